What follows belongs to an exercise in optimizing a design on an open flow for small area; a production flow would make more cautious choices. Where RTL was checked, it was by simulation tests only, not by an equivalence proof against the original. Order is by start time. A run may have started before the one above it ended, and the first run may already hold edits. The series may have gaps, and a smaller design here may also do less where the tests do not look. The RTL of run 1 was laid out without a check of its function. Power figures rest on the tool's default switching activity, not on a simulated workload.

==> design/flow/run.sh <==
#!/bin/bash
# synth_recipe.tcl (not shown) runs the flow's synth.tcl, then flattens the netlist and writes it again
# the make line also repeats each setting of config.mk as NAME=value (left out here)
make -C /OpenROAD-flow-scripts/flow DESIGN_CONFIG=/design/flow/config.mk WORK_HOME=/design/flow/orfs CLKGATE_MAP_FILE= SYNTH_SCRIPT=/design/flow/synth_recipe.tcl finish
==> design/flow/config.mk <==
export PLATFORM = sky130hd
export DESIGN_NAME = qspi_core
export DESIGN_NICKNAME = qspi_core
export VERILOG_FILES = /design/flow/design.v
export SDC_FILE = /design/flow/constraint.sdc
export NUM_CORES = 4
export LEC_CHECK = 0
export CAP_MARGIN = 20
export CORE_AREA = 10 10 430 430
export DIE_AREA = 0 0 440 440
export SLEW_MARGIN = 20
==> design/flow/constraint.sdc <==
create_clock -name core_clock -period 5.0 [get_ports {clk}]
set_input_delay 1.0000 -clock core_clock [delete_from_list [all_inputs] [get_ports {clk}]]
set_output_delay 1.0000 -clock core_clock [all_outputs]
set_load 0.01 [all_outputs]
==> design/flow/design.v <==
module qspi_cond (
    input  wire clk,
    input  wire rst,
    input  wire cs_raw,
    input  wire clk_raw,
    output wire cs_s,
    output wire cs_fall,
    output wire cs_rise,
    output wire clk_rise,
    output wire clk_fall
);
    reg cs_ff0, cs_ff1, cs_prev;
    reg clk_ff0, clk_ff1, clk_prev;
    always @(posedge clk) begin
        if (rst) begin
            cs_ff0   <= 1'b1;
            cs_ff1   <= 1'b1;
            cs_prev  <= 1'b1;
            clk_ff0  <= 1'b0;
            clk_ff1  <= 1'b0;
            clk_prev <= 1'b0;
        end else begin
            cs_ff0   <= cs_raw;
            cs_ff1   <= cs_ff0;
            cs_prev  <= cs_ff1;
            clk_ff0  <= clk_raw;
            clk_ff1  <= clk_ff0;
            clk_prev <= clk_ff1;
        end
    end
    assign cs_s     = cs_ff1;
    assign cs_fall  =  cs_prev & ~cs_ff1;
    assign cs_rise  = ~cs_prev &  cs_ff1;
    assign clk_rise = ~clk_prev &  clk_ff1;
    assign clk_fall =  clk_prev & ~clk_ff1;
endmodule
module qspi_rx #(
    parameter W     = 128,
    parameter QW    = 4,
    parameter CNT_W = 6,
    parameter N_SYM = 32
) (
    input  wire             clk,
    input  wire             rst,
    input  wire             cs_s,
    input  wire             clk_rise,
    input  wire [QW-1:0]    dq_in,
    output reg  [W-1:0]     rx_buf,
    output reg  [CNT_W-1:0] rx_cnt,
    output wire             rx_ready
);
    always @(posedge clk) begin
        if (rst) begin
            rx_buf <= {W{1'b0}};
            rx_cnt <= {CNT_W{1'b0}};
        end else if (cs_s) begin
            rx_buf <= {W{1'b0}};
            rx_cnt <= {CNT_W{1'b0}};
        end else if (clk_rise) begin
            rx_buf <= {dq_in, rx_buf[W-1:QW]};
            rx_cnt <= rx_cnt + 1'b1;
        end
    end
    assign rx_ready = (rx_cnt == N_SYM);
endmodule
module qspi_tx #(
    parameter W     = 128,
    parameter QW    = 4,
    parameter CNT_W = 6
) (
    input  wire          clk,
    input  wire          rst,
    input  wire          cs_s,
    input  wire          cs_fall,
    input  wire          clk_fall,
    input  wire [W-1:0]  tx_pkt,
    output wire [QW-1:0] dq_out
);
    reg [W-1:0]     tx_sh;
    reg [CNT_W-1:0] tx_cnt;
    always @(posedge clk) begin
        if (rst) begin
            tx_sh  <= {W{1'b0}};
            tx_cnt <= {CNT_W{1'b0}};
        end else if (cs_s) begin
            tx_sh  <= {W{1'b0}};
            tx_cnt <= {CNT_W{1'b0}};
        end else if (cs_fall) begin
            tx_sh  <= tx_pkt;
            tx_cnt <= {CNT_W{1'b0}};
        end else if (clk_fall) begin
            tx_sh  <= {tx_sh[W-QW-1:0], {QW{1'b0}}};
            tx_cnt <= tx_cnt + 1'b1;
        end
    end
    assign dq_out = tx_sh[W-1:W-QW];
endmodule
module qspi_disp #(
    parameter W     = 128,
    parameter CNT_W = 6,
    parameter BC_W  = 5,
    parameter NP    = 8
) (
    input  wire             clk,
    input  wire             rst,
    input  wire             cs_fall,
    input  wire             cs_rise,
    input  wire [W-1:0]     rx_buf,
    input  wire [CNT_W-1:0] rx_cnt,
    input  wire [NP-1:0]    p_valid,
    input  wire [NP*W-1:0]  p_pkt,
    input  wire [NP*BC_W-1:0] p_bc,
    input  wire [NP-1:0]    p_ready,
    output reg  [W-1:0]     tx_pkt,
    output reg  [W-1:0]     rx_pkt,
    output reg  [BC_W-1:0]  rx_bc,
    output reg  [3:0]       rx_flags,
    output wire [NP-1:0]    valid,
    output wire [NP-1:0]    ack,
    output reg              dir,
    output reg              oe
);
    localparam [3:0] S_START         = 4'd0,
                     S_IDLE          = 4'd1,
                     S_OK_TO_SEND    = 4'd2,
                     S_WAIT_STM_DATA = 4'd3,
                     S_RECEIVING     = 4'd4,
                     S_RECV_HANDSH   = 4'd5,
                     S_WAIT_FOR_TXN  = 4'd6,
                     S_SEND_EVENT    = 4'd7,
                     S_SENDING_EVENT = 4'd8,
                     S_PERIPH_EVENT  = 4'd9,
                     S_SEND_DATA     = 4'd10,
                     S_SENDING       = 4'd11;
    localparam [7:0] HDR_OK_TO_SEND = 8'hF0,
                     HDR_NOT_READY  = 8'hFF;
    reg [3:0] fsm;
    reg       rx_valid;
    reg [3:0] dest_id;
    reg [3:0] evt_id;
    reg          any_valid;
    reg [3:0]    poll_id;
    reg [BC_W-1:0] poll_bc;
    integer i;
    always @(*) begin
        any_valid = 1'b0;
        poll_id   = 4'd0;
        poll_bc   = {BC_W{1'b0}};
        for (i = NP - 1; i >= 0; i = i - 1) begin
            if (p_valid[i]) begin
                any_valid = 1'b1;
                poll_id   = i[3:0];
                poll_bc   = p_bc[i*BC_W +: BC_W];
            end
        end
    end
    wire ready_eff = (dest_id < NP) ? p_ready[dest_id[2:0]] : 1'b0;
    wire [W-1:0] evt_pkt = p_pkt[evt_id[2:0]*W +: W];
    always @(posedge clk) begin
        if (rst) begin
            fsm      <= S_START;
            tx_pkt   <= {W{1'b0}};
            rx_pkt   <= {W{1'b0}};
            rx_valid <= 1'b0;
            dest_id  <= 4'd0;
            rx_flags <= 4'd0;
            rx_bc    <= {BC_W{1'b0}};
            evt_id   <= 4'd0;
            dir      <= 1'b0;
            oe       <= 1'b1;
        end else begin
            case (fsm)
                S_START: begin
                    tx_pkt[W-1:W-8] <= HDR_OK_TO_SEND;
                    fsm <= S_IDLE;
                end
                S_IDLE: begin
                    if (cs_fall) begin
                        fsm <= S_OK_TO_SEND;
                    end else if (any_valid) begin
                        evt_id <= poll_id;
                        tx_pkt[W-1:W-8] <= {poll_bc[3:0], poll_id};
                        dir <= 1'b1;
                        fsm <= S_SEND_EVENT;
                    end
                end
                S_OK_TO_SEND: begin
                    if (cs_rise) fsm <= S_WAIT_STM_DATA;
                end
                S_WAIT_STM_DATA: begin
                    oe <= 1'b0;
                    if (cs_fall) fsm <= S_RECEIVING;
                end
                S_RECEIVING: begin
                    if (cs_rise) begin
                        rx_valid <= 1'b1;
                        rx_pkt   <= rx_buf;
                        oe       <= 1'b1;
                        tx_pkt[W-1:W-8] <= HDR_NOT_READY;
                        dest_id  <= rx_buf[W-1:W-4];
                        rx_flags <= rx_buf[W-5:W-8];
                        rx_bc    <= rx_cnt[CNT_W-1:1] - 1'b1;
                        fsm      <= S_RECV_HANDSH;
                    end
                end
                S_RECV_HANDSH: begin
                    if (ready_eff) begin
                        rx_valid <= 1'b0;
                        fsm      <= S_WAIT_FOR_TXN;
                    end
                end
                S_WAIT_FOR_TXN: begin
                    if (cs_rise) begin
                        tx_pkt[W-1:W-8] <= HDR_OK_TO_SEND;
                        fsm <= S_IDLE;
                    end
                end
                S_SEND_EVENT: begin
                    if (cs_fall) fsm <= S_SENDING_EVENT;
                end
                S_SENDING_EVENT: begin
                    if (cs_rise) fsm <= S_PERIPH_EVENT;
                end
                S_PERIPH_EVENT: begin
                    tx_pkt <= evt_pkt;
                    fsm    <= S_SEND_DATA;
                end
                S_SEND_DATA: begin
                    if (cs_fall) fsm <= S_SENDING;
                end
                S_SENDING: begin
                    if (cs_rise) begin
                        tx_pkt[W-1:W-8] <= HDR_OK_TO_SEND;
                        dir <= 1'b0;
                        fsm <= S_IDLE;
                    end
                end
                default: fsm <= S_IDLE;
            endcase
        end
    end
    genvar g;
    generate
        for (g = 0; g < NP; g = g + 1) begin : g_slot
            assign valid[g] = rx_valid & (dest_id == g);
            assign ack[g]   = (fsm == S_PERIPH_EVENT) & (evt_id == g);
        end
    endgenerate
endmodule
module qspi_core (
    input  wire           clk,
    input  wire           rst,
    input  wire           cs_raw,
    input  wire           clk_raw,
    input  wire [3:0]     dq_in,
    output wire [3:0]     dq_out,
    output wire           dq_oe,
    output wire           dir_out,
    input  wire [7:0]     p_valid,
    input  wire [1023:0]  p_pkt,
    input  wire [39:0]    p_bc,
    output wire [7:0]     ack,
    output wire [127:0]   pkt_out,
    output wire [4:0]     bc_out,
    output wire [3:0]     flags_out,
    output wire [7:0]     valid,
    input  wire [7:0]     p_ready,
    output wire           rx_ready
);
    wire cs_s, cs_fall, cs_rise, clk_rise, clk_fall;
    wire [127:0] rx_buf;
    wire [5:0]   rx_cnt;
    wire [127:0] tx_pkt;
    qspi_cond u_cond (
        .clk(clk), .rst(rst), .cs_raw(cs_raw), .clk_raw(clk_raw),
        .cs_s(cs_s), .cs_fall(cs_fall), .cs_rise(cs_rise),
        .clk_rise(clk_rise), .clk_fall(clk_fall)
    );
    qspi_rx u_rx (
        .clk(clk), .rst(rst), .cs_s(cs_s), .clk_rise(clk_rise),
        .dq_in(dq_in), .rx_buf(rx_buf), .rx_cnt(rx_cnt), .rx_ready(rx_ready)
    );
    qspi_tx u_tx (
        .clk(clk), .rst(rst), .cs_s(cs_s), .cs_fall(cs_fall),
        .clk_fall(clk_fall), .tx_pkt(tx_pkt), .dq_out(dq_out)
    );
    qspi_disp u_disp (
        .clk(clk), .rst(rst), .cs_fall(cs_fall), .cs_rise(cs_rise),
        .rx_buf(rx_buf), .rx_cnt(rx_cnt),
        .p_valid(p_valid), .p_pkt(p_pkt), .p_bc(p_bc), .p_ready(p_ready),
        .tx_pkt(tx_pkt), .rx_pkt(pkt_out), .rx_bc(bc_out), .rx_flags(flags_out),
        .valid(valid), .ack(ack), .dir(dir_out), .oe(dq_oe)
    );
endmodule
==> results of run 1 <==
==> worst max path at each step <==
stage          cells after the start  endpoint          start
2_1_floorplan                      6    ack[4]  u_disp.fsm[0]
3_3_place_gp                       4    ack[1]  u_disp.fsm[3]
3_5_place_dp                       4    ack[0]  u_disp.fsm[3]
4_1_cts                            4    ack[0]  u_disp.fsm[3]
5_1_grt                            4    ack[0]  u_disp.fsm[3]
6_report                           4    ack[4]  u_disp.fsm[3]
==> critical path: stages (launching register included) <==
cell and delay, ns:
dfxtp_1 0.77, and4bb_4 0.54, nand2_1 0.25, nor3_1 0.23, clkdlybuf4s50_1 0.61
==> flip-flops by register name, indices dropped and copies added, names as in the netlist <==
name,flops
u_cond.clk_ff0,1
u_disp.rx_flags,3
u_disp.evt_id,3
u_rx.rx_cnt,6
u_cond.cs_ff0,1
u_cond.clk_prev,1
u_cond.cs_prev,1
u_rx.rx_buf,128
u_disp.rx_pkt,121
u_disp.rx_valid,1
u_disp.dir,1
u_disp.oe,1
u_disp.dest_id,4
u_cond.clk_ff1,1
u_cond.cs_ff1,1
u_tx.tx_sh,128
u_disp.fsm,4
u_disp.rx_bc,5
u_disp.tx_pkt,128
==> per-layer routing <==
metal / up-vias / track usage (%) / wire length (um)
met1: 13500 / 21.2 / 70900
li1: 12500 / - / -
met4: 80 / 3.85 / 4240
met5: - / 0 / 523
met3: 261 / 7.38 / 19100
met2: 1064 / 31.1 / 91200
==> cells in the final DEF (no fill, tap or decap), types with 4 or more instances in the layout <==
| master | n |
|---|---|
| nor3_1 | 10 |
| nand2_1 | 523 |
| inv_1 | 11 |
| clkdlybuf4s50_1 | 1238 |
| inv_6 | 4 |
| a31oi_1 | 8 |
| a21oi_1 | 284 |
| mux4_2 | 258 |
| xnor2_1 | 5 |
| o311ai_0 | 4 |
| o21ai_0 | 7 |
| a311oi_1 | 5 |
| nand3_1 | 6 |
| nor2_1 | 285 |
| o22ai_1 | 4 |
| a221oi_1 | 5 |
| a22oi_1 | 8 |
| nor2b_1 | 11 |
| ha_1 | 4 |
| clkbuf_1 | 12 |
| a211oi_1 | 253 |
| buf_4 | 14 |
| clkinv_2 | 8 |
| or2_2 | 5 |
| nand2b_1 | 8 |
| buf_12 | 14 |
| clkbuf_8 | 14 |
| mux2i_1 | 248 |
| dfxtp_1 | 536 |
| diode_2 | 34 |
| clkbuf_16 | 66 |
==> cell type report <==
class                           count  area, um^2
Fill cell                       18900      131000
Timing Repair Buffer             1267       12800
Tap cell                         2340        2930
Clock buffer                       92        1890
Sequential cell                   539       10800
Multi-Input combinational cell   1996       15800
Inverter                           11        41.3
Antenna cell                       34        85.1
Clock inverter                     25         328
==> logic make-up after synthesis <==
| family | Yosys count | synth area share, % |
|---|---|---|
| xor gates and xnor gates | 8 | 0.250 |
| adders and majority gates | 4 | 0.179 |
| AOI/OAI and AO/OA | 590 | 13.3 |
| buffers and inverters | 293 | 5.25 |
| and+or+nand+nor | 886 | 12.8 |
| muxes | 508 | 29.7 |
| DFF | 539 | 38.5 |
==> power groups by stage <==
stage	combinational, mW	clock (mW)	sequential, mW
2_1_floorplan	1.91	0	4.51
3_3_place_gp	3.35	0	4.62
3_5_place_dp	3.37	0	4.62
4_1_cts	3.38	5.08	4.53
5_1_grt	3.53	5.24	4.54
6_report	3.33	4.93	4.53
==> per-stage QoR <==
stage | hold WS [ns] | power [mW]
after floorplan | 0.389 | 6.42
after global placement | 0.410 | 7.98
after detailed placement | 0.399 | 7.99
after CTS | 0.416 | 13.0
after global routing | 0.429 | 13.3
final | 0.412 | 12.8
==> impl_metrics.tcl, run 1 <==
set metrics [dict create \
    finalNonFillerCells 6304 \
    cts_sinks 539 \
    critPathRequiredTime_ns 4.00 \
    path_max_fanout 19 \
    yosysUniqueCellTypes 65 \
    drt-total-wl_mm 186 \
    fin_crit_ns 4.07 \
    port_buffers 1239 \
    netlist_instances 2828 \
    avgSynthCellArea_um2 9.91 \
    power_frac_seq_pct 35.4 \
    p_switching_mw 3.74 \
    hold_viol_final 0 \
    post_cts_resized 0 \
    worstMarginPinSlew_ns 1.07 \
    critical_path.startpoint_type "flop" \
    netlist_area_um2 28000 \
    path_class "flop to primary output" \
    drtIter0Drc 2236 \
    synth-seq-area-share_pct 38.5 \
    antenna_found_initial 136 \
    ys_seq_elements 539 \
    ff2ff_setup_slack_ns 1.80 \
    grt_pass1_wl_mm 241 \
    placed_area_um2 42400 \
    synth-edff-count 0 \
    final_util_pct 25.4 \
    grt_overflow 0 \
    whs_endpoint "u_cond.cs_ff1" \
    initial_utilization_pct 16.0 \
    place_congestion 0.933 \
    yosys-top-cells-count "dfxtp_1 (539), nand2_1 (524), nor2_1 (285)" \
    htree_num_levels 3 \
    finalSetupViolations 0 \
    areaGrowthSynthToFinish_pct 59.4 \
    hold_start "u_cond.cs_ff0" \
    worst_skew_pair.late_latency_ns 0.65 \
    vdd_ir_drop_max_uv 244 \
    synth_area_leaders "dfxtp_1 (38%), mux4_2 (21%), mux2i_1 (8.9%)" \
    synth_area_leader_cell "dfxtp_1" \
    yosysWarnings 4 \
    dp_slack_ns 1.67 \
    core-area_um2 176000 \
    io_pins 1248 \
    clock-root-buffer "clkbuf_16" \
    yosysMostFrequentCell "dfxtp_1" \
    power.share.switching_pct 29.2 \
    comb_power_share_pct 26.0 \
    post-cts-setup-buffers 0 \
    dp_hpwl_mm 154 \
    rr_endpoint "u_disp.tx_pkt[39]" \
    via_per_inst 4.35 \
    hp-class "flop to flop" \
    drv_cap 0 \
    yosysTopAreaCellShare_pct 38.5 \
    layout_setup_ws_ns 0.934 \
    route.detailed.drc 0 \
    rsz0062_at_grt "no" \
    grt_usage_pct 18.1 \
    cp_data_arrival_time_ns 3.07 \
    post_drt_wl_per_cell_um 29.5 \
    dpl.cell_count 6153 \
    first_global_vias 27500 \
    grt_max_degree 174 \
    rr_worst_depth 5 \
    rows 154 \
    slew_violations 0 \
    postCtsHoldBufs 0 \
    cts_buffer_depth 3 \
    drive_gt1_share_pct 10.9 \
    final_nets 4973 \
    fmax_ghz 0.246 \
    syn_nets 3920 \
    rr_startpoint "u_disp.fsm[3]" \
    vias 27400 \
    tritoncts "done" \
    path_clk_slew_ns 0.06 \
    ant_nets 0 \
    final_cell_area_um2 44700 \
    p_per_area_nw_per_um2 286 \
    die_h_um 440 \
    status "complete, no violations" \
    worstHoldPathCells 1 \
    die-area_um2 194000 \
    async_flop_share_pct 0 \
    slew_headroom_pct 28.2 \
    setup_tns_ns 0 \
    dieWidth_um 440 \
    numCtsBuffers 66 \
    period_share_pct 81.3 \
    power_frac_clock_pct 38.6 \
    power.leakage_nw 14.6 \
    synth_ff_type "dfxtp_1" \
    worst_clock_skew_ns 0.0207 \
    endpoint_kind "primary output" \
    first_pass_iters 5 \
    internal_power_mw 9.06 \
]
==> run 2: changes to the inputs <==
==> design/flow/design.v (replaced) <==
module qspi_core (
    input  wire           clk,
    input  wire           rst,
    input  wire           cs_raw,
    input  wire           clk_raw,
    input  wire [3:0]     dq_in,
    output wire [3:0]     dq_out,
    output wire           dq_oe,
    output wire           dir_out,
    input  wire [7:0]     p_valid,
    input  wire [1023:0]  p_pkt,
    input  wire [39:0]    p_bc,
    output wire [7:0]     ack,
    output wire [127:0]   pkt_out,
    output wire [4:0]     bc_out,
    output wire [3:0]     flags_out,
    output wire [7:0]     valid,
    input  wire [7:0]     p_ready,
    output wire           rx_ready
);
    reg cs_ff0, cs_ff1, cs_prev;
    reg clk_ff0, clk_ff1, clk_prev;
    always @(posedge clk) begin
        if (rst) begin
            cs_ff0   <= 1'b1;
            cs_ff1   <= 1'b1;
            cs_prev  <= 1'b1;
            clk_ff0  <= 1'b0;
            clk_ff1  <= 1'b0;
            clk_prev <= 1'b0;
        end else begin
            cs_ff0   <= cs_raw;
            cs_ff1   <= cs_ff0;
            cs_prev  <= cs_ff1;
            clk_ff0  <= clk_raw;
            clk_ff1  <= clk_ff0;
            clk_prev <= clk_ff1;
        end
    end
    wire cs_s     = cs_ff1;
    wire cs_fall  =  cs_prev & ~cs_ff1;
    wire cs_rise  = ~cs_prev &  cs_ff1;
    wire clk_rise = ~clk_prev &  clk_ff1;
    wire clk_fall =  clk_prev & ~clk_ff1;
    reg [5:0] rx_cnt;
    always @(posedge clk) begin
        if (rst | cs_s)
            rx_cnt <= 6'd0;
        else if (clk_rise)
            rx_cnt <= rx_cnt + 1'b1;
    end
    assign rx_ready = (rx_cnt == 6'd32);
    localparam [3:0] S_START  = 4'd0,
                     S_IDLE   = 4'd1,
                     S_OK     = 4'd2,
                     S_WSD1   = 4'd3,
                     S_WSD2   = 4'd4,
                     S_RECV   = 4'd5,
                     S_HSH    = 4'd6,
                     S_WTXN   = 4'd7,
                     S_SEVT   = 4'd8,
                     S_SNEVT  = 4'd9,
                     S_PEVT   = 4'd10,
                     S_SDATA  = 4'd11,
                     S_SEND   = 4'd12;
    reg [3:0]   fsm;
    reg [2:0]   evt_id;
    reg [127:0] pk;
    reg [127:0] buf_q;
    reg [3:0]   nib;
    reg [3:0]   bc_q;
    wire st_wsd2  = (fsm == S_WSD2);
    wire st_recv  = (fsm == S_RECV);
    wire st_hsh   = (fsm == S_HSH);
    wire st_wtxn  = (fsm == S_WTXN);
    wire st_snevt = (fsm == S_SNEVT);
    wire st_pevt  = (fsm == S_PEVT);
    wire st_sdata = (fsm == S_SDATA);
    wire st_send  = (fsm == S_SEND);
    wire st_wsd   = (fsm == S_WSD1) | st_wsd2;
    reg       any_valid;
    reg [2:0] poll_id;
    integer i;
    always @(*) begin
        any_valid = 1'b0;
        poll_id   = 3'd0;
        for (i = 7; i >= 0; i = i - 1) begin
            if (p_valid[i]) begin
                any_valid = 1'b1;
                poll_id   = i[2:0];
            end
        end
    end
    wire [2:0] dest_id   = pk[126:124];
    wire       ready_eff = p_ready[dest_id];
    always @(posedge clk) begin
        if (rst) begin
            fsm <= S_START;
        end else begin
            case (fsm)
                S_START: fsm <= S_IDLE;
                S_IDLE: begin
                    if (cs_fall)        fsm <= S_OK;
                    else if (any_valid) fsm <= S_SEVT;
                end
                S_OK:    if (cs_rise) fsm <= S_WSD1;
                S_WSD1:  fsm <= cs_fall ? S_RECV : S_WSD2;
                S_WSD2:  if (cs_fall) fsm <= S_RECV;
                S_RECV:  if (cs_rise) fsm <= S_HSH;
                S_HSH:   if (ready_eff) fsm <= S_WTXN;
                S_WTXN:  if (cs_rise) fsm <= S_IDLE;
                S_SEVT:  if (cs_fall) fsm <= S_SNEVT;
                S_SNEVT: if (cs_rise) fsm <= S_PEVT;
                S_PEVT:  fsm <= S_SDATA;
                S_SDATA: if (cs_fall) fsm <= S_SEND;
                S_SEND:  if (cs_rise) fsm <= S_IDLE;
                default: fsm <= S_IDLE;
            endcase
        end
    end
    always @(posedge clk) begin
        if ((fsm == S_IDLE) & ~cs_fall & any_valid)
            evt_id <= poll_id;
    end
    wire [127:0] evt_pkt = p_pkt[evt_id*128 +: 128];
    wire [127:0] evt_rev;
    genvar g;
    generate
        for (g = 0; g < 32; g = g + 1) begin : g_rev
            assign evt_rev[4*g +: 4] = evt_pkt[4*(31-g) +: 4];
        end
    endgenerate
    wire rx_sh = st_recv & clk_rise;
    wire tx_sh = st_send & clk_fall;
    always @(posedge clk) begin
        if (st_pevt)
            buf_q <= evt_rev;
        else if (st_wsd)
            buf_q <= 128'd0;
        else if (rx_sh)
            buf_q <= {dq_in, buf_q[127:4]};
        else if (tx_sh)
            buf_q <= {4'd0, buf_q[127:4]};
    end
    always @(posedge clk) begin
        if (rst) begin
            pk   <= 128'd0;
            bc_q <= 4'd0;
        end else if (st_recv & cs_rise) begin
            pk   <= buf_q;
            bc_q <= rx_cnt[4:1] - 1'b1;
        end
    end
    always @(posedge clk) begin
        if (rst)
            nib <= 4'd0;
        else if (st_sdata)
            nib <= buf_q[11:8];
    end
    wire [3:0] evt_bc = p_bc[evt_id*5 +: 4];
    wire [3:0] hdr_hi = st_snevt ? evt_bc : 4'hF;
    wire [3:0] hdr_lo = st_snevt ? {1'b0, evt_id} : ((st_hsh | st_wtxn) ? 4'hF : 4'h0);
    wire [1:0] rc     = rx_cnt[1:0];
    wire       k0     = (rc == 2'd0) | ((rc == 2'd1) & clk_prev);
    wire       k2     = (rc == 2'd2) & ~clk_prev;
    wire [3:0] hdr_nib = k0 ? hdr_hi : (k2 ? nib : hdr_lo);
    assign dq_out  = cs_prev ? 4'd0 : (st_send ? buf_q[3:0] : hdr_nib);
    assign dq_oe   = ~(st_wsd2 | st_recv);
    assign dir_out = fsm[3];
    assign pkt_out   = pk;
    assign flags_out = pk[123:120];
    assign bc_out    = {1'b0, bc_q};
    generate
        for (g = 0; g < 8; g = g + 1) begin : g_slot
            assign valid[g] = st_hsh & (dest_id == g);
            assign ack[g]   = st_pevt & (evt_id == g);
        end
    endgenerate
endmodule
==> run 2 against run 1 <==
Critical path depth rose by 1. Routed wire length fell by 5.8%. Maximum frequency fell by 8.4%. Largest cell class is now buffers. Still clean. Non-clock buffer count rose by 1. Power fell by 13%.
==> impl_metrics.tcl, run 2 <==
set metrics [dict create \
    path_max_fanout 66 \
    post_cts_resized 0 \
    fmax_ghz 0.225 \
    tritoncts "done" \
    synth-edff-count 131 \
    post-cts-setup-buffers 0 \
    status "complete, no violations" \
    critical_path.startpoint_type "flop" \
    critPathTopFamily "buffers and inverters" \
    dp_hpwl_mm 148 \
    final_cell_mix "clkdlybuf4s50_1 (1237), nand2_1 (287), mux4_2 (265)" \
    top_regs "buf_q (128), pk (128), rx_cnt (6)" \
    power.leakage_nw 11.4 \
    clock-root-buffer "clkbuf_16" \
    grt_pass1_wl_mm 217 \
    worst_clock_skew_ns 0.0263 \
    path_class "flop to primary output" \
    synth_ff_type "dfxtp_1" \
    placed_area_um2 33200 \
    num-fill-cells 19200 \
    grt_max_degree 110 \
    route.detailed.drc 0 \
    hp-class "flop to flop" \
    die-area_um2 194000 \
    async_flop_share_pct 0 \
    path_clk_slew_ns 0.06 \
    fin_crit_ns 4.44 \
    final_nets 3789 \
    endpoint_kind "primary output" \
    grt_usage_pct 17.0 \
    numCtsBuffers 43 \
    worstMarginPinSlew_ns 0.928 \
    core-area_um2 176000 \
    vdd_ir_drop_max_uv 203 \
    rsz0062_at_grt "no" \
    cp_data_arrival_time_ns 3.44 \
    dpl.cell_count 4990 \
    netlist_area_um2 18200 \
    ant_nets 0 \
    dp_slack_ns 1.12 \
    initial_utilization_pct 10.4 \
    htree_num_levels 2 \
    via_per_inst 3.93 \
    post_drt_wl_per_cell_um 34.2 \
    die_h_um 440 \
    io_pins 1248 \
    dieWidth_um 440 \
    final_util_pct 19.8 \
    setup_tns_ns 0 \
    yosysWarnings 1 \
    first_pass_iters 6 \
    rows 154 \
    areaGrowthSynthToFinish_pct 90.9 \
    p_per_area_nw_per_um2 320 \
    synth-seq-area-share_pct 38.3 \
    port_buffers 1238 \
    path_buf_inv 3 \
    vias 20100 \
    ys_seq_elements 283 \
    p_total_mw 11.1 \
    crit_slowest_cell "dfxtp_1" \
    drt-total-wl_mm 175 \
    synth_area_leaders "mux4_2 (33%), edfxtp_1 (22%), dfxtp_1 (17%)" \
    yosysTopAreaCellShare_pct 32.7 \
    worst_skew_pair.late_latency_ns 0.62 \
    finalNonFillerCells 5114 \
    first_global_vias 20600 \
    avgSynthCellArea_um2 11.8 \
    hold_viol_final 0 \
    synth_area_leader_cell "mux4_2" \
    layout_setup_ws_ns 0.561 \
    drv_cap 0 \
    yosysMostFrequentCell "nand2_1" \
    postCtsHoldBufs 0 \
    yosys-top-cells-count "nand2_1 (287), mux4_2 (265), dfxtp_1 (152)" \
    whs_ns 0.408 \
    final_cell_area_um2 34800 \
    syn_nets 2638 \
    netlist_instances 1544 \
    drtIter0Drc 2096 \
    drive_gt1_share_pct 14.2 \
    cts_sinks 283 \
    path_cells "inv_2 -> nor4_2 -> buf_12 -> and3_1 -> clkdlybuf4s50_1" \
    yosysUniqueCellTypes 50 \
    cts_buffer_depth 3 \
    antenna_found_initial 138 \
    finalSetupViolations 0 \
    slew_headroom_pct 38.1 \
    slew_violations 0 \
    slowest_delay_ns 0.67 \
    critPathRequiredTime_ns 4.00 \
    period_share_pct 88.8 \
    grt_overflow 0 \
    final_common_cell "clkdlybuf4s50_1" \
    place_congestion 0.946 \
]
==> run 2: cell types whose count changed after synthesis, moves of 29 or more <==
cell and delta:
nor2_1 -251, a21oi_1 -142, buf_4 -29, dfxtp_1 -387, buf_2 -29, inv_1 +121, a222oi_1 +124, mux2i_1 -236
clkbuf_1 -55, nand2_1 -237, edfxtp_1 +131, a211oi_1 -249
==> run 2: final timing paths <==
kind	from	to	slack, ns	depth (start not counted)
max reg2reg	fsm[3]	buf_q[5]	1.63	6
max	fsm[3]	ack[3]	0.56	5
min	cs_ff0	cs_ff1	0.41	1
min reg2reg	cs_ff0	cs_ff1	0.41	1
==> run 2: cell type report <==
type / instances / area, um^2 / area share (%)
timing repair buffer: 1268 / 12700 / 36.6
clock buffer: 62 / 1300 / 3.75
clock inverter: 18 / 175 / 0.504
tap: 2340 / 2930 / 8.42
multi-input combinational: 966 / 10100 / 28.9
sequential: 283 / 6980 / 20.1
inverter: 133 / 499 / 1.43
antenna: 44 / 110 / 0.316
==> run 2: per-layer routing <==
| metal | global-route usage, % | wire length (um) | vias to the layer above |
|---|---|---|---|
| li1 | - | - | 8457 |
| met1 | 17.9 | 58800 | 10200 |
| met2 | 31.1 | 92300 | 1115 |
| met3 | 6.58 | 18700 | 273 |
| met4 | 4.98 | 4870 | 64 |
| met5 | 0 | 390 | - |
==> run 2: report_power, final <==
group | leakage (nW) | total (mW) | switching, mW | internal (mW)
clock | 0.732 | 3.29 | 1.36 | 1.93
sequential | 2.42 | 3.33 | 0.418 | 2.91
combinational | 8.26 | 4.52 | 2.05 | 2.46
total | 11.4 | 11.1 | 3.83 | 7.30
==> run 2: cell families (layout without fill, tap and decap cells) <==
family,after synthesis,in the layout,share of synthesized area (%)
muxes,277,277,33.4
other,1,45,0.0206
DFF,283,283,38.3
and+or+nand+nor,375,375,8.46
adders and majority gates,6,6,0.412
buffers and inverters,295,1481,6.83
xor gates and xnor gates,9,9,0.474
AOI/OAI and AO/OA,298,298,12.1
==> run 3: changes to the inputs <==
--- a/design/flow/design.v
+++ b/design/flow/design.v
@@ -122,34 +122,46 @@
         if ((fsm == S_IDLE) & ~cs_fall & any_valid)
             evt_id <= poll_id;
     end
-    wire [127:0] evt_pkt = p_pkt[evt_id*128 +: 128];
-    wire [127:0] evt_rev;
+    wire [7:0] ld;
     genvar g;
     generate
-        for (g = 0; g < 32; g = g + 1) begin : g_rev
-            assign evt_rev[4*g +: 4] = evt_pkt[4*(31-g) +: 4];
+        for (g = 0; g < 8; g = g + 1) begin : g_ld
+            assign ld[g] = st_pevt & (evt_id == g);
         end
     endgenerate
-    wire rx_sh = st_recv & clk_rise;
-    wire tx_sh = st_send & clk_fall;
-    always @(posedge clk) begin
-        if (st_pevt)
-            buf_q <= evt_rev;
-        else if (st_wsd)
-            buf_q <= 128'd0;
-        else if (rx_sh)
-            buf_q <= {dq_in, buf_q[127:4]};
-        else if (tx_sh)
-            buf_q <= {4'd0, buf_q[127:4]};
-    end
-    always @(posedge clk) begin
-        if (rst) begin
-            pk   <= 128'd0;
+    wire rx_sh  = st_recv & clk_rise;
+    wire tx_sh  = st_send & clk_fall;
+    wire b_sh   = rx_sh | tx_sh;
+    wire b_hold = ~(b_sh | st_pevt | st_wsd);
+    wire [127:0] b_in = {dq_in & {4{rx_sh}}, buf_q[127:4]};
+    wire a_ld   = st_recv & cs_rise & ~rst;
+    wire a_hold = ~(st_recv & cs_rise) & ~rst;
+    wire [127:0] b_d, a_d;
+    generate
+        for (g = 0; g < 128; g = g + 1) begin : g_bit
+            wire [7:0] pb;
+            wire y0, y1, y2, y3;
+            assign pb = {p_pkt[7*128 + 4*(31-g/4) + g%4], p_pkt[6*128 + 4*(31-g/4) + g%4],
+                         p_pkt[5*128 + 4*(31-g/4) + g%4], p_pkt[4*128 + 4*(31-g/4) + g%4],
+                         p_pkt[3*128 + 4*(31-g/4) + g%4], p_pkt[2*128 + 4*(31-g/4) + g%4],
+                         p_pkt[1*128 + 4*(31-g/4) + g%4], p_pkt[0*128 + 4*(31-g/4) + g%4]};
+            qspi_aoi222 u_y0 (.a1(ld[0]), .a2(pb[0]), .b1(ld[1]), .b2(pb[1]), .c1(ld[2]), .c2(pb[2]), .y(y0));
+            qspi_aoi222 u_y1 (.a1(ld[3]), .a2(pb[3]), .b1(ld[4]), .b2(pb[4]), .c1(ld[5]), .c2(pb[5]), .y(y1));
+            qspi_aoi222 u_y2 (.a1(ld[6]), .a2(pb[6]), .b1(ld[7]), .b2(pb[7]), .c1(b_sh), .c2(b_in[g]), .y(y2));
+            qspi_nand2  u_y3 (.a(b_hold), .b(buf_q[g]), .y(y3));
+            qspi_nand4  u_d  (.a(y0), .b(y1), .c(y2), .d(y3), .y(b_d[g]));
+            qspi_ao22   u_a  (.a1(a_ld), .a2(buf_q[g]), .b1(a_hold), .b2(pk[g]), .y(a_d[g]));
+        end
+    endgenerate
+    always @(posedge clk) begin
+        buf_q <= b_d;
+        pk    <= a_d;
+    end
+    always @(posedge clk) begin
+        if (rst)
             bc_q <= 4'd0;
-        end else if (st_recv & cs_rise) begin
-            pk   <= buf_q;
+        else if (st_recv & cs_rise)
             bc_q <= rx_cnt[4:1] - 1'b1;
-        end
     end
     always @(posedge clk) begin
         if (rst)
@@ -173,7 +185,19 @@
     generate
         for (g = 0; g < 8; g = g + 1) begin : g_slot
             assign valid[g] = st_hsh & (dest_id == g);
-            assign ack[g]   = st_pevt & (evt_id == g);
+            assign ack[g]   = ld[g];
         end
     endgenerate
 endmodule
+module qspi_aoi222 (input wire a1, a2, b1, b2, c1, c2, output wire y);
+    assign y = ~((a1 & a2) | (b1 & b2) | (c1 & c2));
+endmodule
+module qspi_ao22 (input wire a1, a2, b1, b2, output wire y);
+    assign y = (a1 & a2) | (b1 & b2);
+endmodule
+module qspi_nand2 (input wire a, b, output wire y);
+    assign y = ~(a & b);
+endmodule
+module qspi_nand4 (input wire a, b, c, d, output wire y);
+    assign y = ~(a & b & c & d);
+endmodule
--- a/design/flow/config.mk
+++ b/design/flow/config.mk
@@ -9,3 +9,5 @@
 export CORE_AREA = 10 10 430 430
 export DIE_AREA = 0 0 440 440
 export SLEW_MARGIN = 20
+export SYNTH_HIERARCHICAL = 1
+export SYNTH_MINIMUM_KEEP_SIZE = 0
==> run 3 against run 2 <==
Still clean. Sequential share of layout area is 1.7 points lower. First-iteration DRC count is 94% higher. Final area is 11% lower. Setup slack better by 0.035 ns. Non-clock buffer count is 38 higher. Area after synthesis is 26% lower. Register-to-register slack worse by 0.16 ns. Power is 18% lower. Flip-flop and latch count stayed put. Routed wire length is 13% higher. Maximum frequency is 0.81% higher. Utilization is 2.1 points lower. Critical endpoint is now dq_out[0]. Largest power group is now sequential cells.
==> impl_metrics.tcl, run 3 <==
set metrics [dict create \
    initial_utilization_pct 7.68 \
    p_switching_mw 3.10 \
    drive_gt1_share_pct 6.36 \
    yosys-top-cells-count "a222oi_1 (384), dfxtp_1 (280), nand2_1 (144)" \
    via_per_inst 4.38 \
    yosysTopAreaCellShare_pct 41.5 \
    path_clk_slew_ns 0.06 \
    dieWidth_um 440 \
    dp_hpwl_mm 168 \
    ff2ff_setup_slack_ns 1.47 \
    final_util_pct 17.7 \
    areaGrowthSynthToFinish_pct 130 \
    top_regs "buf_q (128), pk (128), rx_cnt (6)" \
    power.leakage_nw 10.4 \
    clock-root-buffer "clkbuf_16" \
    rows 154 \
    grt_pass1_wl_mm 239 \
    whs_endpoint "cs_ff1" \
    die-area_um2 194000 \
    worstHoldPathCells 1 \
    synth_area_leader_cell "dfxtp_1" \
    drv_cap 0 \
    rr_worst_depth 9 \
    worstMarginPinSlew_ns 1.32 \
    status "complete, no violations" \
    critPathRequiredTime_ns 4.00 \
    power.share.switching_pct 33.8 \
    netlist_area_um2 13500 \
    io_pins 1248 \
    port_buffers 1238 \
    antenna_found_initial 211 \
    cts_sinks 283 \
    vdd_ir_drop_max_uv 201 \
    final_cell_mix "clkdlybuf4s50_1 (1238), a222oi_1 (384), dfxtp_1 (280)" \
    first_pass_iters 10 \
    path_class "flop to primary output" \
    rr_startpoint "fsm[0]" \
    hold_start "cs_ff0" \
    cts_buffer_depth 3 \
    layout_setup_ws_ns 0.597 \
    route.detailed.drc 0 \
    power_frac_clock_pct 37.0 \
    yosysMostFrequentCell "a222oi_1" \
    htree_num_levels 2 \
    finalSetupViolations 0 \
    vias 22100 \
    comb_power_share_pct 23.8 \
    async_flop_share_pct 0 \
    netlist_instances 1285 \
    synth-seq-area-share_pct 42.2 \
    die_h_um 440 \
    grt_overflow 0 \
    synth_ff_type "dfxtp_1" \
    fmax_ghz 0.227 \
    cp_data_arrival_time_ns 3.40 \
    grt_usage_pct 19.0 \
    hold_viol_final 0 \
    synth-edff-count 3 \
    first_global_vias 20800 \
    power_frac_seq_pct 39.3 \
    final_nets 3705 \
    slew_headroom_pct 11.7 \
    internal_power_mw 6.08 \
    worst_clock_skew_ns 0.0341 \
    p_per_area_nw_per_um2 295 \
    path_max_fanout 8 \
    setup_tns_ns 0 \
    rr_endpoint "buf_q[81]" \
    period_share_pct 88.1 \
    endpoint_kind "primary output" \
    slew_violations 0 \
    syn_nets 2379 \
    drt-total-wl_mm 197 \
    yosysWarnings 7 \
    post-cts-setup-buffers 0 \
    worst_skew_pair.late_latency_ns 0.62 \
    synth_area_leaders "dfxtp_1 (42%), a222oi_1 (28%), a22o_1 (8.3%)" \
    tritoncts "done" \
    grt_max_degree 129 \
    post_drt_wl_per_cell_um 39.2 \
    critical_path.startpoint_type "flop" \
    ys_seq_elements 283 \
    post_cts_resized 0 \
    postCtsHoldBufs 0 \
    place_congestion 0.990 \
    hp-class "flop to flop" \
    fin_crit_ns 4.40 \
    core-area_um2 176000 \
    rsz0062_at_grt "no" \
    avgSynthCellArea_um2 10.5 \
    drtIter0Drc 4070 \
    numCtsBuffers 42 \
    yosysUniqueCellTypes 49 \
    final_common_cell "clkdlybuf4s50_1" \
    dp_slack_ns 0.861 \
    ant_nets 0 \
]
==> run 3: cell count changes after synthesis, sizes merged, moves of 128 or more <==
cell | previous run | this run
nand4 | 1 | 130
nand2 | 287 | 144
mux4 | 265 | 10
a22o | 0 | 128
edfxtp | 131 | 3
a21oi | 143 | 14
a222oi | 124 | 384
dfxtp | 152 | 280
==> run 3: power by group through the flow <==
stage,Combinational [mW],Sequential [mW],Clock (mW)
after detailed placement,2.15,3.66,0
final,2.19,3.60,3.39
after global placement,2.13,3.65,0
after global routing,2.35,3.65,3.56
after floorplan,0.866,3.12,0
after CTS,2.16,3.61,3.52
==> run 3: metal layers <==
| metal | up-vias | track usage, % | share of wire, % |
|---|---|---|---|
| li1 | 8839 | - | - |
| met4 | 88 | 5.87 | 3.4 |
| met3 | 429 | 8.01 | 11 |
| met1 | 11000 | 20.5 | 35 |
| met5 | - | 0 | 0.28 |
| met2 | 1667 | 33.3 | 50 |
==> run 3: critical path: stages (launching register included) <==
cell             delay (ns)
edfxtp_1               0.92
buf_4                  0.34
mux4_2                 0.52
mux2i_1                0.21
nand2_1                0.09
nand3_1                0.09
a21oi_1                0.09
clkdlybuf4s50_1        0.54
==> run 3: final cells by class <==
type	count	area, um^2
multi-input combinational	972	7750
clock inverter	19	303
sequential	283	5700
antenna	53	133
clock buffer	56	1180
inverter	6	22.5
fill	19600	145000
tap	2340	2930
timing repair buffer	1306	13100
==> run 3: worst max path at each step <==
stage | end | start | cells past startpoint
2_1_floorplan | ack[1] | fsm[1] | 4
3_3_place_gp | dq_out[3] | p_bc[33] | 7
3_5_place_dp | dq_out[3] | p_bc[33] | 7
4_1_cts | dq_out[0] | evt_id[0] | 7
5_1_grt | dq_out[0] | evt_id[0] | 7
6_report | dq_out[0] | evt_id[0] | 7
==> run 3: logic make-up (layout without fill, tap and decap cells) <==
logic type | Yosys count | after routing | share of synthesized area, %
mux | 18 | 18 | 2.26
xor+xnor | 9 | 9 | 0.584
flops | 283 | 283 | 42.2
fa+ha+maj | 6 | 6 | 0.556
compound gates | 551 | 551 | 38.7
other cells | 1 | 54 | 0.0278
simple gates | 387 | 387 | 14.6
buf+inv | 30 | 1387 | 1.07
==> run 3: per-stage QoR <==
stage               instance area [um^2]  hold WS, ns  instances  total power, mW
global route                       31000        0.439       5000             9.56
global placement                   29400        0.406       4895             5.78
finish                             31100        0.416       5035             9.18
detailed placement                 29400        0.403       4904             5.81
CTS                                30900        0.415       4979             9.29
floorplan                          13500        0.389       1285             3.98
==> run 3: per-module statistics from Yosys, one instance, submodules excluded <==
module | times used | cell area (um^2) | flip-flops and latches
qspi_ao22 | 128 | 8.76 | 0
qspi_aoi222 | 384 | 10.0 | 0
qspi_nand4 | 128 | 6.26 | 0
qspi_nand2 | 128 | 3.75 | 0
qspi_core | 1 | 7250 | 283
==> run 4: changes to the inputs <==
==> design/flow/flow/run.sh (new file) <==
#!/bin/bash
# Layout flow: the standard ORFS flow, with the port buffers made of
# the smallest buffer cell instead of the resizer's default choice.
set -euo pipefail
export BUFFER_PORTS_ARGS="-buffer_cell sky130_fd_sc_hd__buf_1"
bash standard.sh finish > standard_flow.log 2>&1
==> design/flow/standard.sh (new file) <==
#!/bin/bash
# synth_recipe.tcl (not shown) runs the flow's synth.tcl, then flattens the netlist and writes it again
# the make line also repeats each setting of config.mk as NAME=value (left out here)
make -C /OpenROAD-flow-scripts/flow DESIGN_CONFIG=/design/flow/config.mk WORK_HOME=/design/flow/orfs CLKGATE_MAP_FILE= SYNTH_SCRIPT=/design/flow/synth_recipe.tcl "${@:-finish}"
removed: design/flow/run.sh
==> run 4 against run 3 <==
Still clean on timing, DRC and antenna. Register-to-register slack worse by 0.23 ns. Sequential power grew 1%. Final area shrank 24%. Global-route usage fell by 0.41 points. Maximum frequency shrank 0.46%. Power shrank 7.4%. Clock skew down 0.0047 ns. Critical endpoint is now ack[4].
==> impl_metrics.tcl, run 4 <==
set metrics [dict create \
    cts_buffer_depth 3 \
    synth-adder-area-share_pct 0.556 \
    p_per_area_nw_per_um2 362 \
    grt_overflow 0 \
    fmax_ghz 0.226 \
    power.leakage_nw 7.10 \
    via_per_inst 4.42 \
    netlist_area_um2 13500 \
    vdd_ir_drop_max_uv 209 \
    synth_comb_area_leader "compound AO/OA/AOI/OAI gates" \
    ant_nets 0 \
    post_drt_wl_per_cell_um 38.2 \
    top_regs "buf_q (128), pk (128), rx_cnt (6)" \
    grt_pass1_wl_mm 234 \
    finalSetupViolations 0 \
    avgSynthCellArea_um2 10.5 \
    power_frac_seq_pct 43.0 \
    vias 22400 \
    tritoncts "done" \
    route.met3.wl_mm 22.1 \
    critical_path.startpoint_type "flop" \
    slowest_delay_ns 0.73 \
    die-area_um2 194000 \
    worstMarginPinSlew_ns 1.26 \
    synth_xor_xnor_area_share_pct 0.584 \
    route.detailed.drc 0 \
    hold_viol_final 0 \
    async_flop_share_pct 0 \
    numCtsBuffers 43 \
    grt_usage_pct 18.6 \
    synth-edff-count 3 \
    power.share.switching_pct 37.1 \
    core-area_um2 176000 \
    final_util_pct 13.4 \
    yosysUniqueCellTypes 49 \
    synth.area.mux_share_pct 2.26 \
    synthSimpleGateAreaFrac_pct 14.6 \
    crit_slowest_cell "dfxtp_1" \
    port_buffers 1238 \
    synth_area_leaders "dfxtp_1 (42%), a222oi_1 (28%), a22o_1 (8.3%)" \
    setup_tns_ns 0 \
    worst_skew_pair.late_latency_ns 0.66 \
    syn_nets 2379 \
    synth_area_leader_cell "dfxtp_1" \
    rows 154 \
    areaGrowthSynthToFinish_pct 74.0 \
    dp_hpwl_mm 166 \
    internal_power_mw 5.35 \
    die_h_um 440 \
    final_cell_mix "buf_1 (1238), a222oi_1 (384), dfxtp_1 (280)" \
    wirelength_met1_mm 67.7 \
    final_common_cell "buf_1" \
    netlist_instances 1285 \
    critPathRequiredTime_ns 4.00 \
    synth-seq-area-share_pct 42.2 \
    multi_input_comb_area_um2 7750 \
    power_frac_clock_pct 38.8 \
    dieWidth_um 440 \
    drv_cap 0 \
    yosysWarnings 7 \
    io_pins 1248 \
    hp-class "flop to flop" \
    num-fill-cells 20400 \
    htree_num_levels 2 \
    first_pass_iters 11 \
    initial_utilization_pct 7.68 \
    path_clk_slew_ns 0.05 \
    highest_layer "met5" \
    p_switching_mw 3.16 \
    slew_headroom_pct 16.3 \
    cts_sinks 283 \
    first_global_vias 20600 \
    path_class "flop to primary output" \
    post-cts-setup-buffers 0 \
    rsz0062_at_grt "no" \
    yosysMostFrequentCell "a222oi_1" \
    seq_area_um2 5700 \
    layout_setup_ws_ns 0.577 \
    place_congestion 1.07 \
    period_share_pct 88.5 \
    dp_slack_ns 1.15 \
    path_max_fanout 20 \
    fin_crit_ns 4.42 \
    drtIter0Drc 4177 \
    synth-compound-area-share_pct 38.7 \
    comb_power_share_pct 18.2 \
    grt_max_degree 94 \
    wl_met2_mm 96.9 \
    final_nets 3711 \
    yosys-top-cells-count "a222oi_1 (384), dfxtp_1 (280), nand2_1 (144)" \
    yosysTopAreaCellShare_pct 41.5 \
    clock-root-buffer "clkbuf_16" \
    synth_ff_type "dfxtp_1" \
    drive_gt1_share_pct 6.75 \
    worst_clock_skew_ns 0.0295 \
    drt-total-wl_mm 194 \
    endpoint_kind "primary output" \
    ff2ff_setup_slack_ns 1.24 \
    antenna_found_initial 215 \
    postCtsHoldBufs 0 \
    cp_data_arrival_time_ns 3.42 \
    status "complete, no violations" \
    path_cells "nor2b_1 -> nand4b_1 -> nor3_4 -> buf_4 -> buf_1" \
    ys_seq_elements 283 \
    slew_violations 0 \
    post_cts_resized 0 \
]
==> run 4: changes by cell type in the layout (fill, tap and decap cells not counted), sizes merged <==
cell,change
buf,+1243
clkdlybuf4s50,-1238
diode,+19
bufinv,-4
clkinvlp,+4
inv,+4
clkbuf,-1
clkinv,+1
==> run 4: cell type report <==
class                           instances  area share [%]
Clock inverter                         24            1.15
Inverter                                6          0.0959
Tap cell                             2340            12.5
Multi-Input combinational cell        972            33.0
Sequential cell                       283            24.3
Clock buffer                           55            5.12
Timing Repair Buffer                 1311            23.1
Antenna cell                           72           0.767
==> run 4: Yosys stat by module, one instance, submodules excluded <==
| module | flip-flops and latches | copies in the design | cells |
|---|---|---|---|
| qspi_core | 283 | 1 | 517 |
| qspi_aoi222 | 0 | 384 | 1 |
| qspi_ao22 | 0 | 128 | 1 |
| qspi_nand4 | 0 | 128 | 1 |
| qspi_nand2 | 0 | 128 | 1 |
==> run 4: critical path: cells and delay by family (launching register included) <==
family        cells  cell delay (ns)
buf+inv           2             0.50
simple gates      3             1.54
flops             1             0.73
==> run 4: per-layer routing <==
metal | global-route usage (%) | vias up
li1 | - | 8885
met1 | 20.3 | 11100
met2 | 32.6 | 1921
met3 | 7.64 | 422
met4 | 5.59 | 88
met5 | 0 | -
==> run 4: path summary, 6_finish.rpt <==
path / startpoint / end / depth (start not counted)
min: cs_ff0 / cs_ff1 / 1
max: fsm[1] / ack[4] / 5
min reg2reg: cs_ff0 / cs_ff1 / 1
max reg2reg: fsm[3] / buf_q[106] / 6
==> run 4: cell families (layout without fill, tap and decap cells) <==
family	after synthesis	in the layout
muxes	18	18
DFF	283	283
AOI/OAI and AO/OA	551	551
and+or+nand+nor	387	387
xor gates and xnor gates	9	9
other	1	73
buffers and inverters	30	1396
adders and majority gates	6	6
==> run 4: power groups by stage <==
stage	Clock, mW	Sequential [mW]	Combinational [mW]
3_3_place_gp	0	3.68	1.51
3_5_place_dp	0	3.68	1.54
5_1_grt	3.49	3.70	1.71
2_1_floorplan	0	3.12	0.866
6_report	3.30	3.65	1.55
4_1_cts	3.45	3.64	1.55
==> run 4: metrics by stage <==
step                      power (mW)  area [um^2]  cells  hold slack, ns
final                           8.51        23500   5063           0.416
after detailed placement        5.23        21800   4909           0.405
after global placement          5.20        21800   4901           0.410
after CTS                       8.64        23300   4988           0.420
after global routing            8.90        23400   5013           0.445
after floorplan                 3.98        13500   1285           0.389
==> run 5: changes to the inputs <==
--- a/design/flow/config.mk
+++ b/design/flow/config.mk
@@ -5,9 +5,10 @@
 export SDC_FILE = /design/flow/constraint.sdc
 export NUM_CORES = 4
 export LEC_CHECK = 0
-export CAP_MARGIN = 20
+export CAP_MARGIN = 10
 export CORE_AREA = 10 10 430 430
+export CTS_BUF_LIST = sky130_fd_sc_hd__clkbuf_4
 export DIE_AREA = 0 0 440 440
-export SLEW_MARGIN = 20
+export SLEW_MARGIN = 10
 export SYNTH_HIERARCHICAL = 1
 export SYNTH_MINIMUM_KEEP_SIZE = 0
==> run 5 against run 4 <==
Still clean. Flip-flop and latch count did not move. Global-route usage rose by 0.18 points. Final area rose by 4.1%. Utilization rose by 0.55 points. Clock power fell by 17%. Critical endpoint is now ack[3]. Highest routed layer unchanged.
==> impl_metrics.tcl, run 5 <==
set metrics [dict create \
    vias 23100 \
    final_cell_area_um2 24400 \
    slew_headroom_pct 1.68 \
    worst_clock_skew_ns 0.120 \
    synthSimpleGateAreaFrac_pct 14.6 \
    num-fill-cells 20500 \
    tritoncts "done" \
    grt_pass1_wl_mm 236 \
    die-area_um2 194000 \
    synth-edff-count 3 \
    worstMarginPinSlew_ns 1.47 \
    htree_num_levels 3 \
    p_switching_mw 3.14 \
    drt-total-wl_mm 195 \
    io_pins 1248 \
    rsz0062_at_grt "no" \
    path_clk_slew_ns 0.06 \
    p_per_area_nw_per_um2 333 \
    final_cell_mix "buf_1 (1237), a222oi_1 (384), dfxtp_1 (280)" \
    critPathRequiredTime_ns 4.00 \
    drtIter0Drc 4739 \
    yosysTopAreaCellShare_pct 41.5 \
    core-area_um2 176000 \
    fmax_ghz 0.216 \
    dieWidth_um 440 \
    clock-root-buffer "clkbuf_4" \
    drv_cap 0 \
    worst_skew_pair.late_latency_ns 1.08 \
    finalSetupViolations 0 \
    yosys-top-cells-count "a222oi_1 (384), dfxtp_1 (280), nand2_1 (144)" \
    syn_nets 2379 \
    first_pass_iters 10 \
    yosysUniqueCellTypes 49 \
    async_flop_share_pct 0 \
    antenna_found_initial 219 \
    synth-compound-area-share_pct 38.7 \
    post_drt_wl_per_cell_um 37.0 \
    final_nets 3883 \
    synth_comb_area_leader "compound AO/OA/AOI/OAI gates" \
    yosysMostFrequentCell "a222oi_1" \
    power.leakage_nw 7.57 \
    grt_overflow 0 \
    vdd_ir_drop_max_uv 204 \
    synth_area_leader_cell "dfxtp_1" \
    yosysWarnings 7 \
    netlist_instances 1285 \
    ant_nets 0 \
    via_per_inst 4.39 \
    p_total_mw 8.13 \
    dp_hpwl_mm 166 \
    path_max_fanout 20 \
    power.share.switching_pct 38.6 \
    placed_area_um2 21800 \
    comb_power_share_pct 21.6 \
    path_class "flop to primary output" \
    synth.area.mux_share_pct 2.26 \
    initial_utilization_pct 7.68 \
    top_regs "buf_q (128), pk (128), rx_cnt (6)" \
    numCtsBuffers 97 \
    drive_gt1_share_pct 8.67 \
    slew_violations 0 \
    cts_sinks 283 \
    port_buffers 1238 \
    hold_viol_final 0 \
    period_share_pct 92.5 \
    internal_power_mw 4.99 \
    ys_seq_elements 283 \
    synth-adder-area-share_pct 0.556 \
    fin_crit_ns 4.62 \
    areaGrowthSynthToFinish_pct 81.1 \
    cts_buffer_depth 3 \
    synth-seq-area-share_pct 42.2 \
    grt_max_degree 94 \
    whs_ns 0.205 \
    first_global_vias 21500 \
    synth_area_leaders "dfxtp_1 (42%), a222oi_1 (28%), a22o_1 (8.3%)" \
    setup_tns_ns 0 \
    hp-class "input pin to flop" \
    synth_ff_type "dfxtp_1" \
    synth_xor_xnor_area_share_pct 0.584 \
    cp_data_arrival_time_ns 3.62 \
    die_h_um 440 \
    endpoint_kind "primary output" \
    status "complete, no violations" \
    netlist_area_um2 13500 \
    power_frac_seq_pct 44.9 \
    final_common_cell "buf_1" \
    grt_usage_pct 18.7 \
    critical_path.startpoint_type "flop" \
    route.detailed.drc 0 \
    place_congestion 1.07 \
    rows 154 \
    avgSynthCellArea_um2 10.5 \
    power_frac_clock_pct 33.5 \
]
-- run 5: layout make-up --
| cell class | count | area [um^2] | share of cell area, % |
|---|---|---|---|
| diodes | 73 | 183 | 0.747 |
| clock buffers | 138 | 1040 | 4.24 |
| clock inverters | 31 | 195 | 0.799 |
| inverters | 6 | 22.5 | 0.0921 |
| multi-input cells | 972 | 7750 | 31.7 |
| flip-flops and latches | 283 | 5700 | 23.3 |
| well taps | 2340 | 2930 | 12.0 |
| repair buffers | 1429 | 6630 | 27.1 |
-- run 5: repair_timing --
action | CTS | global route
endpoints found under the hold margin | 65 | 0
gates resized for setup | 1 | 0
setup endpoints to repair | 5 | 0
hold buffers | 124 | 0
setup buffers | 1 | 0
-- run 5: worst max-delay path, cell delays in order (launching register included) --
cell     delay, ns
dfxtp_1       0.73
nor2b_1       0.42
or3b_2        0.67
nor2_4        0.27
buf_1         0.46
-- run 5: cells by family after synthesis --
kind of cell               count (synthesis)
buffers and inverters                     30
and+or+nand+nor                          387
AOI/OAI and AO/OA                        551
xor gates and xnor gates                   9
other                                      1
DFF                                      283
adders and majority gates                  6
muxes                                     18
-- run 5: worst paths after layout --
path	startpoint	end	slack (ns)	cells after the start
worst max-delay path	fsm[1]	ack[3]	0.38	4
worst min-delay path	p_pkt[41]	buf_q[85]	0.20	3
worst max register to register	fsm[1]	buf_q[6]	0.52	8
worst min register to register	cs_ff0	cs_ff1	0.42	1
-- run 5: power groups by stage --
stage	combinational (mW)	sequential, mW	clock (mW)
final	1.76	3.65	2.73
after global routing	1.93	3.70	2.96
after CTS	1.75	3.64	2.88
after detailed placement	1.54	3.68	0
after global placement	1.51	3.68	0
after floorplan	0.866	3.12	0
-- run 5: modules after synthesis, one instance, submodules excluded --
module	cells	flops+latches
qspi_nand2	1	0
qspi_ao22	1	0
qspi_nand4	1	0
qspi_aoi222	1	0
qspi_core	517	283
-- run 5: layer usage --
metal	wire length, um	vias to the layer above	track usage (%)
li1	-	9259	-
met1	66300	11300	20.2
met2	97300	1968	32.8
met3	23800	493	8.05
met4	6970	86	6.02
met5	553	-	0
-- run 5: metrics by stage --
step / utilization, % / setup slack [ns] / cells
after global placement: 12.4 / 1.18 / 4901
final: 13.9 / 0.377 / 5272
after floorplan: - / 0.209 / 1285
after CTS: 13.8 / 0.0816 / 5198
after detailed placement: 12.4 / 1.17 / 4904
after global routing: 13.9 / 0.0427 / 5231
==> run 6: changes to the inputs <==
--- a/design/flow/config.mk
+++ b/design/flow/config.mk
@@ -6,9 +6,9 @@
 export NUM_CORES = 4
 export LEC_CHECK = 0
 export CAP_MARGIN = 10
-export CORE_AREA = 10 10 430 430
+export CORE_AREA = 8 8 362 362
 export CTS_BUF_LIST = sky130_fd_sc_hd__clkbuf_4
-export DIE_AREA = 0 0 440 440
+export DIE_AREA = 0 0 370 370
 export SLEW_MARGIN = 10
 export SYNTH_HIERARCHICAL = 1
 export SYNTH_MINIMUM_KEEP_SIZE = 0
==> run 6 against run 5 <==
Now fails the layout checks on slew limit. Power shrank 5.8%. First-iteration DRC count is 3.8% lower. Critical path type unchanged. Highest routed layer unchanged. Area after synthesis is the same. Via count fell by 4.1%.
==> impl_metrics.tcl, run 6 <==
set metrics [dict create \
    status "finished with violations" \
    failed_checks "slew limit" \
    p_switching_mw 2.90 \
    syn_nets 2379 \
    rsz0062_at_grt "no" \
    final_common_cell "buf_1" \
    top_regs "buf_q (128), pk (128), rx_cnt (6)" \
    synth_area_leaders "dfxtp_1 (42%), a222oi_1 (28%), a22o_1 (8.3%)" \
    ant_nets 0 \
    critPathTopFamily "simple AND/OR/NAND/NOR gates" \
    multi_input_comb_area_um2 7750 \
    numCtsBuffers 88 \
    avgSynthCellArea_um2 10.5 \
    synth_area_leader_cell "dfxtp_1" \
    critical_path.startpoint_type "flop" \
    path_buf_inv 1 \
    p_per_area_nw_per_um2 349 \
    die_h_um 370 \
    ff2ff_setup_slack_ns 1.12 \
    drive_gt1_share_pct 7.95 \
    yosysTopAreaCellShare_pct 41.5 \
    setup_tns_ns 0 \
    post_drt_wl_per_cell_um 36.2 \
    yosysWarnings 7 \
    die-area_um2 137000 \
    path_clk_slew_ns 0.09 \
    p_total_mw 7.66 \
    htree_num_levels 3 \
    core-area_um2 125000 \
    postCtsHoldBufs 0 \
    post-cts-setup-buffers 0 \
    worstHoldPathCells 3 \
    comb_power_share_pct 19.6 \
    final_util_pct 17.6 \
    synth-edff-count 3 \
    vdd_ir_drop_max_uv 168 \
    synth-seq-area-share_pct 42.2 \
    whs_endpoint "buf_q[97]" \
    drtIter0Drc 4557 \
    grt_max_degree 129 \
    async_flop_share_pct 0 \
    yosysUniqueCellTypes 49 \
    netlist_instances 1285 \
    power.leakage_nw 6.90 \
    tritoncts "done" \
    rows 130 \
    cp_data_arrival_time_ns 3.42 \
    clock-root-buffer "clkbuf_4" \
    whs_ns 0.223 \
    period_share_pct 88.4 \
    final_nets 3724 \
    fmax_ghz 0.226 \
    port_buffers 1238 \
    drv_cap 0 \
    dp_hpwl_mm 132 \
    yosys-top-cells-count "a222oi_1 (384), dfxtp_1 (280), nand2_1 (144)" \
    power_frac_seq_pct 47.0 \
    fin_crit_ns 4.42 \
    yosysMostFrequentCell "a222oi_1" \
    power.share.switching_pct 37.9 \
    final_cell_mix "buf_1 (1238), a222oi_1 (384), dfxtp_1 (280)" \
    io_pins 1248 \
    synth_ff_type "dfxtp_1" \
    areaGrowthSynthToFinish_pct 62.5 \
    dieWidth_um 370 \
    num-fill-cells 14400 \
    rr_worst_depth 7 \
    endpoint_kind "primary output" \
    hold_viol_final 0 \
    crit_slowest_cell "dfxtp_1" \
    drt-total-wl_mm 159 \
    cts_sinks 283 \
    initial_utilization_pct 10.8 \
    first_global_vias 21000 \
    critPathRequiredTime_ns 4.00 \
    post_cts_resized 0 \
    rr_endpoint "buf_q[93]" \
    vias 22200 \
    antenna_found_initial 149 \
    slowest_delay_ns 0.75 \
    finalNonFillerCells 4400 \
    cts_buffer_depth 3 \
    path_cells "nor2b_1 -> or3b_2 -> nor3_4 -> buf_1" \
    grt_overflow 0 \
    first_pass_iters 14 \
    route.detailed.drc 0 \
    slew_violations 1 \
    path_class "flop to primary output" \
    rr_startpoint "fsm[1]" \
    worst_clock_skew_ns 0.145 \
    worstMarginPinSlew_ns 1.58 \
    netlist_area_um2 13500 \
    worst_skew_pair.late_latency_ns 1.01 \
    slew_headroom_pct -5.63 \
    internal_power_mw 4.76 \
    finalSetupViolations 0 \
    ys_seq_elements 283 \
    hold_start "p_pkt[541]" \
    hp-class "input pin to flop" \
    crit_path_start "fsm[1]" \
    path_max_fanout 20 \
    via_per_inst 5.04 \
    place_congestion 0.965 \
    grt_pass1_wl_mm 199 \
    seq_area_um2 5700 \
    grt_usage_pct 21.5 \
    dpl.cell_count 4190 \
    power_frac_clock_pct 33.4 \
]
## run 6: cell counts after synthesis
No cell type changed its count.
## run 6: through the flow
step | setup slack [ns] | instance area, um^2
3_3_place_gp | 1.33 | 20600
5_1_grt | 0.340 | 21800
6_report | 0.578 | 21900
4_1_cts | 0.373 | 21800
2_1_floorplan | 0.209 | 13500
3_5_place_dp | 1.30 | 20600
## run 6: final cells by class
cell class	count	area share [%]
multi-input combinational	972	35.4
clock buffer	126	4.31
sequential	283	26.0
timing repair buffer	1279	23.3
antenna	57	0.650
inverter	6	0.103
clock inverter	27	0.918
tap	1650	9.41
## run 6: kinds of logic after synthesis
kind of cell | count (synthesis) | share of synthesized area [%]
xor gates and xnor gates | 9 | 0.584
buffers and inverters | 30 | 1.07
AOI/OAI and AO/OA | 551 | 38.7
muxes | 18 | 2.26
other | 1 | 0.0278
adders and majority gates | 6 | 0.556
and+or+nand+nor | 387 | 14.6
DFF | 283 | 42.2
## run 6: worst max path at each step
| stage | to | cells after the start |
|---|---|---|
| final | ack[0] | 4 |
| after global routing | ack[0] | 4 |
| after CTS | ack[0] | 4 |
| after detailed placement | buf_q[93] | 7 |
| after global placement | buf_q[93] | 7 |
| after floorplan | ack[1] | 4 |
## run 6: per-layer routing
layer	up-vias	global-route usage, %	part of all wire [%]
li1	8922	-	-
met1	11000	25.6	38
met2	1803	32.6	44
met3	360	11.2	14
met4	70	8.34	3.9
met5	-	0	0.28
## run 6: Yosys stat by module (local to each module, per instance)
module       flops+latches  cells
qspi_nand2               0      1
qspi_ao22                0      1
qspi_aoi222              0      1
qspi_nand4               0      1
qspi_core              283    517
## run 6: power by group through the flow
stage          Sequential [mW]  Clock (mW)  Combinational [mW]
2_1_floorplan             3.12           0               0.866
3_3_place_gp              3.62           0                1.44
3_5_place_dp              3.63           0                1.48
4_1_cts                   3.58        2.66                1.48
5_1_grt                   3.65        2.75                1.64
6_report                  3.60        2.56                1.50
## run 6: worst min-delay path, cell delays in order
cell and delay (ns):
buf_1 0.07, a222oi_1 0.06, nand4_1 0.07
==> run 7: changes to the inputs <==
--- a/design/flow/design.v
+++ b/design/flow/design.v
@@ -92,7 +92,7 @@
         end
     end
     wire [2:0] dest_id   = pk[126:124];
-    wire       ready_eff = p_ready[dest_id];
+    wire       ready_eff = |(valid & p_ready);
     always @(posedge clk) begin
         if (rst) begin
             fsm <= S_START;
@@ -122,11 +122,12 @@
         if ((fsm == S_IDLE) & ~cs_fall & any_valid)
             evt_id <= poll_id;
     end
-    wire [7:0] ld;
+    wire [7:0] evt_sel, ld;
     genvar g;
     generate
         for (g = 0; g < 8; g = g + 1) begin : g_ld
-            assign ld[g] = st_pevt & (evt_id == g);
+            assign evt_sel[g] = (evt_id == g);
+            assign ld[g]      = st_pevt & evt_sel[g];
         end
     endgenerate
     wire rx_sh  = st_recv & clk_rise;
@@ -169,7 +170,12 @@
         else if (st_sdata)
             nib <= buf_q[11:8];
     end
-    wire [3:0] evt_bc = p_bc[evt_id*5 +: 4];
+    reg  [3:0] evt_bc;
+    always @(*) begin
+        evt_bc = 4'd0;
+        for (i = 0; i < 8; i = i + 1)
+            evt_bc = evt_bc | ({4{evt_sel[i]}} & p_bc[5*i +: 4]);
+    end
     wire [3:0] hdr_hi = st_snevt ? evt_bc : 4'hF;
     wire [3:0] hdr_lo = st_snevt ? {1'b0, evt_id} : ((st_hsh | st_wtxn) ? 4'hF : 4'h0);
     wire [1:0] rc     = rx_cnt[1:0];
==> design/flow/flow/run.sh (replaced) <==
#!/bin/bash
# Layout flow: the standard ORFS flow with two changes that only save
# cell area:
#  - the port buffers are the smallest buffer cell (one per port, as the
#    standard flow places them),
#  - clock tree synthesis uses clkbuf_8 with tighter sink clusters and no
#    dummy loads.
set -euo pipefail
export BUFFER_PORTS_ARGS="-buffer_cell sky130_fd_sc_hd__buf_1"
export CTS_ARGS="-sink_clustering_enable -repair_clock_nets -dont_use_dummy_load -sink_clustering_size 15 -sink_clustering_max_diameter 80 -buf_list sky130_fd_sc_hd__clkbuf_8"
bash standard.sh finish > standard_flow.log 2>&1
==> design/flow/config.mk (replaced) <==
export PLATFORM = sky130hd
export DESIGN_NAME = qspi_core
export DESIGN_NICKNAME = qspi_core
export VERILOG_FILES = /design/flow/design.v
export SDC_FILE = /design/flow/constraint.sdc
export NUM_CORES = 4
export LEC_CHECK = 0
export CAP_MARGIN = 20
export CORE_AREA = 6 6 354 354
export DIE_AREA = 0 0 360 360
export SLEW_MARGIN = 20
export SYNTH_HIERARCHICAL = 1
export SYNTH_MINIMUM_KEEP_SIZE = 0
==> run 7 against run 6 <==
Worst hold slack better by 0.20 ns. First-iteration DRC count up 4.4%. Final area down 2.7%. Clock power down 43%. Final cell count down 2.7%. Flip-flop and latch count unchanged. Maximum frequency about the same. Utilization up 0.23 points. Area after synthesis about the same. Sequential share of layout area up 0.71 points. Setup slack worse by 0.0032 ns. The run now finishes clean. Largest power group unchanged. Routed wire length up 1.7%.
==> impl_metrics.tcl, run 7 <==
set metrics [dict create \
    via_per_inst 5.08 \
    finalSetupViolations 0 \
    worst_clock_skew_ns 0.0576 \
    netlist_instances 1292 \
    power.leakage_nw 6.52 \
    yosysUniqueCellTypes 62 \
    hold_viol_final 0 \
    ys_seq_elements 283 \
    worst_skew_pair.late_latency_ns 0.73 \
    cp_data_arrival_time_ns 3.43 \
    path_class "flop to primary output" \
    dp_hpwl_mm 137 \
    p_per_area_nw_per_um2 279 \
    antenna_found_initial 168 \
    endpoint_kind "primary output" \
    slew_violations 0 \
    grt_overflow 0 \
    die_h_um 360 \
    crit_slowest_cell "nor2_4" \
    setup_tns_ns 0 \
    multi_input_comb_area_um2 7760 \
    path_max_fanout 22 \
    yosysMostFrequentCell "a222oi_1" \
    synth-adder-area-share_pct 0.556 \
    grtUsageMet3_pct 10.2 \
    synth_comb_area_leader "compound AO/OA/AOI/OAI gates" \
    drt-total-wl_mm 162 \
    cts_buffer_depth 3 \
    synth.area.mux_share_pct 1.68 \
    fin_crit_ns 4.43 \
    synth-compound-area-share_pct 39.3 \
    core-area_um2 120000 \
    final_util_pct 17.8 \
    hp-class "flop to flop" \
    ant_nets 0 \
    grt_usage_pct 23.0 \
    place_congestion 1.01 \
    post_cts_resized 0 \
    synth_xor_xnor_area_share_pct 0.584 \
    synth_area_leaders "dfxtp_1 (42%), a222oi_1 (28%), a22o_1 (8.4%)" \
    io_pins 1248 \
    final_cell_mix "buf_1 (1238), a222oi_1 (384), dfxtp_1 (280)" \
    global_route.usage.met2_pct 36.5 \
    async_flop_share_pct 0 \
    yosys-top-cells-count "a222oi_1 (384), dfxtp_1 (280), nand2_1 (142)" \
    vdd_ir_drop_max_uv 201 \
    port_buffers 1238 \
    use_met1_pct 26.8 \
    vias 21800 \
    worstMarginPinSlew_ns 1.15 \
    post_drt_wl_per_cell_um 37.8 \
    postCtsHoldBufs 0 \
    status "complete, no violations" \
    rows 127 \
    first_global_vias 20500 \
    path_cells "nand2b_1 -> or3_1 -> nor2_4 -> buf_1" \
    die-area_um2 130000 \
    post-cts-setup-buffers 0 \
    num-fill-cells 13900 \
    drv_cap 0 \
    final_nets 3687 \
    busiest_layer "met2" \
    slew_headroom_pct 23.1 \
    critPathRequiredTime_ns 4.00 \
    htree_num_levels 1 \
    synth_area_leader_cell "dfxtp_1" \
    grt_pass1_wl_mm 204 \
    slowest_delay_ns 0.87 \
    syn_nets 2386 \
    critical_path.startpoint_type "flop" \
    numCtsBuffers 29 \
    grt_max_degree 129 \
    worstHoldPathCells 1 \
    areaGrowthSynthToFinish_pct 58.1 \
    route.detailed.drc 0 \
    top_regs "buf_q (128), pk (128), rx_cnt (6)" \
    cts_sinks 283 \
    period_share_pct 88.5 \
    synth_ff_type "dfxtp_1" \
    rsz0062_at_grt "no" \
    final_common_cell "buf_1" \
    initial_utilization_pct 11.3 \
    fmax_ghz 0.226 \
    seq_area_um2 5700 \
    drive_gt1_share_pct 4.52 \
    first_pass_iters 14 \
    path_clk_slew_ns 0.11 \
    synth-edff-count 3 \
    dieWidth_um 360 \
    synth-seq-area-share_pct 42.2 \
    tritoncts "done" \
    clock-root-buffer "clkbuf_8" \
    synthSimpleGateAreaFrac_pct 14.5 \
    avgSynthCellArea_um2 10.5 \
    rr_worst_depth 8 \
    yosysWarnings 7 \
    netlist_area_um2 13500 \
    drtIter0Drc 4759 \
    yosysTopAreaCellShare_pct 41.5 \
]
## run 7: cell types whose count changed after synthesis, sizes merged, moves of 3 or more
cell / before / now
a211oi: 3 / 7
mux2: 0 / 5
nor2b: 16 / 7
nor3: 9 / 13
o21ai: 10 / 5
mux4: 10 / 4
or3: 0 / 4
inv: 6 / 10
nor2: 44 / 41
## run 7: critical path: cells and delay by family (launching register included)
family,cells,cell delay (ns)
simple gates,3,1.73
flops,1,0.70
buf+inv,1,0.24
## run 7: through the flow
stage          area [um^2]  cells  setup slack [ns]  total power [mW]  hold WS, ns
2_1_floorplan        13600   1292             0.332              3.58        0.389
3_3_place_gp         20700   4172              1.33              4.48        0.399
5_1_grt              21200   4241             0.385              6.24        0.430
6_report             21300   4281             0.575              5.95        0.423
3_5_place_dp         20700   4173              1.32              4.51        0.397
4_1_cts              21100   4202             0.531              6.00        0.369
## run 7: cell type report
type	count	area share (%)
Antenna cell	78	0.914
Clock buffer	29	1.87
Inverter	10	0.176
Multi-Input combinational cell	977	36.3
Sequential cell	283	26.7
Tap cell	1612	9.45
Timing Repair Buffer	1292	24.6
## run 7: metal layers
metal | vias to the layer above | routed length (um)
met1 | 10700 | 58500
met2 | 1819 | 72600
met4 | 58 | 9100
li1 | 8800 | -
met5 | - | 378
met3 | 361 | 21300
## run 7: path summary, 6_finish.rpt
kind,slack [ns],end,start
hold / removal,0.42,cs_ff1,cs_ff0
setup reg to reg,1.25,buf_q[39],fsm[3]
hold reg to reg,0.42,cs_ff1,cs_ff0
setup / recovery,0.57,ack[4],fsm[3]
## run 7: Yosys stat by module, one instance, submodules excluded
module | flip-flops and latches | copies in the design
qspi_ao22 | 0 | 128
qspi_aoi222 | 0 | 384
qspi_core | 283 | 1
qspi_nand2 | 0 | 128
qspi_nand4 | 0 | 128
## run 7: cells by family after synthesis
logic type | after synthesis
multiplexers | 17
AND/OR/NAND/NOR | 382
flip-flops | 283
AO/OA/AOI/OAI | 562
adder cells (fa/ha/maj) | 6
other | 1
buffers and inverters | 32
XOR/XNOR | 9
## run 7: where the power goes
group	switching [mW]	internal [mW]	total [mW]
Clock	0.949	0.512	1.46
Combinational	0.816	0.597	1.41
Sequential	0.484	2.60	3.08
Total	2.25	3.70	5.95
==> run 8: changes to the inputs <==
--- a/design/flow/design.v
+++ b/design/flow/design.v
@@ -45,23 +45,23 @@
     reg [5:0] rx_cnt;
     always @(posedge clk) begin
         if (rst | cs_s)
-            rx_cnt <= 6'd0;
+            rx_cnt <= 6'd62;
         else if (clk_rise)
             rx_cnt <= rx_cnt + 1'b1;
     end
-    assign rx_ready = (rx_cnt == 6'd32);
-    localparam [3:0] S_START  = 4'd0,
-                     S_IDLE   = 4'd1,
-                     S_OK     = 4'd2,
+    assign rx_ready = (rx_cnt == 6'd30);
+    localparam [3:0] S_START  = 4'd7,
+                     S_IDLE   = 4'd0,
+                     S_OK     = 4'd1,
                      S_WSD1   = 4'd3,
-                     S_WSD2   = 4'd4,
-                     S_RECV   = 4'd5,
-                     S_HSH    = 4'd6,
-                     S_WTXN   = 4'd7,
+                     S_WSD2   = 4'd2,
+                     S_RECV   = 4'd6,
+                     S_HSH    = 4'd4,
+                     S_WTXN   = 4'd5,
                      S_SEVT   = 4'd8,
                      S_SNEVT  = 4'd9,
-                     S_PEVT   = 4'd10,
-                     S_SDATA  = 4'd11,
+                     S_PEVT   = 4'd11,
+                     S_SDATA  = 4'd10,
                      S_SEND   = 4'd12;
     reg [3:0]   fsm;
     reg [2:0]   evt_id;
@@ -162,7 +162,7 @@
         if (rst)
             bc_q <= 4'd0;
         else if (st_recv & cs_rise)
-            bc_q <= rx_cnt[4:1] - 1'b1;
+            bc_q <= rx_cnt[4:1];
     end
     always @(posedge clk) begin
         if (rst)
@@ -178,7 +178,7 @@
     end
     wire [3:0] hdr_hi = st_snevt ? evt_bc : 4'hF;
     wire [3:0] hdr_lo = st_snevt ? {1'b0, evt_id} : ((st_hsh | st_wtxn) ? 4'hF : 4'h0);
-    wire [1:0] rc     = rx_cnt[1:0];
+    wire [1:0] rc     = {~rx_cnt[1], rx_cnt[0]};   
     wire       k0     = (rc == 2'd0) | ((rc == 2'd1) & clk_prev);
     wire       k2     = (rc == 2'd2) & ~clk_prev;
     wire [3:0] hdr_nib = k0 ? hdr_hi : (k2 ? nib : hdr_lo);
==> run 8 against run 7 <==
Routed wire length is 0.63% lower. Flip-flop and latch count unchanged. Register-to-register slack lost 0.10 ns. Non-clock buffer count down 15. Global-route usage shrank 0.21 points.
==> impl_metrics.tcl, run 8 <==
set metrics [dict create \
    status "complete, no violations" \
    path_max_fanout 15 \
    worstMarginPinSlew_ns 1.23 \
    yosysMostFrequentCell "a222oi_1" \
    core-area_um2 120000 \
    whs_ns 0.437 \
    path_clk_slew_ns 0.11 \
    vdd_ir_drop_max_uv 302 \
    path_class "flop to primary output" \
    final_common_cell "buf_1" \
    rsz0062_at_grt "no" \
    rr_worst_depth 6 \
    synth_ff_type "dfxtp_1" \
    worst_skew_pair.late_latency_ns 0.74 \
    power.leakage_nw 6.34 \
    postCtsHoldBufs 0 \
    hp-class "flop to flop" \
    grt_pass1_wl_mm 203 \
    first_global_vias 20300 \
    worst_clock_skew_ns 0.0818 \
    power_frac_clock_pct 28.6 \
    grt_overflow 0 \
    hold_viol_final 0 \
    drtIter0Drc 4460 \
    route.detailed.drc 0 \
    period_share_pct 90.0 \
    post_drt_wl_per_cell_um 37.9 \
    cts_sinks 283 \
    drv_cap 0 \
    slew_violations 0 \
    multi_input_comb_area_um2 7640 \
    dp_hpwl_mm 137 \
    numCtsBuffers 27 \
    via_per_inst 5.16 \
    placed_area_um2 20500 \
    vias 21900 \
    num-fill-cells 13900 \
    top_regs "buf_q (128), pk (128), rx_cnt (6)" \
    dieWidth_um 360 \
    async_flop_share_pct 0 \
    final_cell_mix "buf_1 (1238), a222oi_1 (384), dfxtp_1 (280)" \
    ff2ff_setup_slack_ns 1.15 \
    netlist_instances 1282 \
    synth-seq-area-share_pct 42.5 \
    yosysWarnings 7 \
    antenna_found_initial 183 \
    clock-root-buffer "clkbuf_8" \
    p_per_area_nw_per_um2 233 \
    post-cts-setup-buffers 0 \
    synth_area_leaders "dfxtp_1 (42%), a222oi_1 (29%), a22o_1 (8.4%)" \
    yosysTopAreaCellShare_pct 41.9 \
    p_total_mw 4.90 \
    rr_startpoint "fsm[1]" \
    netlist_area_um2 13400 \
    grt_usage_pct 22.8 \
    initial_utilization_pct 11.2 \
    syn_nets 2373 \
    drt-total-wl_mm 161 \
    synth_area_leader_cell "dfxtp_1" \
    yosys-top-cells-count "a222oi_1 (384), dfxtp_1 (280), nand2_1 (147)" \
    tritoncts "done" \
    crit_path_start "fsm[1]" \
    setup_tns_ns 0 \
    power_frac_seq_pct 49.4 \
    seq_area_um2 5700 \
    slew_headroom_pct 18.1 \
    rows 127 \
    drive_gt1_share_pct 3.59 \
    internal_power_mw 3.13 \
    first_pass_iters 12 \
    power.share.switching_pct 36.1 \
    areaGrowthSynthToFinish_pct 57.0 \
    critPathRequiredTime_ns 4.00 \
    critPathCapture "ack[3]" \
    critical_path.startpoint_type "flop" \
    comb_power_share_pct 22.0 \
    final_nets 3658 \
    port_buffers 1238 \
    avgSynthCellArea_um2 10.4 \
    p_switching_mw 1.77 \
    yosysUniqueCellTypes 60 \
    htree_num_levels 1 \
    place_congestion 0.990 \
    cts_buffer_depth 3 \
    ys_seq_elements 283 \
    post_cts_resized 0 \
    synth-edff-count 3 \
    finalSetupViolations 0 \
    die-area_um2 130000 \
    ant_nets 0 \
    endpoint_kind "primary output" \
    rr_endpoint "buf_q[119]" \
    die_h_um 360 \
    final_cell_area_um2 21000 \
    cp_data_arrival_time_ns 3.50 \
    io_pins 1248 \
    fin_crit_ns 4.50 \
    fmax_ghz 0.222 \
    grt_max_degree 129 \
]
## run 8: changes by cell type after synthesis, sizes merged, moves of 5 or more
cell,delta
a211oi,-5
nand2,+5
nand4,+5
xnor2,-5
## run 8: power by group through the flow
stage / Combinational, mW / Sequential, mW / Clock (mW)
2_1_floorplan: 0.394 / 2.39 / 0
3_3_place_gp: 1.03 / 2.47 / 0
3_5_place_dp: 1.04 / 2.47 / 0
4_1_cts: 1.04 / 2.41 / 1.44
5_1_grt: 1.12 / 2.42 / 1.50
6_report: 1.08 / 2.42 / 1.40
## run 8: logic make-up (layout without fill, tap and decap cells)
family	count (synthesis)	count (layout)	synth area share (%)
muxes	15	15	1.63
adders and majority gates	3	3	0.280
buffers and inverters	30	1313	1.12
AOI/OAI and AO/OA	558	558	39.4
and+or+nand+nor	389	389	14.8
xor gates and xnor gates	3	3	0.196
DFF	283	283	42.5
other	1	69	0.0280
## run 8: per-module statistics from Yosys, one instance, submodules excluded
module	cells inside	times used
qspi_aoi222	1	384
qspi_ao22	1	128
qspi_nand4	1	128
qspi_nand2	1	128
qspi_core	514	1
## run 8: layout make-up
type                       instances  share of cell area (%)
multi-input combinational        969                    36.3
timing repair buffer            1277                    24.3
tap                             1612                    9.59
sequential                       283                    27.1
inverter                           9                   0.161
antenna                           68                   0.809
clock buffer                      27                    1.77
## run 8: worst min-delay path by stage
stage                        end  slack [ns]  depth (start not counted)  startpoint
after floorplan           cs_ff1        0.39                          1      cs_ff0
after global placement    cs_ff1        0.40                          1      cs_ff0
after detailed placement  cs_ff1        0.40                          1      cs_ff0
after CTS                 cs_ff0        0.39                          2      cs_raw
after global routing      cs_ff0        0.43                          2      cs_raw
final                     cs_ff1        0.44                          1      cs_ff0
## run 8: through the flow
step / utilization, % / instances / setup WS [ns]
4_1_cts: 17.4 / 4176 / 0.328
3_3_place_gp: 17.1 / 4149 / 1.08
3_5_place_dp: 17.1 / 4149 / 1.00
2_1_floorplan: - / 1282 / 0.401
5_1_grt: 17.4 / 4206 / 0.259
6_report: 17.5 / 4245 / 0.502
## run 8: critical path, stage by stage, from the launching register on
cell	delay, ns
dfxtp_1	0.68
nor2b_1	0.35
nand4_1	0.64
nor2_4	0.83
buf_1	0.28
## run 8: metal layers
layer | vias to the layer above | wire, um | track usage [%]
met5 | - | 532 | 0
met4 | 82 | 7510 | 9.27
met3 | 385 | 21800 | 11.0
met2 | 1909 | 72800 | 36.4
met1 | 10800 | 58300 | 26.4
li1 | 8724 | - | -
==> run 9: changes to the inputs <==
--- a/design/flow/design.v
+++ b/design/flow/design.v
@@ -92,7 +92,13 @@
         end
     end
     wire [2:0] dest_id   = pk[126:124];
-    wire       ready_eff = |(valid & p_ready);
+    wire       ready_eff;
+    wire [3:0] rdy_y;
+    qspi_aoi22 u_rdy0 (.a1(valid[0]), .a2(p_ready[0]), .b1(valid[1]), .b2(p_ready[1]), .y(rdy_y[0]));
+    qspi_aoi22 u_rdy1 (.a1(valid[2]), .a2(p_ready[2]), .b1(valid[3]), .b2(p_ready[3]), .y(rdy_y[1]));
+    qspi_aoi22 u_rdy2 (.a1(valid[4]), .a2(p_ready[4]), .b1(valid[5]), .b2(p_ready[5]), .y(rdy_y[2]));
+    qspi_aoi22 u_rdy3 (.a1(valid[6]), .a2(p_ready[6]), .b1(valid[7]), .b2(p_ready[7]), .y(rdy_y[3]));
+    qspi_nand4 u_rdy  (.a(rdy_y[0]), .b(rdy_y[1]), .c(rdy_y[2]), .d(rdy_y[3]), .y(ready_eff));
     always @(posedge clk) begin
         if (rst) begin
             fsm <= S_START;
@@ -158,24 +164,31 @@
         buf_q <= b_d;
         pk    <= a_d;
     end
-    always @(posedge clk) begin
-        if (rst)
-            bc_q <= 4'd0;
-        else if (st_recv & cs_rise)
-            bc_q <= rx_cnt[4:1];
-    end
-    always @(posedge clk) begin
-        if (rst)
-            nib <= 4'd0;
-        else if (st_sdata)
-            nib <= buf_q[11:8];
-    end
-    reg  [3:0] evt_bc;
-    always @(*) begin
-        evt_bc = 4'd0;
-        for (i = 0; i < 8; i = i + 1)
-            evt_bc = evt_bc | ({4{evt_sel[i]}} & p_bc[5*i +: 4]);
-    end
+    wire n_ld   = st_sdata & ~rst;
+    wire n_hold = ~st_sdata & ~rst;
+    wire [3:0] bc_d, nib_d;
+    generate
+        for (g = 0; g < 4; g = g + 1) begin : g_small
+            qspi_ao22 u_bc  (.a1(a_ld), .a2(rx_cnt[g+1]), .b1(a_hold), .b2(bc_q[g]), .y(bc_d[g]));
+            qspi_ao22 u_nib (.a1(n_ld), .a2(buf_q[8+g]), .b1(n_hold), .b2(nib[g]), .y(nib_d[g]));
+        end
+    endgenerate
+    always @(posedge clk) begin
+        bc_q <= bc_d;
+        nib  <= nib_d;
+    end
+    wire [3:0] evt_bc;
+    generate
+        for (g = 0; g < 4; g = g + 1) begin : g_bc
+            wire y0, y1, y2;
+            qspi_aoi222 u_y0 (.a1(evt_sel[0]), .a2(p_bc[g]),    .b1(evt_sel[1]), .b2(p_bc[5+g]),
+                              .c1(evt_sel[2]), .c2(p_bc[10+g]), .y(y0));
+            qspi_aoi222 u_y1 (.a1(evt_sel[3]), .a2(p_bc[15+g]), .b1(evt_sel[4]), .b2(p_bc[20+g]),
+                              .c1(evt_sel[5]), .c2(p_bc[25+g]), .y(y1));
+            qspi_aoi22  u_y2 (.a1(evt_sel[6]), .a2(p_bc[30+g]), .b1(evt_sel[7]), .b2(p_bc[35+g]), .y(y2));
+            qspi_nand3  u_o  (.a(y0), .b(y1), .c(y2), .y(evt_bc[g]));
+        end
+    endgenerate
     wire [3:0] hdr_hi = st_snevt ? evt_bc : 4'hF;
     wire [3:0] hdr_lo = st_snevt ? {1'b0, evt_id} : ((st_hsh | st_wtxn) ? 4'hF : 4'h0);
     wire [1:0] rc     = {~rx_cnt[1], rx_cnt[0]};   
@@ -201,6 +214,12 @@
 module qspi_ao22 (input wire a1, a2, b1, b2, output wire y);
     assign y = (a1 & a2) | (b1 & b2);
 endmodule
+module qspi_aoi22 (input wire a1, a2, b1, b2, output wire y);
+    assign y = ~((a1 & a2) | (b1 & b2));
+endmodule
+module qspi_nand3 (input wire a, b, c, output wire y);
+    assign y = ~(a & b & c);
+endmodule
 module qspi_nand2 (input wire a, b, output wire y);
     assign y = ~(a & b);
 endmodule
==> design/flow/flow/run.sh (replaced) <==
#!/bin/bash
# Layout flow: the standard ORFS flow with changes that only save cell
# area:
#  - the port buffers are the smallest buffer cell (one per port, as the
#    standard flow places them),
#  - clock tree synthesis uses clkbuf_8 with tighter sink clusters and no
#    dummy loads,
#  - after global routing, gates off the critical paths are downsized.
set -euo pipefail
export BUFFER_PORTS_ARGS="-buffer_cell sky130_fd_sc_hd__buf_1"
export CTS_ARGS="-sink_clustering_enable -repair_clock_nets -dont_use_dummy_load -sink_clustering_size 15 -sink_clustering_max_diameter 80 -buf_list sky130_fd_sc_hd__clkbuf_8"
export RECOVER_POWER=100
bash standard.sh finish > standard_flow.log 2>&1
==> run 9 against run 8 <==
The layout now fails its checks (capacitance limit, slew limit). Area after synthesis fell by 0.91%. Flip-flop and latch count unchanged. Sequential power about the same. Critical path depth is the same. Clock-buffer cell count is 2 higher. Register-to-register slack got worse by 0.83 ns. Critical path type is now flop to flop. Critical endpoint is now pk[41]. Highest routed layer unchanged.
==> impl_metrics.tcl, run 9 <==
set metrics [dict create \
    slowest_delay_ns 2.49 \
    worst_skew_pair.late_latency_ns 0.76 \
    cp_data_arrival_time_ns 5.25 \
    async_flop_share_pct 0 \
    postCtsHoldBufs 0 \
    path_cells "nand4bb_1 -> nor3_4 -> buf_2 -> a22o_1" \
    hp-class "flop to flop" \
    status "finished with violations" \
    dieWidth_um 360 \
    die_h_um 360 \
    final_nets 3655 \
    yosys-top-cells-count "a222oi_1 (392), dfxtp_1 (280), nand2_1 (147)" \
    critPathTopFamily "buffers and inverters" \
    core-area_um2 120000 \
    tritoncts "done" \
    failed_checks "capacitance limit, slew limit" \
    rows 127 \
    top_regs "buf_q (128), pk (128), rx_cnt (6)" \
    finalSetupViolations 0 \
    first_global_vias 20200 \
    slew_violations 263 \
    synth-seq-area-share_pct 42.9 \
    setup_tns_ns 0 \
    post_cts_resized 0 \
    p_per_area_nw_per_um2 234 \
    hold_viol_final 0 \
    drv_cap 4 \
    grt_overflow 0 \
    cts_buffer_depth 3 \
    drtIter0Drc 4525 \
    worstMarginPinSlew_ns 3.64 \
    grt_usage_pct 22.7 \
    p_total_mw 4.92 \
    route.detailed.drc 0 \
    synth_area_leaders "dfxtp_1 (42%), a222oi_1 (30%), a22o_1 (9.0%)" \
    critPathRequiredTime_ns 5.57 \
    dpl.cell_count 4143 \
    antenna_found_initial 178 \
    final_cell_mix "buf_1 (1216), a222oi_1 (392), dfxtp_1 (280)" \
    highest_layer "met5" \
    rsz0062_at_grt "no" \
    die-area_um2 130000 \
    post-cts-setup-buffers 0 \
    initial_utilization_pct 11.1 \
    yosysUniqueCellTypes 49 \
    finalNonFillerCells 4242 \
    wirelength_met1_mm 60.5 \
    ant_nets 0 \
    worst_clock_skew_ns 0.126 \
    grt_pass1_wl_mm 202 \
    numCtsBuffers 29 \
    cts_sinks 283 \
    synth_ff_type "dfxtp_1" \
    yosysTopAreaCellShare_pct 42.2 \
    power.leakage_nw 6.29 \
    grt_max_degree 133 \
    synth-edff-count 3 \
    worstHoldPathCells 1 \
    endpoint_kind "flop" \
    layout_setup_ws_ns 0.320 \
    synth_area_leader_cell "dfxtp_1" \
    yosysMostFrequentCell "a222oi_1" \
    clock-root-buffer "clkbuf_8" \
    yosysWarnings 7 \
    period_share_pct 93.6 \
    via_per_inst 5.12 \
    drive_gt1_share_pct 4.02 \
    rr_worst_depth 4 \
    wl_met2_mm 71.9 \
    path_max_fanout 132 \
    dp_hpwl_mm 135 \
    fmax_ghz 0.214 \
    port_buffers 1238 \
    vdd_ir_drop_max_uv 266 \
    netlist_area_um2 13300 \
    path_buf_inv 1 \
    slew_headroom_pct -143 \
    crit_slowest_cell "buf_2" \
    post_drt_wl_per_cell_um 37.7 \
    final_common_cell "buf_1" \
    netlist_instances 1256 \
    dp_slack_ns 1.47 \
    drt-total-wl_mm 160 \
    ys_seq_elements 283 \
    route.met3.wl_mm 19.6 \
    syn_nets 2347 \
    placed_area_um2 20500 \
    areaGrowthSynthToFinish_pct 58.1 \
    path_class "flop to flop" \
    io_pins 1248 \
    vias 21700 \
    critical_path.startpoint_type "flop" \
    first_pass_iters 10 \
    path_clk_slew_ns 0.11 \
    final_cell_area_um2 21000 \
    fin_crit_ns 4.68 \
    avgSynthCellArea_um2 10.6 \
    crit_cells 4 \
    place_congestion 1.00 \
    htree_num_levels 1 \
]
==> run 9: cell count changes after synthesis, sizes merged, moves of 5 or more <==
cell    before  now
a21oi       14    7
a222oi     384  392
a22o       128  136
a22oi        3    8
clkbuf       7    2
mux2i        8    3
mux4         5    0
nor2        43   31
o21ai        8    2
==> run 9: where the power goes <==
group	switching (mW)	leakage (nW)	total [mW]	internal, mW
Sequential	0.0999	2.29	2.41	2.31
Combinational	0.702	3.80	1.06	0.358
Clock	0.942	0.209	1.45	0.511
Total	1.74	6.29	4.92	3.17
==> run 9: worst register-to-register path, cell delays in order, from the launching register on <==
cell and delay [ns]:
dfxtp_1 0.71, nand4bb_1 0.39, nor3_4 0.24, buf_2 2.49, a22o_1 0.71
==> run 9: per-module statistics from Yosys, one instance, submodules excluded <==
module / copies in the design / cell area, um^2
qspi_nand2: 128 / 3.75
qspi_ao22: 136 / 8.76
qspi_aoi222: 392 / 10.0
qspi_nand3: 4 / 5.00
qspi_nand4: 129 / 6.26
qspi_core: 1 / 6750
qspi_aoi22: 8 / 12.5
==> run 9: final timing paths <==
check        endpoint  slack [ns]  startpoint
max            pk[41]        0.32      fsm[1]
min            cs_ff1        0.42      cs_ff0
max reg2reg    pk[41]        0.32      fsm[1]
min reg2reg    cs_ff1        0.42      cs_ff0
==> run 9: stage by stage <==
step                      hold slack, ns  utilization [%]
final                              0.423             17.5
after global routing               0.407             17.4
after CTS                          0.358             17.4
after detailed placement           0.394             17.1
after global placement             0.396             17.1
after floorplan                    0.389                -
==> run 9: cells by family after synthesis <==
kind of cell | synth area share (%)
compound gates | 41.2
simple gates | 14.2
flops | 42.9
buf+inv | 0.858
xor+xnor | 0.264
fa+ha+maj | 0.283
mux | 0.226
other cells | 0.0283
==> run 9: layout make-up <==
type                    instances  area [um^2]
inverters                      11         41.3
well taps                    1612         2020
diodes                         68          170
clock buffers                  29          399
fillers                     13900        99000
repair buffers               1289         5150
flip-flops and latches        283         5700
multi-input cells             950         7520
==> run 9: metal layers <==
metal  GRT usage (%)  up-vias
met1            27.5    10600
met5               0        -
met4            8.29       64
li1                -     8722
met3            8.98      387
met2            36.5     1917
==> run 10: changes to the inputs <==
==> design/flow/flow/run.sh (replaced) <==
#!/bin/bash
# Layout flow: the standard ORFS flow with changes that only save cell
# area:
#  - the port buffers are the smallest buffer cell (one per port, as the
#    standard flow places them),
#  - clock tree synthesis uses clkbuf_8 with tighter sink clusters and no
#    dummy loads.
set -euo pipefail
export BUFFER_PORTS_ARGS="-buffer_cell sky130_fd_sc_hd__buf_1"
export CTS_ARGS="-sink_clustering_enable -repair_clock_nets -dont_use_dummy_load -sink_clustering_size 15 -sink_clustering_max_diameter 80 -buf_list sky130_fd_sc_hd__clkbuf_8"
bash standard.sh finish > standard_flow.log 2>&1
--- a/design/flow/config.mk
+++ b/design/flow/config.mk
@@ -6,7 +6,7 @@
 export NUM_CORES = 4
 export LEC_CHECK = 0
 export CAP_MARGIN = 20
-export CORE_AREA = 6 6 354 354
+export CORE_AREA = 70 70 290 290
 export DIE_AREA = 0 0 360 360
 export SLEW_MARGIN = 20
 export SYNTH_HIERARCHICAL = 1
==> run 10 against run 9 <==
Now clean on timing, DRC and antenna. Clock-buffer cell count shrank 6. Register-to-register slack gained 1.4 ns. Final cell count shrank 21%. Die area is the same. Flip-flop and latch count is the same. Clock skew shrank 0.060 ns. Clock power shrank 17%. Setup slack gained 0.25 ns. Maximum frequency grew 5.6%. Sequential power is essentially flat. Critical path type is now flop to primary output.
==> impl_metrics.tcl, run 10 <==
set metrics [dict create \
    hp-class "flop to flop" \
    die-area_um2 130000 \
    drt-total-wl_mm 231 \
    numCtsBuffers 23 \
    drv_cap 0 \
    hold_viol_final 0 \
    netlist_instances 1256 \
    ys_seq_elements 283 \
    critical_path.startpoint_type "flop" \
    period_share_pct 88.7 \
    worstMarginPinSlew_ns 1.07 \
    final_cell_mix "buf_1 (1238), a222oi_1 (392), dfxtp_1 (280)" \
    critPathTopFamily "compound AO/OA/AOI/OAI gates" \
    cts_buffer_depth 3 \
    dieWidth_um 360 \
    first_pass_iters 14 \
    antenna_found_initial 491 \
    seq_area_um2 5700 \
    slowest_delay_ns 0.63 \
    ff2ff_setup_slack_ns 1.74 \
    clock-root-buffer "clkbuf_8" \
    grt_max_degree 129 \
    route.detailed.drc 0 \
    setup_tns_ns 0 \
    final_nets 3616 \
    core-area_um2 47700 \
    synth_area_leader_cell "dfxtp_1" \
    drtIter0Drc 4869 \
    p_per_area_nw_per_um2 230 \
    path_clk_slew_ns 0.11 \
    vias 23400 \
    grt_overflow 0 \
    rsz0062_at_grt "no" \
    dp_slack_ns 1.30 \
    post-cts-setup-buffers 0 \
    yosys-top-cells-count "a222oi_1 (392), dfxtp_1 (280), nand2_1 (147)" \
    rows 80 \
    num-fill-cells 5118 \
    hold_start "cs_ff0" \
    crit_path_start "evt_id[2]" \
    worst_clock_skew_ns 0.0662 \
    post_cts_resized 0 \
    yosysUniqueCellTypes 49 \
    io_pins 1248 \
    via_per_inst 7.00 \
    slew_violations 0 \
    areaGrowthSynthToFinish_pct 49.3 \
    synth-edff-count 3 \
    synth_ff_type "dfxtp_1" \
    endpoint_kind "primary output" \
    place_congestion 1.02 \
    async_flop_share_pct 0 \
    yosysWarnings 7 \
    path_cells "nand2b_1 -> nor2_1 -> a222oi_1 -> nand3_1 -> o41ai_1 -> a21oi_1 -> o21ba_2 -> buf_1" \
    initial_utilization_pct 27.8 \
    path_max_fanout 8 \
    final_common_cell "buf_1" \
    dp_hpwl_mm 204 \
    syn_nets 2347 \
    critPathRequiredTime_ns 4.00 \
    crit_slowest_cell "edfxtp_1" \
    grt_usage_pct 30.4 \
    multi_input_comb_area_um2 7560 \
    synth_area_leaders "dfxtp_1 (42%), a222oi_1 (30%), a22o_1 (9.0%)" \
    yosysMostFrequentCell "a222oi_1" \
    layout_setup_ws_ns 0.567 \
    ant_nets 0 \
    fin_crit_ns 4.43 \
    avgSynthCellArea_um2 10.6 \
    htree_num_levels 1 \
    yosysTopAreaCellShare_pct 42.2 \
    netlist_area_um2 13300 \
    path_buf_inv 1 \
    vdd_ir_drop_max_uv 203 \
    tritoncts "done" \
    drive_gt1_share_pct 2.85 \
    cts_sinks 283 \
    first_global_vias 20500 \
    rr_startpoint "fsm[3]" \
    status "complete, no violations" \
    port_buffers 1238 \
    worst_skew_pair.late_latency_ns 0.61 \
    grt_pass1_wl_mm 276 \
    postCtsHoldBufs 0 \
    synth-seq-area-share_pct 42.9 \
    cp_data_arrival_time_ns 3.43 \
    slew_headroom_pct 28.7 \
    path_class "flop to primary output" \
    top_regs "buf_q (128), pk (128), rx_cnt (6)" \
    post_drt_wl_per_cell_um 69.1 \
    power.leakage_nw 6.11 \
    finalSetupViolations 0 \
    die_h_um 360 \
    fmax_ghz 0.226 \
]
==> run 10: Yosys stat by module, one instance, submodules excluded <==
module / flip-flops and latches / cells / cell area [um^2]
qspi_ao22: 0 / 1 / 8.76
qspi_aoi22: 0 / 1 / 12.5
qspi_aoi222: 0 / 1 / 10.0
qspi_core: 283 / 459 / 6750
qspi_nand2: 0 / 1 / 3.75
qspi_nand3: 0 / 1 / 5.00
qspi_nand4: 0 / 1 / 6.26
==> run 10: kinds of logic after synthesis <==
kind of cell,count (synthesis),synth area share [%]
AND/OR/NAND/NOR,370,14.2
flip-flops,283,42.9
other,1,0.0283
XOR/XNOR,4,0.264
buffers and inverters,23,0.858
adder cells (fa/ha/maj),3,0.283
AO/OA/AOI/OAI,569,41.2
multiplexers,3,0.226
==> run 10: metrics by stage <==
step	utilization, %	cell area [um^2]	std cells	power, mW	hold WS (ns)
finish	41.5	19800	3345	4.55	0.411
global route	41.0	19600	3249	4.72	0.451
CTS	40.4	19300	3137	4.56	0.413
global placement	39.7	19000	3114	3.34	0.400
detailed placement	39.7	19000	3114	3.36	0.393
floorplan	-	13300	1256	2.77	0.389
==> run 10: worst paths after layout <==
check | end | cells after the start
setup / recovery | dq_out[3] | 8
hold reg to reg | cs_ff1 | 1
setup reg to reg | buf_q[63] | 6
hold / removal | cs_ff1 | 1
==> run 10: area by class of cell <==
class	instances	share of cell area, %
inverter	11	0.208
multi-input combinational	950	38.2
timing repair buffer	1256	24.8
antenna	207	2.61
clock buffer	23	1.60
tap	615	3.88
sequential	283	28.7
==> run 10: routing by layer <==
metal	GRT usage (%)	vias to the layer above	wire length (um)
li1	-	8799	-
met1	24.0	11200	63600
met2	51.1	2227	113000
met3	26.7	869	41700
met4	14.7	324	10600
met5	0	-	2160
==> run 10: report_power, final <==
part	switching, mW	internal, mW
logic	0.620	0.333
clock network	0.799	0.413
registers	0.0814	2.31
total	1.50	3.05
==> run 11: changes to the inputs <==
--- a/design/flow/design.v
+++ b/design/flow/design.v
@@ -50,18 +50,18 @@
             rx_cnt <= rx_cnt + 1'b1;
     end
     assign rx_ready = (rx_cnt == 6'd30);
-    localparam [3:0] S_START  = 4'd7,
+    localparam [3:0] S_START  = 4'd5,
                      S_IDLE   = 4'd0,
-                     S_OK     = 4'd1,
+                     S_OK     = 4'd2,
                      S_WSD1   = 4'd3,
-                     S_WSD2   = 4'd2,
-                     S_RECV   = 4'd6,
-                     S_HSH    = 4'd4,
-                     S_WTXN   = 4'd5,
+                     S_WSD2   = 4'd1,
+                     S_RECV   = 4'd7,
+                     S_HSH    = 4'd6,
+                     S_WTXN   = 4'd4,
                      S_SEVT   = 4'd8,
-                     S_SNEVT  = 4'd9,
+                     S_SNEVT  = 4'd10,
                      S_PEVT   = 4'd11,
-                     S_SDATA  = 4'd10,
+                     S_SDATA  = 4'd9,
                      S_SEND   = 4'd12;
     reg [3:0]   fsm;
     reg [2:0]   evt_id;
==> run 11 against run 10 <==
Area after synthesis down 0.35%. Synthesized cell count about the same. Clock-buffer cell count increased by 1. Die area stayed put. Register-to-register slack worse by 0.05 ns. Setup slack improved by 0.35 ns. Combinational power shrank 24%. Worst hold slack improved by 0.027 ns. Flip-flop and latch count stayed put. Critical endpoint is now dq_out[1]. Largest cell class unchanged.
==> impl_metrics.tcl, run 11 <==
set metrics [dict create \
    first_global_vias 20200 \
    post_cts_resized 0 \
    core-area_um2 47700 \
    numCtsBuffers 24 \
    yosys-top-cells-count "a222oi_1 (392), dfxtp_1 (280), nand2_1 (145)" \
    vias 23400 \
    final_util_pct 41.4 \
    yosysTopAreaCellShare_pct 42.4 \
    final_nets 3624 \
    via_per_inst 7.02 \
    power.leakage_nw 6.12 \
    async_flop_share_pct 0 \
    drt-total-wl_mm 238 \
    dpl.cell_count 3122 \
    path_max_fanout 8 \
    netlist_area_um2 13200 \
    cts_buffer_depth 3 \
    synth_area_leaders "dfxtp_1 (42%), a222oi_1 (30%), a22o_1 (9.0%)" \
    post-cts-setup-buffers 0 \
    final_common_cell "buf_1" \
    worst_skew_pair.late_latency_ns 0.61 \
    cts_sinks 283 \
    finalNonFillerCells 3340 \
    path_clk_slew_ns 0.10 \
    postCtsHoldBufs 0 \
    path_class "flop to primary output" \
    slew_headroom_pct 26.1 \
    worstHoldPathCells 1 \
    critical_path.startpoint_type "flop" \
    htree_num_levels 1 \
    vdd_ir_drop_max_uv 151 \
    drtIter0Drc 5475 \
    fin_crit_ns 4.08 \
    synth_ff_type "dfxtp_1" \
    crit_path_start "evt_id[2]" \
    rr_endpoint "buf_q[109]" \
    ys_seq_elements 283 \
    ant_nets 0 \
    top_regs "buf_q (128), pk (128), rx_cnt (6)" \
    period_share_pct 81.7 \
    ff2ff_setup_slack_ns 1.69 \
    worstMarginPinSlew_ns 1.11 \
    cp_data_arrival_time_ns 3.08 \
    layout_setup_ws_ns 0.917 \
    worst_clock_skew_ns 0.0388 \
    yosysWarnings 7 \
    finalSetupViolations 0 \
    hp-class "flop to flop" \
    hold_viol_final 0 \
    dieWidth_um 360 \
    synth_area_leader_cell "dfxtp_1" \
    num-fill-cells 5228 \
    yosysUniqueCellTypes 51 \
    yosysMostFrequentCell "a222oi_1" \
    rows 80 \
    io_pins 1248 \
    status "complete, no violations" \
    avgSynthCellArea_um2 10.5 \
    grt_overflow 0 \
    endpoint_kind "primary output" \
    areaGrowthSynthToFinish_pct 49.4 \
    syn_nets 2346 \
    tritoncts "done" \
    rr_startpoint "fsm[2]" \
    initial_utilization_pct 27.7 \
    drive_gt1_share_pct 3.24 \
    critPathCapture "dq_out[1]" \
    port_buffers 1238 \
    route.detailed.drc 0 \
    grt_pass1_wl_mm 282 \
    die_h_um 360 \
    drv_cap 0 \
    grt_max_degree 129 \
    synth-edff-count 3 \
    place_congestion 1.02 \
    slew_violations 0 \
    fmax_ghz 0.245 \
    dp_slack_ns 1.59 \
    die-area_um2 130000 \
    dp_hpwl_mm 213 \
    rr_worst_depth 7 \
    rsz0062_at_grt "no" \
    post_drt_wl_per_cell_um 71.2 \
    netlist_instances 1255 \
    clock-root-buffer "clkbuf_8" \
    critPathRequiredTime_ns 4.00 \
    final_cell_mix "buf_1 (1238), a222oi_1 (392), dfxtp_1 (278)" \
    synth-seq-area-share_pct 43.1 \
    grt_usage_pct 31.3 \
    first_pass_iters 13 \
    antenna_found_initial 545 \
    p_per_area_nw_per_um2 221 \
]
run 11: cell count changes in the layout (fill, tap and decap cells not counted), moves of 4 or more:
cell	before	now
buf_4	8	24
diode_2	207	194
buf_12	9	4
o21ai_0	2	6
o32ai_1	4	0
run 11: cell type report:
cell class	count	area (um^2)	area share, %
multi-input cells	949	7530	38.1
flip-flops and latches	283	5700	28.8
repair buffers	1266	4910	24.8
well taps	615	769	3.89
diodes	194	485	2.46
clock buffers	24	330	1.67
inverters	9	33.8	0.171
run 11: worst min-delay path by stage:
stage,slack (ns),to,start
2_1_floorplan,0.39,cs_ff1,cs_ff0
3_3_place_gp,0.40,cs_ff1,cs_ff0
3_5_place_dp,0.40,cs_ff1,cs_ff0
4_1_cts,0.43,cs_ff1,cs_ff0
5_1_grt,0.48,cs_ff1,cs_ff0
6_report,0.44,cs_ff1,cs_ff0
run 11: report_power, final:
group	switching (mW)	internal (mW)	leakage [nW]
registers	0.0755	2.30	2.29
logic	0.432	0.289	3.66
clock network	0.834	0.430	0.174
total	1.34	3.02	6.12
run 11: cell families after synthesis:
family,synth area share [%]
AOI/OAI and AO/OA,41.2
and+or+nand+nor,14.1
DFF,43.1
buffers and inverters,0.946
xor gates and xnor gates,0.331
adders and majority gates,0.284
other,0.0284
run 11: per-module statistics from Yosys, one instance, submodules excluded:
module       cells inside  area, um^2  times used
qspi_aoi222             1        10.0         392
qspi_nand3              1        5.00           4
qspi_core             458        6700           1
qspi_nand2              1        3.75         128
qspi_aoi22              1        12.5           8
qspi_ao22               1        8.76         136
qspi_nand4              1        6.26         129
run 11: worst max-delay path, stage by stage (launching register included):
cell,delay [ns]
edfxtp_1,0.66
nand2b_1,0.48
nor2_1,0.19
a222oi_1,0.43
nand3_1,0.16
o221ai_1,0.22
o21ai_1,0.10
buf_1,0.23
run 11: per-layer routing:
layer	vias up	share of wire, %	global-route usage (%)
li1	8804	-	-
met1	11000	27	25.6
met2	2367	49	53.8
met3	921	18	26.4
met4	320	4.3	12.2
met5	-	0.90	0.581
run 11: stage by stage:
step	hold WS [ns]	TNS, ns	area, um^2	power (mW)
detailed placement	0.405	0	18900	3.12
global placement	0.401	0	18900	3.11
finish	0.438	0	19800	4.36
CTS	0.429	0	19300	4.35
floorplan	0.389	-128.68	13300	2.65
global route	0.476	0	19500	4.52

-- separate check: timing with driven ports --
In the flow no input, the clock included, has a driving cell. The finished layouts below were timed again as built, in two steps. Step 1 sets driving cells, clkbuf_16 on the clock port and buf_2 on the other inputs (assumed; they add their load-dependent delay and slew). Step 2, shift: input delay + t, output delay - t, t = (earliest + latest rising clock arrival at the registers) / 2. This alone moves slack from input paths to output paths. Three values: ideal ports, drivers, drivers and shift; two values: the first two.
run | shift t [ns] | setup WS [ns] | worst hold slack (ns)
run 1 | 0.708 | 0.934 / 0.872 / 1.579 | 0.412 / 0.412 / 0.412
run 2 | 0.694 | 0.561 / 0.472 / 0.970 | 0.408 / 0.408 / 0.408
run 3 | 0.699 | 0.597 / 0.501 / 0.895 | 0.416 / 0.416 / 0.416
run 4 | 0.732 | 0.577 / 0.489 / 1.222 | 0.416 / 0.416 / 0.416
run 5 | 1.111 | 0.377 / 0.286 / 0.522 | 0.205 / 0.149 / 0.420
run 6 | 0.998 | 0.578 / 0.517 / 1.117 | 0.223 / 0.223 / 0.414
run 7 | 0.778 | 0.575 / 0.500 / 1.252 | 0.423 / 0.423 / 0.423
run 8 | 0.758 | 0.502 / 0.434 / 1.146 | 0.437 / 0.435 / 0.437
run 9 | 0.757 | 0.320 / 0.320 / -0.076 | 0.423 / 0.423 / 0.423
run 10 | 0.641 | 0.567 / 0.506 / 1.147 | 0.411 / 0.411 / 0.411
run 11 | 0.661 | 0.917 / 0.854 / 1.515 | 0.438 / 0.438 / 0.438
For run 9, which loses most, drivers alone change the setup slack by 0.000 ns; drivers and shift together by -0.396 ns.
